This is an optimization exercise on Yosys and OpenROAD, whose aim is small area, a short achievable clock period and few clock cycles, not a production implementation. Function was checked by simulation only, so behaviour that the tests miss may differ from the original. Order is by start time. A run may have started before the one above it ended, and the first run may already hold edits. Some runs may be left out. An edit can pass the tests and still lose a function that they never use.

## design.v

```verilog
module debounce_vertical_counter (
    input  wire        clk,
    input  wire        rst,           
    input  wire        bus_req,
    input  wire        bus_we,
    input  wire [9:0]  bus_addr,
    input  wire [1:0]  bus_size,      
    input  wire [31:0] bus_wdata,
    output wire        bus_ack,
    output wire        bus_err,
    output wire [31:0] bus_rdata,
    input  wire [31:0] sample_in,
    output wire        evt_valid
);
    localparam W           = 32;
    localparam MAX_BUTTONS = 32;
    localparam [3:0] R_OK              = 4'd0;
    localparam [3:0] R_ILLEGAL         = 4'd1;
    localparam [3:0] R_PIN_RANGE       = 4'd2;
    localparam [3:0] R_TABLE_FULL      = 4'd3;
    localparam [3:0] R_BAD_ENTRY       = 4'd4;
    localparam [3:0] R_NOT_DISPATCHING = 4'd5;
    localparam [3:0] R_HANDLER_RAISED  = 4'd6;
    localparam [3:0] R_FAULTED         = 4'd7;
    localparam [3:0] F_REENTRANT_TICK       = 4'd1;
    localparam [3:0] F_REGISTER_IN_DISPATCH = 4'd2;
    localparam [31:0] ID_VALUE     = 32'h42544E31;
    localparam [31:0] CONFIG_VALUE = {7'd0, 1'b0, 8'd8, 8'd32, 8'd32};
    localparam [1:0] S_IDLE = 2'd0;
    localparam [1:0] S_WALK = 2'd1;
    localparam [1:0] S_RESP = 2'd2;
    reg [W-1:0] raw_q, c0_q, c1_q, last_q, delta_q, rising_q, falling_q;
    reg [5:0]   count_q;
    reg [7:0]   t_pin     [0:MAX_BUTTONS-1];
    reg         t_hr_p    [0:MAX_BUTTONS-1];    
    reg [7:0]   t_hr_t    [0:MAX_BUTTONS-1];    
    reg         t_hf_p    [0:MAX_BUTTONS-1];
    reg [7:0]   t_hf_t    [0:MAX_BUTTONS-1];
    reg         t_ar_p    [0:MAX_BUTTONS-1];    
    reg [7:0]   t_ar_t    [0:MAX_BUTTONS-1];
    reg         t_af_p    [0:MAX_BUTTONS-1];
    reg [7:0]   t_af_t    [0:MAX_BUTTONS-1];
    reg         dispatching_q;
    reg [4:0]   cur_e_q;
    reg         cur_ph_q;
    reg [31:0]  event_q;
    reg [3:0]   result_q;
    reg         fault_q;
    reg [3:0]   fault_code_q;
    reg [1:0]   state_q;
    reg [5:0]   walk_e_q;
    reg         walk_ph_q;
    reg         resp_err_q;
    reg [31:0]  resp_rdata_q;
    assign bus_ack   = (state_q == S_RESP);
    assign bus_err   = resp_err_q;
    assign bus_rdata = resp_rdata_q;
    assign evt_valid = dispatching_q;
    wire req_bad   = (bus_size != 2'd2) || (bus_addr[1:0] != 2'b00);
    wire is_cmd    = bus_we && (bus_addr == 10'h004);
    wire [31:0] v  = bus_wdata;
    wire [3:0]  op = v[31:28];
    wire dec_tick  = (op == 4'h1) && (v[27:0] == 28'd0);
    wire dec_reg   = (op == 4'h2) && (v[27:8] == 20'd0);
    wire dec_set   = ((op == 4'h3) || (op == 4'h4)) && (v[27:24] == 4'd0) && (v[14:9] == 6'd0);
    wire dec_ack   = (op == 4'h5) && (v[27:1] == 27'd0);
    wire dec_reset = (v == 32'hF0000000);
    wire [7:0] f_pin     = v[7:0];
    wire [7:0] f_entry   = v[23:16];
    wire       f_edge    = v[15];
    wire       f_present = v[8];
    wire [7:0] f_token   = v[8] ? v[7:0] : 8'd0;
    wire       f_raised  = v[0];
    wire [W-1:0] d_new   = sample_in ^ raw_q;
    wire [W-1:0] c1_new  = (c1_q ^ c0_q) & d_new;
    wire [W-1:0] c0_new  = (~c0_q) & d_new;
    wire [W-1:0] raw_new = raw_q ^ (c0_new & c1_new);
    wire [W-1:0] ri_new  = raw_new & ~last_q;
    wire [W-1:0] fa_new  = ~raw_new & last_q;
    wire [4:0]  we_idx     = walk_e_q[4:0];
    wire        walk_end   = (walk_e_q >= count_q);
    wire [7:0]  w_pin      = t_pin[we_idx];
    wire [W-1:0] w_mask    = walk_ph_q ? falling_q : rising_q;
    wire        w_hp       = walk_ph_q ? t_hf_p[we_idx] : t_hr_p[we_idx];
    wire [7:0]  w_ht       = walk_ph_q ? t_hf_t[we_idx] : t_hr_t[we_idx];
    wire        w_ap       = walk_ph_q ? t_af_p[we_idx] : t_ar_p[we_idx];
    wire [7:0]  w_at       = walk_ph_q ? t_af_t[we_idx] : t_ar_t[we_idx];
    wire        w_match    = !walk_end && w_mask[w_pin[4:0]] && w_hp;
    wire [5:0]  succ_e     = cur_ph_q ? ({1'b0, cur_e_q} + 6'd1) : {1'b0, cur_e_q};
    wire        succ_ph    = ~cur_ph_q;
    reg [31:0] rd_value;
    wire [4:0] rd_i = {bus_addr[9], bus_addr[7:4]};
    always @(*) begin
        rd_value = 32'd0;
        if (bus_addr[9:8] == 2'b00) begin
            case (bus_addr[7:0])
                8'h00: rd_value = ID_VALUE;
                8'h04: rd_value = 32'd0;
                8'h08: rd_value = {8'd0, 2'd0, count_q, 4'd0, fault_code_q,
                                   2'd0, fault_q, dispatching_q, result_q};
                8'h0C: rd_value = raw_q;
                8'h10: rd_value = c0_q;
                8'h14: rd_value = c1_q;
                8'h18: rd_value = last_q;
                8'h1C: rd_value = delta_q;
                8'h20: rd_value = rising_q;
                8'h24: rd_value = falling_q;
                8'h28: rd_value = event_q;
                8'h2C: rd_value = CONFIG_VALUE;
                default: rd_value = 32'd0;
            endcase
        end else if (bus_addr[9:8] != 2'b11) begin
            case (bus_addr[3:2])
                2'd0: rd_value = {({1'b0, rd_i} < count_q), 23'd0,
                                  t_pin[rd_i]};
                2'd1: rd_value = {7'd0, t_ar_p[rd_i], t_ar_t[rd_i], 7'd0,
                                  t_hr_p[rd_i], t_hr_t[rd_i]};
                2'd2: rd_value = {7'd0, t_af_p[rd_i], t_af_t[rd_i], 7'd0,
                                  t_hf_p[rd_i], t_hf_t[rd_i]};
                default: rd_value = 32'd0;
            endcase
        end
    end
    integer i;
    always @(posedge clk) begin
        if (rst) begin
            state_q      <= S_IDLE;
            walk_e_q     <= 6'd0;
            walk_ph_q    <= 1'b0;
            resp_err_q   <= 1'b0;
            resp_rdata_q <= 32'd0;
        end else begin
            case (state_q)
                S_IDLE: begin
                    if (bus_req) begin
                        resp_err_q   <= req_bad;
                        resp_rdata_q <= (!req_bad && !bus_we) ? rd_value : 32'd0;
                        state_q      <= S_RESP;
                        if (!req_bad && is_cmd && !dec_reset && !fault_q) begin
                            if (dec_tick && !dispatching_q &&
                                ((ri_new | fa_new) != 32'd0)) begin
                                walk_e_q  <= 6'd0;
                                walk_ph_q <= 1'b0;
                                state_q   <= S_WALK;
                            end
                            if (dec_ack && dispatching_q && !f_raised) begin
                                walk_e_q  <= succ_e;
                                walk_ph_q <= succ_ph;
                                state_q   <= S_WALK;
                            end
                        end
                    end
                end
                S_WALK: begin
                    if (walk_end || w_match) begin
                        state_q <= S_RESP;
                    end else begin
                        walk_ph_q <= ~walk_ph_q;
                        if (walk_ph_q)
                            walk_e_q <= walk_e_q + 6'd1;
                    end
                end
                default: begin
                    state_q <= S_IDLE;
                end
            endcase
        end
    end
    wire do_cmd   = (state_q == S_IDLE) && bus_req && !req_bad && is_cmd;
    wire do_reset = rst || (do_cmd && dec_reset);
    always @(posedge clk) begin
        if (do_reset) begin
            raw_q         <= 32'd0;
            c0_q          <= 32'd0;
            c1_q          <= 32'd0;
            last_q        <= 32'd0;
            delta_q       <= 32'd0;
            rising_q      <= 32'd0;
            falling_q     <= 32'd0;
            count_q       <= 6'd0;
            dispatching_q <= 1'b0;
            cur_e_q       <= 5'd0;
            cur_ph_q      <= 1'b0;
            event_q       <= 32'd0;
            result_q      <= R_OK;
            fault_q       <= 1'b0;
            fault_code_q  <= 4'd0;
            for (i = 0; i < MAX_BUTTONS; i = i + 1) begin
                t_pin[i]  <= 8'd0;
                t_hr_p[i] <= 1'b0;
                t_hr_t[i] <= 8'd0;
                t_hf_p[i] <= 1'b0;
                t_hf_t[i] <= 8'd0;
                t_ar_p[i] <= 1'b0;
                t_ar_t[i] <= 8'd0;
                t_af_p[i] <= 1'b0;
                t_af_t[i] <= 8'd0;
            end
        end else if (do_cmd) begin
            if (fault_q) begin
                result_q <= R_FAULTED;
            end else if (dec_tick) begin
                if (dispatching_q) begin
                    fault_q      <= 1'b1;
                    fault_code_q <= F_REENTRANT_TICK;
                    result_q     <= R_FAULTED;
                end else begin
                    raw_q     <= raw_new;
                    c0_q      <= c0_new;
                    c1_q      <= c1_new;
                    delta_q   <= d_new;
                    rising_q  <= ri_new;
                    falling_q <= fa_new;
                    result_q  <= R_OK;
                    if ((ri_new | fa_new) == 32'd0)
                        last_q <= raw_new;
                end
            end else if (dec_reg) begin
                if (dispatching_q) begin
                    fault_q      <= 1'b1;
                    fault_code_q <= F_REGISTER_IN_DISPATCH;
                    result_q     <= R_FAULTED;
                end else if (f_pin >= W) begin
                    result_q <= R_PIN_RANGE;
                end else if (count_q == MAX_BUTTONS) begin
                    result_q <= R_TABLE_FULL;
                end else begin
                    t_pin[count_q[4:0]]  <= f_pin;
                    t_hr_p[count_q[4:0]] <= 1'b0;
                    t_hr_t[count_q[4:0]] <= 8'd0;
                    t_hf_p[count_q[4:0]] <= 1'b0;
                    t_hf_t[count_q[4:0]] <= 8'd0;
                    t_ar_p[count_q[4:0]] <= 1'b0;
                    t_ar_t[count_q[4:0]] <= 8'd0;
                    t_af_p[count_q[4:0]] <= 1'b0;
                    t_af_t[count_q[4:0]] <= 8'd0;
                    count_q  <= count_q + 6'd1;
                    raw_q    <= sample_in;
                    last_q   <= sample_in;
                    result_q <= R_OK;
                end
            end else if (dec_set) begin
                if ({2'd0, count_q} <= f_entry) begin
                    result_q <= R_BAD_ENTRY;
                end else begin
                    if (op == 4'h3) begin
                        if (f_edge) begin
                            t_hf_p[f_entry[4:0]] <= f_present;
                            t_hf_t[f_entry[4:0]] <= f_token;
                        end else begin
                            t_hr_p[f_entry[4:0]] <= f_present;
                            t_hr_t[f_entry[4:0]] <= f_token;
                        end
                    end else begin
                        if (f_edge) begin
                            t_af_p[f_entry[4:0]] <= f_present;
                            t_af_t[f_entry[4:0]] <= f_token;
                        end else begin
                            t_ar_p[f_entry[4:0]] <= f_present;
                            t_ar_t[f_entry[4:0]] <= f_token;
                        end
                    end
                    result_q <= R_OK;
                end
            end else if (dec_ack) begin
                if (!dispatching_q) begin
                    result_q <= R_NOT_DISPATCHING;
                end else if (f_raised) begin
                    dispatching_q <= 1'b0;
                    event_q       <= 32'd0;
                    result_q      <= R_HANDLER_RAISED;
                end else begin
                    result_q <= R_OK;
                end
            end else begin
                result_q <= R_ILLEGAL;
            end
        end else if (state_q == S_WALK) begin
            if (walk_end) begin
                dispatching_q <= 1'b0;
                event_q       <= 32'd0;
                last_q        <= raw_q;
            end else if (w_match) begin
                dispatching_q <= 1'b1;
                cur_e_q       <= we_idx;
                cur_ph_q      <= walk_ph_q;
                event_q       <= {1'b1, we_idx, walk_ph_q, w_ap, w_at, w_ht, w_pin};
            end
        end
    end
endmodule
```

## run.sh

```bash
#!/bin/bash
# synth_recipe.tcl (not shown) runs the flow's synth.tcl, then flattens the netlist and writes it again
# the make line also repeats each setting of config.mk as NAME=value (left out here)
make -C /OpenROAD-flow-scripts/flow DESIGN_CONFIG=/design/flow/config.mk WORK_HOME=/design/flow/orfs CLKGATE_MAP_FILE= SYNTH_SCRIPT=/design/flow/synth_recipe.tcl finish
```

## config.mk

```make
export PLATFORM = sky130hd
export DESIGN_NAME = debounce_vertical_counter
export DESIGN_NICKNAME = debounce_vertical_counter
export VERILOG_FILES = /design/flow/design.v
export SDC_FILE = /design/flow/constraint.sdc
export NUM_CORES = 4
export LEC_CHECK = 0
export CAP_MARGIN = 20
export CORE_MARGIN = 2
export CORE_UTILIZATION = 40
export SLEW_MARGIN = 20
```

## constraint.sdc

```tcl
create_clock -name core_clock -period 10.0 [get_ports {clk}]
set_input_delay 2.0000 -clock core_clock [delete_from_list [all_inputs] [get_ports {clk}]]
set_output_delay 2.0000 -clock core_clock [all_outputs]
set_load 0.01 [all_outputs]
```

==> qor.csv, run 1 <==
metric;value;unit
ios;115;
max_cap_viol_count;0;
slowest_delay;1030;ps
syn_to_final_growth;11.1;%
hold_path_class;register to register;
grt_pass1_wl;454000;microns
slowest_stage;nor3_1;
fillers;20300;
fp.dieW;483;microns
drv_slew;0;
rows;175;
cts.htree.levels;4;
die_area;233000;sq um
timing_worst_setup_path_type;primary input to register;
wl;321000;microns
grt.total_usage;27.1;%
worstPathRequired;10410;ps
regArea;48700;sq um
arrival;7950;ps
slew_headroom;13.7;%
synth-seq-cells;1730;
post-dp-hpwl;215000;microns
fin_skew;35.1;ps
final_nets;6949;
cts_buffers;183;
antenna_found_initial;40;
yosys_warnings;1;
clk_path_buf_depth;3;
fin_setup_tns;0;ps
end_kind;register;
synth_edf_count;1408;
viasPerCell;6.57;
syn_area;91700;sq um
core_area;228000;sq um
crit_chain;clkdlybuf4s50_1 -> nor3_1 -> nand4_1 -> or3_1 -> nor4_2 -> nor3_1 -> nand2_1 -> nor2_1 -> nand3_4 -> buf_4 -> nor2_1 -> a21oi_1 -> o21ai_1;
synth_top_area_share;46.1;%
initial_core_util;40.3;%
post_cts.repair.setup_buffers;0;
worst_pin_slew;1290;ps
crit_fanout;61;
wl_per_cell;32.3;microns
setup_viol;0;
grt_overflow;0;
post-route-period-util;75.3;%
fin_cells;9943;
synthTopCellsByArea;edfxtp_1 46%, mux4_2 21%, dfxtp_1 7.0%;
numPortBuffers;114;
synth_cells;6949;
routabilityCongestion;0.977;
rsz0062_at_grt;false;
cts_tree;done;
grt_pass1_vias;61900;
ys_async_sr_fraction;0;%
synth_top_area_cell;edfxtp_1;
first_pass_iters;9;
die_h;483;microns
start_kind;primary input;
place_ws;1950;ps
ys.flop_type;edfxtp_1;
postRouteAntennaNets;0;
clock.fmax;133;MHz
drive_gt1_share;21.4;%
root_buffer;clkbuf_16;
yosysMostFrequentCell;edfxtp_1;
clk-insertion-delay-late;850;ps
period_minus_slack;7530;ps
clk_pin_slew;60;ps
ys_top_cells_by_count;1408 x edfxtp_1, 1183 x nor3_1, 856 x mux4_2, 589 x clkbuf_1, 453 x nand2_1;
hold_viol_final;0;
seq_area_frac_synth;53.1;%
cts_sinks;1730;
cts_resized;0;
num_vias;65400;
dp.cells;9602;
drc_errors;0;
worst_slack;2470;ps
synthDistinctLibCells;83;
grt_max_degree;170;
multi_input_area;40400;sq um
cts_hold_buf;0;
drt_iter0_drc;9551;
syn_area_per_cell;13.2;sq um
outcome;no timing/DRC/antenna violations;
[metrics by stage]
step / hold slack (ps) / area, sq um / utilization, %
floorplan: 433 / 92100 / -
global placement: 444 / 96100 / 42.2
detailed placement: 449 / 96200 / 42.2
CTS: 456 / 102000 / 44.7
global route: 480 / 102000 / 44.8
finish: 456 / 102000 / 44.8
[cells in the final DEF (no fill, tap or decap), types with 109 or more instances in the layout]
cell type / synthesis / routed
o21ai_0: 153 / 136
clkbuf_16: 0 / 184
a21oi_1: 298 / 286
edfxtp_1: 1408 / 1408
mux4_2: 856 / 856
nor2_1: 387 / 378
mux2i_1: 149 / 149
nor3_1: 1183 / 1171
clkdlybuf4s50_1: 0 / 109
dfxtp_1: 322 / 316
nand2_1: 453 / 446
buf_4: 8 / 180
o21ai_1: 101 / 115
[kinds of logic (layout without fill, tap and decap cells)]
| family | Yosys count | count (layout) | synth area share (%) |
|---|---|---|---|
| adders and majority gates | 89 | 89 | 1.21 |
| muxes | 1054 | 1054 | 23.5 |
| buffers and inverters | 863 | 746 | 3.76 |
| AOI/OAI and AO/OA | 915 | 915 | 6.40 |
| DFF | 1730 | 1730 | 53.1 |
| other | 1 | 103 | 0.00409 |
| and+or+nand+nor | 2254 | 2254 | 11.6 |
| xor gates and xnor gates | 43 | 43 | 0.411 |
[flip-flops by register name, summed over array words and instances, names as in the netlist, 3 cells and up, named ones only]
name	count
raw_q	32
cur_e_q	5
c0_q	32
t_hf_p	32
t_hf_t	256
rising_q	32
t_pin	256
t_af_t	256
last_q	32
t_af_p	32
walk_e_q	6
t_hr_t	256
falling_q	32
t_ar_t	256
c1_q	32
count_q	6
resp_rdata_q	32
t_ar_p	32
result_q	3
delta_q	32
event_q	32
t_hr_p	32
[per-layer routing]
layer	vias up	share of wire (%)	track usage (%)	wire [microns]
li1	27100	-	-	-
met1	33200	37	36.7	120000
met2	4418	45	40.9	144000
met3	597	14	9.62	45900
met4	40	3.3	8.19	10600
met5	-	0.12	1.10	375
[area by class of cell]
cell class	count	share of cell area (%)
Sequential cell	1730	47.8
Multi-Input combinational cell	4451	39.6
Clock buffer	238	4.83
Tap cell	3009	3.69
Timing Repair Buffer	321	2.96
Clock inverter	91	0.713
Inverter	96	0.354
Antenna cell	7	0.0172
[worst max-delay path, delay by kind of cell]
kind	cells	cell delay (ps)
AND/OR/NAND/NOR	9	3850
buffers and inverters	2	1300
AO/OA/AOI/OAI	2	750
[path summary, 6_finish.rpt]
check	start	cells after the start	to	slack (ps)
setup / recovery	bus_wdata[20]	13	t_af_t[0][3]	2470
hold / removal	resp_rdata_q[22]	2	resp_rdata_q[22]	460
setup reg to reg	register	13	event_q[14]	3750
hold reg to reg	resp_rdata_q[22]	2	resp_rdata_q[22]	460
Testbench counts, summed over its fixed seeds: cycles 88,407.
Power of run 1 is not shown: the default activity estimate is doubtful for this run.
==> run 2, diff against run 1 <==
==> design.v (replaced) <==
module debounce_vertical_counter (
    input  wire        clk,
    input  wire        rst,           
    input  wire        bus_req,
    input  wire        bus_we,
    input  wire [9:0]  bus_addr,
    input  wire [1:0]  bus_size,      
    input  wire [31:0] bus_wdata,
    output wire        bus_ack,
    output wire        bus_err,
    output wire [31:0] bus_rdata,
    input  wire [31:0] sample_in,
    output wire        evt_valid
);
    localparam W           = 32;
    localparam MAX_BUTTONS = 32;
    localparam [3:0] R_OK              = 4'd0;
    localparam [3:0] R_ILLEGAL         = 4'd1;
    localparam [3:0] R_PIN_RANGE       = 4'd2;
    localparam [3:0] R_TABLE_FULL      = 4'd3;
    localparam [3:0] R_BAD_ENTRY       = 4'd4;
    localparam [3:0] R_NOT_DISPATCHING = 4'd5;
    localparam [3:0] R_HANDLER_RAISED  = 4'd6;
    localparam [3:0] R_FAULTED         = 4'd7;
    localparam [3:0] F_REENTRANT_TICK       = 4'd1;
    localparam [3:0] F_REGISTER_IN_DISPATCH = 4'd2;
    localparam [31:0] ID_VALUE     = 32'h42544E31;
    localparam [31:0] CONFIG_VALUE = {7'd0, 1'b0, 8'd8, 8'd32, 8'd32};
    reg [W-1:0] raw_q, c0_q, c1_q, last_q, delta_q, rising_q, falling_q;
    reg [5:0]   count_q;
    reg [4:0]   t_pin     [0:MAX_BUTTONS-1];    
    reg         t_hr_p    [0:MAX_BUTTONS-1];    
    reg [7:0]   t_hr_t    [0:MAX_BUTTONS-1];    
    reg         t_hf_p    [0:MAX_BUTTONS-1];
    reg [7:0]   t_hf_t    [0:MAX_BUTTONS-1];
    reg         t_ar_p    [0:MAX_BUTTONS-1];    
    reg [7:0]   t_ar_t    [0:MAX_BUTTONS-1];
    reg         t_af_p    [0:MAX_BUTTONS-1];
    reg [7:0]   t_af_t    [0:MAX_BUTTONS-1];
    reg         t_lastp   [0:MAX_BUTTONS-1];    
    reg         dispatching_q;
    reg [4:0]   cur_e_q;
    reg         cur_ph_q;
    reg         ev_loaded_q;
    reg [16:0]  ev_tok_q;                       
    reg [3:0]   result_q;
    reg         fault_q;
    reg [3:0]   fault_code_q;
    assign evt_valid = dispatching_q;
    wire req_bad   = (bus_size != 2'd2) || (bus_addr[1:0] != 2'b00);
    wire do_cmd    = bus_req && !req_bad && bus_we && (bus_addr == 10'h004);
    assign bus_ack = bus_req;
    assign bus_err = req_bad;
    wire [31:0] v  = bus_wdata;
    wire [3:0]  op = v[31:28];
    wire dec_tick  = (op == 4'h1) && (v[27:0] == 28'd0);
    wire dec_reg   = (op == 4'h2) && (v[27:8] == 20'd0);
    wire dec_set   = ((op == 4'h3) || (op == 4'h4)) && (v[27:24] == 4'd0) && (v[14:9] == 6'd0);
    wire dec_ack   = (op == 4'h5) && (v[27:1] == 27'd0);
    wire dec_reset = (v == 32'hF0000000);
    wire [7:0] f_pin     = v[7:0];
    wire [7:0] f_entry   = v[23:16];
    wire       f_edge    = v[15];
    wire       f_raised  = v[0];
    wire cmd_live  = do_cmd && !dec_reset && !fault_q;
    wire tick_ok   = cmd_live && dec_tick && !dispatching_q;
    wire reg_ok    = cmd_live && dec_reg && !dispatching_q &&
                     (f_pin[7:5] == 3'd0) && (count_q != MAX_BUTTONS);
    wire set_ok    = cmd_live && dec_set && ({2'd0, count_q} > f_entry);
    wire ack_ok    = cmd_live && dec_ack && dispatching_q && !f_raised;
    wire ack_abort = cmd_live && dec_ack && dispatching_q && f_raised;
    wire [W-1:0] d_new   = sample_in ^ raw_q;
    wire [W-1:0] c1_new  = (c1_q ^ c0_q) & d_new;
    wire [W-1:0] c0_new  = (~c0_q) & d_new;
    wire [W-1:0] raw_new = raw_q ^ (c0_new & c1_new);
    wire [W-1:0] ri_new  = raw_new & ~last_q;
    wire [W-1:0] fa_new  = ~raw_new & last_q;
    wire [W-1:0] lane_src = dec_tick ? raw_new : (dec_reg ? sample_in : raw_q);
    wire [4:0] cur_pos_hi = cur_e_q;
    reg  [63:0] m;
    reg  [MAX_BUTTONS-1:0] lane_bit;
    integer k;
    always @(*) begin
        for (k = 0; k < MAX_BUTTONS; k = k + 1) begin
            lane_bit[k] = lane_src[t_pin[k]];
            m[2*k]   = (k < count_q) && t_hr_p[k] && lane_bit[k] && !t_lastp[k] &&
                       (dec_tick || ({k[4:0], 1'b0} > {cur_e_q, cur_ph_q}));
            m[2*k+1] = (k < count_q) && t_hf_p[k] && !lane_bit[k] && t_lastp[k] &&
                       (dec_tick || ({k[4:0], 1'b1} > {cur_e_q, cur_ph_q}));
        end
    end
    wire any_match = |m;
    reg [5:0] first_pos;
    integer j;
    always @(*) begin
        first_pos = 6'd0;
        for (j = 63; j >= 0; j = j - 1)
            if (m[j]) first_pos = j[5:0];
    end
    wire lane_new_reg = sample_in[f_pin[4:0]];
    wire       in_win  = (bus_addr[9:8] != 2'b00);
    wire [4:0] rd_i    = in_win ? {bus_addr[9], bus_addr[7:4]} : cur_e_q;
    wire [4:0] e_pin = t_pin[rd_i];
    wire       e_hrp = t_hr_p[rd_i];
    wire [7:0] e_hrt = t_hr_t[rd_i];
    wire       e_hfp = t_hf_p[rd_i];
    wire [7:0] e_hft = t_hf_t[rd_i];
    wire       e_arp = t_ar_p[rd_i];
    wire [7:0] e_art = t_ar_t[rd_i];
    wire       e_afp = t_af_p[rd_i];
    wire [7:0] e_aft = t_af_t[rd_i];
    wire [16:0] ev_live = cur_ph_q ? {e_afp, e_aft & {8{e_afp}}, e_hft}
                                   : {e_arp, e_art & {8{e_arp}}, e_hrt};
    wire [16:0] ev_tok  = ev_loaded_q ? ev_tok_q : ev_live;
    wire [31:0] ev_word = dispatching_q ?
                          {1'b1, cur_e_q, cur_ph_q, ev_tok, 3'd0, e_pin} : 32'd0;
    reg [31:0] rd_value;
    wire rd_valid = ({1'b0, rd_i} < count_q);
    always @(*) begin
        rd_value = 32'd0;
        if (bus_addr[9:8] == 2'b00) begin
            case (bus_addr[7:0])
                8'h00: rd_value = ID_VALUE;
                8'h08: rd_value = {8'd0, 2'd0, count_q, 4'd0, fault_code_q,
                                   2'd0, fault_q, dispatching_q, result_q};
                8'h0C: rd_value = raw_q;
                8'h10: rd_value = c0_q;
                8'h14: rd_value = c1_q;
                8'h18: rd_value = last_q;
                8'h1C: rd_value = delta_q;
                8'h20: rd_value = rising_q;
                8'h24: rd_value = falling_q;
                8'h28: rd_value = ev_word;
                8'h2C: rd_value = CONFIG_VALUE;
                default: rd_value = 32'd0;
            endcase
        end else if (bus_addr[9:8] != 2'b11 && rd_valid) begin
            case (bus_addr[3:2])
                2'd0: rd_value = {1'b1, 23'd0, 3'd0, e_pin};
                2'd1: rd_value = {7'd0, e_arp, e_art & {8{e_arp}}, 7'd0,
                                  e_hrp, e_hrt & {8{e_hrp}}};
                2'd2: rd_value = {7'd0, e_afp, e_aft & {8{e_afp}}, 7'd0,
                                  e_hfp, e_hft & {8{e_hfp}}};
                default: rd_value = 32'd0;
            endcase
        end
    end
    assign bus_rdata = rd_value;
    wire do_reset = rst || (do_cmd && dec_reset);
    wire finish   = (tick_ok || ack_ok) && !any_match;
    wire present  = (tick_ok || ack_ok) && any_match;
    always @(posedge clk) begin
        if (do_reset) begin
            raw_q         <= 32'd0;
            c0_q          <= 32'd0;
            c1_q          <= 32'd0;
            last_q        <= 32'd0;
            delta_q       <= 32'd0;
            rising_q      <= 32'd0;
            falling_q     <= 32'd0;
            count_q       <= 6'd0;
            dispatching_q <= 1'b0;
            cur_e_q       <= 5'd0;
            cur_ph_q      <= 1'b0;
            result_q      <= R_OK;
            fault_q       <= 1'b0;
            fault_code_q  <= 4'd0;
        end else if (do_cmd) begin
            if (fault_q) begin
                result_q <= R_FAULTED;
            end else if (dec_tick) begin
                if (dispatching_q) begin
                    fault_q      <= 1'b1;
                    fault_code_q <= F_REENTRANT_TICK;
                    result_q     <= R_FAULTED;
                end else begin
                    raw_q     <= raw_new;
                    c0_q      <= c0_new;
                    c1_q      <= c1_new;
                    delta_q   <= d_new;
                    rising_q  <= ri_new;
                    falling_q <= fa_new;
                    result_q  <= R_OK;
                end
            end else if (dec_reg) begin
                if (dispatching_q) begin
                    fault_q      <= 1'b1;
                    fault_code_q <= F_REGISTER_IN_DISPATCH;
                    result_q     <= R_FAULTED;
                end else if (f_pin >= W) begin
                    result_q <= R_PIN_RANGE;
                end else if (count_q == MAX_BUTTONS) begin
                    result_q <= R_TABLE_FULL;
                end else begin
                    count_q  <= count_q + 6'd1;
                    raw_q    <= sample_in;
                    last_q   <= sample_in;
                    result_q <= R_OK;
                end
            end else if (dec_set) begin
                if ({2'd0, count_q} <= f_entry)
                    result_q <= R_BAD_ENTRY;
                else
                    result_q <= R_OK;
            end else if (dec_ack) begin
                if (!dispatching_q)
                    result_q <= R_NOT_DISPATCHING;
                else if (f_raised) begin
                    dispatching_q <= 1'b0;
                    result_q      <= R_HANDLER_RAISED;
                end else
                    result_q <= R_OK;
            end else begin
                result_q <= R_ILLEGAL;
            end
            if (present) begin
                dispatching_q <= 1'b1;
                cur_e_q       <= first_pos[5:1];
                cur_ph_q      <= first_pos[0];
            end
            if (finish) begin
                dispatching_q <= 1'b0;
                last_q        <= tick_ok ? raw_new : raw_q;
            end
        end
    end
    always @(posedge clk) begin
        if (do_cmd && present)
            ev_loaded_q <= 1'b0;
        else if (bus_req && !in_win && dispatching_q && !ev_loaded_q) begin
            ev_loaded_q <= 1'b1;
            ev_tok_q    <= ev_live;
        end
    end
    integer i;
    always @(posedge clk) begin
        for (i = 0; i < MAX_BUTTONS; i = i + 1) begin
            if (!do_reset && reg_ok && count_q[4:0] == i) begin
                t_pin[i]  <= f_pin[4:0];
                t_hr_p[i] <= 1'b0;
                t_hf_p[i] <= 1'b0;
                t_ar_p[i] <= 1'b0;
                t_af_p[i] <= 1'b0;
            end
            if (!do_reset && set_ok && f_entry[4:0] == i) begin
                if (op == 4'h3) begin
                    if (f_edge) begin
                        t_hf_p[i] <= v[8];
                        t_hf_t[i] <= v[7:0];
                    end else begin
                        t_hr_p[i] <= v[8];
                        t_hr_t[i] <= v[7:0];
                    end
                end else begin
                    if (f_edge) begin
                        t_af_p[i] <= v[8];
                        t_af_t[i] <= v[7:0];
                    end else begin
                        t_ar_p[i] <= v[8];
                        t_ar_t[i] <= v[7:0];
                    end
                end
            end
            if (!do_reset && (finish || reg_ok))
                t_lastp[i] <= (reg_ok && count_q[4:0] == i) ? lane_new_reg : lane_bit[i];
        end
    end
endmodule
==> run 2 against run 1 <==
Area after synthesis is 15% lower. Highest routed layer unchanged. Cell count hardly changed. Still clean. Synthesized cell count is 0.33% lower. Critical path type is now primary input to primary output.
==> qor.csv, run 2 <==
metric;value;unit
wl;406000;microns
ys_async_sr_fraction;0;%
die_area;199000;sq um
synthTopCellsByArea;edfxtp_1 47%, dfxtp_1 9.5%, a22oi_1 4.4%;
clk_pin_slew;60;ps
dr_wl_met3;60600;microns
final_nets;7314;
cts_buffers;172;
ys.flop_type;edfxtp_1;
postRouteAntennaNets;0;
arrival;7880;ps
core_area;195000;sq um
timing_worst_setup_path_type;primary input to primary output;
cts_tree;done;
initial_core_util;40.2;%
drv_slew;0;
first_pass_iters;10;
dp.cells;9585;
r2r_start;raw_q[3];
post-dp-hpwl;283000;microns
cts_sinks;1605;
highest_layer;met5;
max_cap_viol_count;0;
r2r_slack;3420;ps
grt_pass1_vias;63700;
fp.dieW;446;microns
outcome;no timing/DRC/antenna violations;
multi_input_area;31700;sq um
grt_max_degree;257;
syn_to_final_growth;17.1;%
fin_cells;9938;
hold_path_class;register to register;
seq_area_frac_synth;56.9;%
antenna_found_initial;35;
setup_viol;0;
synthDistinctLibCells;91;
post_cts.repair.setup_buffers;0;
reg2reg_depth;13;
num_vias;70800;
yosys_warnings;11;
wl_met1;149000;microns
cts_hold_buf;0;
grt.total_usage;39.6;%
synth_cells;6926;
synth-seq-cells;1605;
start_kind;primary input;
grt_overflow;0;
fin_skew;86.6;ps
period_minus_slack;9880;ps
clock.fmax;101;MHz
root_buffer;clkbuf_16;
syn_area;78200;sq um
post-route-period-util;98.8;%
crit_fanout;26;
crit_path_end;bus_rdata[19];
grt_pass1_wl;545000;microns
cts_resized;0;
rows;162;
fin_setup_tns;0;ps
viasPerCell;7.12;
regArea;44500;sq um
met2WireLength;163000;microns
routabilityCongestion;1.12;
drive_gt1_share;16.6;%
crit_path_start;bus_addr[9];
drt_iter0_drc;13900;
die_h;446;microns
ios;115;
worstPathRequired;8000;ps
syn_area_per_cell;11.3;sq um
synth_edf_count;1233;
numPortBuffers;114;
synth_top_area_share;47.4;%
worst_pin_slew;1320;ps
wl_per_cell;40.8;microns
cts.htree.levels;4;
clk-insertion-delay-late;890;ps
drc_errors;0;
reg2reg_to;cur_e_q[0];
fin_util;47.0;%
worst_slack;119;ps
final_common_cell;edfxtp_1;
final_cell_mix;1233 x edfxtp_1, 595 x nor2_1, 584 x nand2_1, 510 x buf_4, 459 x a22oi_1;
end_kind;primary output;
yosysMostFrequentCell;edfxtp_1;
slew_headroom;11.9;%
synth_top_area_cell;edfxtp_1;
clk_path_buf_depth;3;
hold_viol_final;0;
fillers;17500;
rsz0062_at_grt;false;
ys_top_cells_by_count;1233 x edfxtp_1, 659 x nor2_1, 585 x nand2_1, 466 x clkbuf_1, 459 x a22oi_1;
place_ws;352;ps
-- run 2: cell count changes after synthesis, moves of 175 or more --
cell / change
edfxtp_1: -175
mux4_2: -710
nor3_1: -1031
a22oi_1: +405
nor2_1: +272
nand3_1: +193
-- run 2: logic make-up (layout without fill, tap and decap cells) --
kind of cell | after synthesis | after routing | synth area share (%)
other | 0 | 31 | 0
xor gates and xnor gates | 36 | 36 | 0.403
DFF | 1605 | 1605 | 56.9
adders and majority gates | 16 | 16 | 0.256
muxes | 387 | 387 | 7.34
buffers and inverters | 693 | 1132 | 3.43
and+or+nand+nor | 2150 | 2150 | 13.1
AOI/OAI and AO/OA | 2039 | 2039 | 18.6
-- run 2: how the worst min path moves through the flow --
stage                        from            end  cells past startpoint
floorplan            falling_q[0]   falling_q[0]                      2
global placement    falling_q[12]  falling_q[12]                      2
detailed placement  falling_q[23]  falling_q[23]                      2
CTS                 falling_q[23]  falling_q[23]                      2
global route        falling_q[18]  falling_q[18]                      2
finish              falling_q[23]  falling_q[23]                      2
-- run 2: routing by layer --
layer | up-vias | track usage, %
met5 | - | 0.0244
met4 | 16 | 27.0
met3 | 1385 | 14.6
met2 | 6264 | 54.2
met1 | 35200 | 51.9
li1 | 28000 | -
-- run 2: final cells by class --
| class | count | share of cell area, % |
|---|---|---|
| clock inverters | 94 | 1.12 |
| multi-input cells | 4628 | 34.7 |
| well taps | 2542 | 3.47 |
| diodes | 31 | 0.0847 |
| flip-flops and latches | 1605 | 48.6 |
| inverters | 148 | 0.607 |
| clock buffers | 227 | 5.14 |
| repair buffers | 663 | 6.34 |
-- run 2: critical path, cell delays in order --
cell	delay, ps
clkdlybuf4s50_1	700
nor2_1	260
buf_4	230
mux2i_2	320
buf_4	270
inv_1	90
nand3_1	350
nor2_4	90
buf_12	220
a222oi_1	380
nand3_1	120
nor4_1	850
buf_4	230
a21oi_1	130
buf_4	220
nand3_1	70
o21ai_0	120
mux2_2	310
a21oi_1	150
o22ai_1	170
clkdlybuf4s50_1	570
-- run 2: through the flow --
stage	instance area (sq um)	hold WS, ps
floorplan	78200	431
global route	91500	461
CTS	91400	451
detailed placement	85700	443
global placement	85700	439
finish	91500	451
Testbench counts for the RTL of run 2, summed over its fixed seeds: cycles 9,279.
Power of run 2 is not shown: the default activity estimate is doubtful for this run.
==> run 3, diff against run 2 <==
--- a/design.v
+++ b/design.v
@@ -75,7 +75,9 @@
     wire [W-1:0] raw_new = raw_q ^ (c0_new & c1_new);
     wire [W-1:0] ri_new  = raw_new & ~last_q;
     wire [W-1:0] fa_new  = ~raw_new & last_q;
-    wire [W-1:0] lane_src = dec_tick ? raw_new : (dec_reg ? sample_in : raw_q);
+    wire         op_reg   = v[29];
+    wire         op_ack   = v[30];
+    wire [W-1:0] lane_src = op_reg ? sample_in : (op_ack ? raw_q : raw_new);
     wire [4:0] cur_pos_hi = cur_e_q;
     reg  [63:0] m;
     reg  [MAX_BUTTONS-1:0] lane_bit;
@@ -84,9 +86,9 @@
         for (k = 0; k < MAX_BUTTONS; k = k + 1) begin
             lane_bit[k] = lane_src[t_pin[k]];
             m[2*k]   = (k < count_q) && t_hr_p[k] && lane_bit[k] && !t_lastp[k] &&
-                       (dec_tick || ({k[4:0], 1'b0} > {cur_e_q, cur_ph_q}));
+                       (!op_ack || ({k[4:0], 1'b0} > {cur_e_q, cur_ph_q}));
             m[2*k+1] = (k < count_q) && t_hf_p[k] && !lane_bit[k] && t_lastp[k] &&
-                       (dec_tick || ({k[4:0], 1'b1} > {cur_e_q, cur_ph_q}));
+                       (!op_ack || ({k[4:0], 1'b1} > {cur_e_q, cur_ph_q}));
         end
     end
     wire any_match = |m;
@@ -227,10 +229,10 @@
     always @(posedge clk) begin
         if (do_cmd && present)
             ev_loaded_q <= 1'b0;
-        else if (bus_req && !in_win && dispatching_q && !ev_loaded_q) begin
+        else if (bus_req && !in_win && dispatching_q)
             ev_loaded_q <= 1'b1;
-            ev_tok_q    <= ev_live;
-        end
+        if (bus_req && !in_win && dispatching_q && !ev_loaded_q)
+            ev_tok_q <= ev_live;
     end
     integer i;
     always @(posedge clk) begin
@@ -261,8 +263,9 @@
                     end
                 end
             end
-            if (!do_reset && (finish || reg_ok))
-                t_lastp[i] <= (reg_ok && count_q[4:0] == i) ? lane_new_reg : lane_bit[i];
+            if (!do_reset && (tick_ok || ack_ok || reg_ok))
+                t_lastp[i] <= (reg_ok && count_q[4:0] == i) ? lane_new_reg :
+                              (reg_ok || !any_match) ? lane_bit[i] : t_lastp[i];
         end
     end
 endmodule
--- a/config.mk
+++ b/config.mk
@@ -5,7 +5,9 @@
 export SDC_FILE = /design/flow/constraint.sdc
 export NUM_CORES = 4
 export LEC_CHECK = 0
+export ABC_AREA = 1
 export CAP_MARGIN = 20
 export CORE_MARGIN = 2
 export CORE_UTILIZATION = 40
+export SETUP_SLACK_MARGIN = 3.5
 export SLEW_MARGIN = 20
==> run 3 against run 2 <==
First-iteration DRC count is 8.5% lower. Sequential cell count stayed put. Critical path type unchanged. Still clean on timing, DRC and antenna. Die area is 0.38% higher. Cell area is 3.9% higher. Clock skew is 34 ps lower.
==> qor.csv, run 3 <==
metric;value;unit
outcome;no timing/DRC/antenna violations;
slowest_stage;nand4_1;
synth_edf_count;1233;
start_kind;primary input;
end_kind;primary output;
die_area;200000;sq um
synth_top_area_share;47.2;%
synth_top_area_cell;edfxtp_1;
antenna_found_initial;27;
ys_top_cells_by_count;1628 x nand2_1, 1233 x edfxtp_1, 864 x o21ai_0, 741 x nor2_1, 684 x inv_1;
crit_chain;buf_8 -> buf_4 -> a21oi_4 -> buf_8 -> nor2_2 -> inv_2 -> nor2_4 -> buf_12 -> buf_6 -> buf_16 -> nand2_2 -> o2111ai_4 -> nor4_4 -> nand4_1 -> nand2_2 -> clkinv_4 -> buf_4 -> nand2_2 -> o21ai_2 -> nor2_1 -> o2111ai_1 -> a22o_1 -> buf_2;
slowest_delay;570;ps
reg2reg_depth;19;
drv_slew;0;
grt_pass1_wl;522000;microns
grt_overflow;0;
first_pass_iters;9;
synthTopCellsByArea;edfxtp_1 47%, dfxtp_1 9.5%, nand2_1 7.8%;
cts_sinks;1605;
cts_buffers;172;
clk_pin_slew;60;ps
multi_input_area;31900;sq um
min_path_cells;2;
drive_gt1_share;16.0;%
cts_tree;done;
finalInstanceArea;95100;sq um
grt_pass1_vias;66300;
fin_util;48.8;%
clock.fmax;124;MHz
syn_area_per_cell;9.13;sq um
drc_errors;0;
post-route-period-util;80.5;%
clk_path_buf_depth;3;
yosysMostFrequentCell;nand2_1;
core_area;195000;sq um
fin_setup_tns;0;ps
reg2reg_to;last_q[24];
post-dp-hpwl;254000;microns
final_common_cell;nand2_1;
regArea;44500;sq um
cts_hold_buf;0;
wl;386000;microns
synth_cells;8600;
rsz0062_at_grt;true;
wl_per_cell;32.9;microns
die_h;447;microns
num_vias;74600;
viasPerCell;6.36;
worst_pin_slew;1290;ps
critPathBufInv;10;
slew_headroom;13.9;%
period_minus_slack;8050;ps
worstHoldStart;delta_q[0];
initial_core_util;40.2;%
max_cap_viol_count;0;
hold_viol_final;0;
grt_max_degree;92;
root_buffer;clkbuf_16;
postRouteAntennaNets;0;
timing_worst_setup_path_type;primary input to primary output;
ios;115;
syn_area;78500;sq um
ys_async_sr_fraction;0;%
final_nets;9058;
hold_path_class;register to register;
drt_iter0_drc;12800;
setup_viol;0;
r2r_start;count_q[1];
cts.htree.levels;4;
synth-seq-cells;1605;
synthDistinctLibCells;72;
routabilityCongestion;1.10;
fillers;18000;
crit_family;simple AND/OR/NAND/NOR gates;
rows;162;
ys.flop_type;edfxtp_1;
crit_fanout;8;
fin_skew;52.6;ps
clk-insertion-delay-late;870;ps
seq_area_frac_synth;56.7;%
yosys_warnings;11;
placed_area;83900;sq um
hold_end;delta_q[0];
final_cell_mix;1563 x nand2_1, 1233 x edfxtp_1, 810 x o21ai_0, 626 x inv_1, 625 x nand3_1;
r2r_slack;4270;ps
crit_top_cell;nand2_2;
worstPathRequired;8000;ps
arrival;6050;ps
numPortBuffers;114;
syn_to_final_growth;21.1;%
fp.dieW;447;microns
grt.total_usage;37.2;%
-- run 3: cell count changes in the layout (fill, tap and decap cells not counted), moves of 73 or more --
| cell | change |
|---|---|
| a22oi_1 | -458 |
| o21ai_0 | +568 |
| inv_1 | +495 |
| mux2i_1 | -193 |
| a21oi_1 | +227 |
| a311oi_1 | -75 |
| mux4_2 | -146 |
| buf_6 | +73 |
| buf_4 | -78 |
| nand3_1 | +403 |
| nand2_1 | +979 |
-- run 3: how the worst max path moves through the flow --
stage | endpoint | from | slack, ps | depth (start not counted)
floorplan | bus_rdata[1] | bus_addr[8] | 3390 | 23
global placement | bus_rdata[17] | bus_addr[8] | 260 | 24
detailed placement | bus_rdata[0] | bus_addr[8] | 430 | 20
CTS | bus_rdata[12] | bus_addr[9] | 2270 | 24
global route | bus_rdata[8] | bus_addr[8] | 2000 | 26
finish | bus_rdata[18] | bus_addr[9] | 1950 | 23
-- run 3: worst reg2reg max path: cells and delay by family, from the launching register on --
family	cells	cell delay, ps
simple gates	9	1990
compound gates	3	1070
flops	1	580
buf+inv	6	1550
fa+ha+maj	1	400
-- run 3: cell type report --
cell class                      count  area share [%]
Clock inverter                     81           0.948
Tap cell                         2624            3.45
Multi-Input combinational cell   5755            33.6
Clock buffer                      228            4.86
Antenna cell                       20          0.0526
Sequential cell                  1605            46.8
Timing Repair Buffer              697            7.17
Inverter                          731            3.16
-- run 3: routing by layer --
layer  up-vias  global-route usage, %  part of all wire (%)
met2      5895                   54.1                    42
met4        16                   26.1                   8.5
met1     35800                   47.8                    36
li1      31500                      -                     -
met5         -                      0                 0.040
met3      1391                   10.2                    13
-- run 3: stage by stage --
step / hold WS (ps) / cells / worst slack [ps]
final: 459 / 11700 / 1950
after CTS: 458 / 11600 / 2270
after global placement: 444 / 11100 / 260
after detailed placement: 447 / 11100 / 430
after global routing: 477 / 11700 / 2000
after floorplan: 432 / 8600 / 3390
-- run 3: repair_timing --
action / CTS / global route
cloned: 11 / 8
pin swaps: 155 / 124
gates resized for setup: 601 / 307
endpoints found under the setup margin: 140 / 189
setup buffers: 161 / 81
-- run 3: logic make-up (layout without fill, tap and decap cells) --
kind of cell    Yosys count  after routing  share of synthesized area [%]
simple gates           3363           3365                           18.1
xor+xnor                 32             32                          0.357
mux                      16             16                          0.204
flops                  1605           1605                           56.7
fa+ha+maj                16             16                          0.255
other cells               0             20                              0
buf+inv                1242           1737                           6.37
compound gates         2326           2326                           18.0
Testbench counts for the RTL of run 3, summed over its fixed seeds: cycles 9,279.
Power of run 3 is not shown: the default activity estimate is doubtful for this run.
==> run 4, diff against run 3 <==
--- a/design.v
+++ b/design.v
@@ -37,19 +37,31 @@
     reg [7:0]   t_ar_t    [0:MAX_BUTTONS-1];
     reg         t_af_p    [0:MAX_BUTTONS-1];
     reg [7:0]   t_af_t    [0:MAX_BUTTONS-1];
+    reg         t_rawp    [0:MAX_BUTTONS-1];    
     reg         t_lastp   [0:MAX_BUTTONS-1];    
+    reg         same_q;                         
+    reg         refresh_q;                      
     reg         dispatching_q;
     reg [4:0]   cur_e_q;
     reg         cur_ph_q;
     reg         ev_loaded_q;
     reg [16:0]  ev_tok_q;                       
+    reg [4:0]   ev_pin_q;
     reg [3:0]   result_q;
     reg         fault_q;
     reg [3:0]   fault_code_q;
+    reg         w1_q, w2_q;                     
+    reg [7:0]   wa_q;                           
+    reg [31:0]  win_q;
     assign evt_valid = dispatching_q;
     wire req_bad   = (bus_size != 2'd2) || (bus_addr[1:0] != 2'b00);
-    wire do_cmd    = bus_req && !req_bad && bus_we && (bus_addr == 10'h004);
-    assign bus_ack = bus_req;
+    wire do_cmd    = bus_req && !req_bad && bus_we && (bus_addr == 10'h004) && !refresh_q;
+    wire fast_rd   = (bus_addr[9:6] == 4'd0) &&
+                     ((bus_addr[5:3] == 3'b001) || (bus_addr[5:2] == 4'h8) ||
+                      (bus_addr[5:2] == 4'h9) || (bus_addr[5:2] == 4'hA));
+    wire win_rd    = bus_req && !req_bad && !bus_we && !fast_rd;
+    wire ev_stall  = !bus_we && (bus_addr[9:2] == 8'h0A) && dispatching_q && !ev_loaded_q;
+    assign bus_ack = bus_req && !(win_rd && !w2_q) && !(bus_we && refresh_q) && !ev_stall;
     assign bus_err = req_bad;
     wire [31:0] v  = bus_wdata;
     wire [3:0]  op = v[31:28];
@@ -66,42 +78,57 @@
     wire tick_ok   = cmd_live && dec_tick && !dispatching_q;
     wire reg_ok    = cmd_live && dec_reg && !dispatching_q &&
                      (f_pin[7:5] == 3'd0) && (count_q != MAX_BUTTONS);
-    wire set_ok    = cmd_live && dec_set && ({2'd0, count_q} > f_entry);
+    wire set_cmd   = cmd_live && dec_set && (f_entry[7:5] == 3'd0);
     wire ack_ok    = cmd_live && dec_ack && dispatching_q && !f_raised;
-    wire ack_abort = cmd_live && dec_ack && dispatching_q && f_raised;
     wire [W-1:0] d_new   = sample_in ^ raw_q;
     wire [W-1:0] c1_new  = (c1_q ^ c0_q) & d_new;
     wire [W-1:0] c0_new  = (~c0_q) & d_new;
-    wire [W-1:0] raw_new = raw_q ^ (c0_new & c1_new);
-    wire [W-1:0] ri_new  = raw_new & ~last_q;
-    wire [W-1:0] fa_new  = ~raw_new & last_q;
-    wire         op_reg   = v[29];
+    wire [W-1:0] flip_ok = c1_q & ~c0_q;
+    wire [W-1:0] raw_new = (flip_ok & sample_in) | (~flip_ok & raw_q);
+    wire [W-1:0] last_v  = same_q ? raw_q : last_q;     
+    wire [W-1:0] ri_new  = raw_new & ~last_v;
+    wire [W-1:0] fa_new  = ~raw_new & last_v;
     wire         op_ack   = v[30];
-    wire [W-1:0] lane_src = op_reg ? sample_in : (op_ack ? raw_q : raw_new);
-    wire [4:0] cur_pos_hi = cur_e_q;
-    reg  [63:0] m;
-    reg  [MAX_BUTTONS-1:0] lane_bit;
+    wire [W-1:0] take_s   = flip_ok & {W{!refresh_q}};
+    wire [W-1:0] lane_src = (take_s & sample_in) | (~take_s & raw_q);
+    reg  [MAX_BUTTONS-1:0] e_gt, e_eq, valid, arm, lane_bit, m, lastp_vec, rawp_vec;
     integer k;
     always @(*) begin
         for (k = 0; k < MAX_BUTTONS; k = k + 1) begin
-            lane_bit[k] = lane_src[t_pin[k]];
-            m[2*k]   = (k < count_q) && t_hr_p[k] && lane_bit[k] && !t_lastp[k] &&
-                       (!op_ack || ({k[4:0], 1'b0} > {cur_e_q, cur_ph_q}));
-            m[2*k+1] = (k < count_q) && t_hf_p[k] && !lane_bit[k] && t_lastp[k] &&
-                       (!op_ack || ({k[4:0], 1'b1} > {cur_e_q, cur_ph_q}));
-        end
-    end
-    wire any_match = |m;
-    reg [5:0] first_pos;
-    integer j;
+            valid[k]     = (k < count_q);
+            e_gt[k]      = (k > cur_e_q);
+            e_eq[k]      = (k == cur_e_q);
+            rawp_vec[k]  = t_rawp[k];
+            lastp_vec[k] = same_q ? t_rawp[k] : t_lastp[k];
+            arm[k]       = valid[k] &&
+                           (lastp_vec[k] ? (t_hf_p[k] && (!op_ack || e_gt[k] || (e_eq[k] && !cur_ph_q)))
+                                         : (t_hr_p[k] && (!op_ack || e_gt[k])));
+            lane_bit[k]  = lane_src[t_pin[k]];
+            m[k]         = arm[k] && ((op_ack ? rawp_vec[k] : lane_bit[k]) != lastp_vec[k]);
+        end
+    end
+    reg        pf [0:62];
+    reg [4:0]  pe [0:62];
+    reg        pp [0:62];
+    integer t;
     always @(*) begin
-        first_pos = 6'd0;
-        for (j = 63; j >= 0; j = j - 1)
-            if (m[j]) first_pos = j[5:0];
-    end
-    wire lane_new_reg = sample_in[f_pin[4:0]];
-    wire       in_win  = (bus_addr[9:8] != 2'b00);
-    wire [4:0] rd_i    = in_win ? {bus_addr[9], bus_addr[7:4]} : cur_e_q;
+        for (t = 0; t < 32; t = t + 1) begin
+            pf[31+t] = m[t];
+            pe[31+t] = t[4:0];
+            pp[31+t] = lastp_vec[t];
+        end
+        for (t = 30; t >= 0; t = t - 1) begin
+            pf[t] = pf[2*t+1] | pf[2*t+2];
+            pe[t] = pf[2*t+1] ? pe[2*t+1] : pe[2*t+2];
+            pp[t] = pf[2*t+1] ? pp[2*t+1] : pp[2*t+2];
+        end
+    end
+    wire       any_match = pf[0];
+    wire [4:0] first_e   = pe[0];
+    wire       first_ph  = pp[0];
+    wire [4:0] wi_q  = {wa_q[7], wa_q[5:2]};
+    wire [1:0] wf_q  = wa_q[1:0];
+    wire [4:0] rd_i  = w1_q ? wi_q : cur_e_q;
     wire [4:0] e_pin = t_pin[rd_i];
     wire       e_hrp = t_hr_p[rd_i];
     wire [7:0] e_hrt = t_hr_t[rd_i];
@@ -113,50 +140,70 @@
     wire [7:0] e_aft = t_af_t[rd_i];
     wire [16:0] ev_live = cur_ph_q ? {e_afp, e_aft & {8{e_afp}}, e_hft}
                                    : {e_arp, e_art & {8{e_arp}}, e_hrt};
-    wire [16:0] ev_tok  = ev_loaded_q ? ev_tok_q : ev_live;
     wire [31:0] ev_word = dispatching_q ?
-                          {1'b1, cur_e_q, cur_ph_q, ev_tok, 3'd0, e_pin} : 32'd0;
-    reg [31:0] rd_value;
-    wire rd_valid = ({1'b0, rd_i} < count_q);
+                          {1'b1, cur_e_q, cur_ph_q, ev_tok_q, 3'd0, ev_pin_q} : 32'd0;
+    reg [31:0] ent_word;
     always @(*) begin
-        rd_value = 32'd0;
-        if (bus_addr[9:8] == 2'b00) begin
-            case (bus_addr[7:0])
-                8'h00: rd_value = ID_VALUE;
-                8'h08: rd_value = {8'd0, 2'd0, count_q, 4'd0, fault_code_q,
-                                   2'd0, fault_q, dispatching_q, result_q};
-                8'h0C: rd_value = raw_q;
-                8'h10: rd_value = c0_q;
-                8'h14: rd_value = c1_q;
-                8'h18: rd_value = last_q;
-                8'h1C: rd_value = delta_q;
-                8'h20: rd_value = rising_q;
-                8'h24: rd_value = falling_q;
-                8'h28: rd_value = ev_word;
-                8'h2C: rd_value = CONFIG_VALUE;
-                default: rd_value = 32'd0;
+        ent_word = 32'd0;
+        if ({1'b0, wi_q} < count_q) begin
+            case (wf_q)
+                2'd0: ent_word = {1'b1, 23'd0, 3'd0, e_pin};
+                2'd1: ent_word = {7'd0, e_arp, e_art & {8{e_arp}}, 7'd0,
+                                  e_hrp, e_hrt & {8{e_hrp}}};
+                2'd2: ent_word = {7'd0, e_afp, e_aft & {8{e_afp}}, 7'd0,
+                                  e_hfp, e_hft & {8{e_hfp}}};
+                default: ent_word = 32'd0;
             endcase
-        end else if (bus_addr[9:8] != 2'b11 && rd_valid) begin
-            case (bus_addr[3:2])
-                2'd0: rd_value = {1'b1, 23'd0, 3'd0, e_pin};
-                2'd1: rd_value = {7'd0, e_arp, e_art & {8{e_arp}}, 7'd0,
-                                  e_hrp, e_hrt & {8{e_hrp}}};
-                2'd2: rd_value = {7'd0, e_afp, e_aft & {8{e_afp}}, 7'd0,
-                                  e_hfp, e_hft & {8{e_hfp}}};
-                default: rd_value = 32'd0;
-            endcase
-        end
-    end
-    assign bus_rdata = rd_value;
+        end
+    end
+    wire [31:0] status_word = {8'd0, 2'd0, count_q, 4'd0, fault_code_q,
+                               2'd0, fault_q, dispatching_q, result_q};
+    reg [31:0] slow_word;
+    always @(*) begin
+        slow_word = 32'd0;
+        case (wa_q[7:6])
+            2'b00:
+                case (wa_q[5:0])
+                    6'h00: slow_word = ID_VALUE;
+                    6'h02: slow_word = status_word;
+                    6'h03: slow_word = raw_q;
+                    6'h04: slow_word = c0_q;
+                    6'h05: slow_word = c1_q;
+                    6'h06: slow_word = last_v;
+                    6'h07: slow_word = delta_q;
+                    6'h08: slow_word = rising_q;
+                    6'h09: slow_word = falling_q;
+                    6'h0A: slow_word = ev_word;
+                    6'h0B: slow_word = CONFIG_VALUE;
+                    default: slow_word = 32'd0;
+                endcase
+            2'b01, 2'b10: slow_word = ent_word;
+            default: slow_word = 32'd0;
+        endcase
+    end
+    wire [31:0] fast_word =
+        ({32{!bus_addr[5] && !bus_addr[2]}}                 & status_word) |
+        ({32{!bus_addr[5] &&  bus_addr[2]}}                 & raw_q)       |
+        ({32{ bus_addr[5] && !bus_addr[3] && !bus_addr[2]}} & rising_q)    |
+        ({32{ bus_addr[5] &&  bus_addr[2]}}                 & falling_q)   |
+        ({32{ bus_addr[5] &&  bus_addr[3]}}                 & ev_word);
+    assign bus_rdata = w2_q ? win_q : fast_word;
     wire do_reset = rst || (do_cmd && dec_reset);
     wire finish   = (tick_ok || ack_ok) && !any_match;
     wire present  = (tick_ok || ack_ok) && any_match;
+    always @(posedge clk) begin
+        refresh_q <= !do_reset && reg_ok;
+        w1_q   <= !rst && win_rd && !w1_q && !w2_q;
+        w2_q   <= !rst && w1_q;
+        win_q  <= slow_word;
+        wa_q   <= bus_addr[9:2];
+    end
     always @(posedge clk) begin
         if (do_reset) begin
             raw_q         <= 32'd0;
             c0_q          <= 32'd0;
             c1_q          <= 32'd0;
-            last_q        <= 32'd0;
+            same_q        <= 1'b1;
             delta_q       <= 32'd0;
             rising_q      <= 32'd0;
             falling_q     <= 32'd0;
@@ -177,6 +224,7 @@
                     result_q     <= R_FAULTED;
                 end else begin
                     raw_q     <= raw_new;
+                    last_q    <= last_v;
                     c0_q      <= c0_new;
                     c1_q      <= c1_new;
                     delta_q   <= d_new;
@@ -196,7 +244,7 @@
                 end else begin
                     count_q  <= count_q + 6'd1;
                     raw_q    <= sample_in;
-                    last_q   <= sample_in;
+                    same_q   <= 1'b1;
                     result_q <= R_OK;
                 end
             end else if (dec_set) begin
@@ -217,22 +265,26 @@
             end
             if (present) begin
                 dispatching_q <= 1'b1;
-                cur_e_q       <= first_pos[5:1];
-                cur_ph_q      <= first_pos[0];
-            end
+                cur_e_q       <= first_e;
+                cur_ph_q      <= first_ph;
+            end
+            if (tick_ok)
+                same_q        <= !any_match;
             if (finish) begin
                 dispatching_q <= 1'b0;
-                last_q        <= tick_ok ? raw_new : raw_q;
+                same_q        <= 1'b1;
             end
         end
     end
     always @(posedge clk) begin
         if (do_cmd && present)
             ev_loaded_q <= 1'b0;
-        else if (bus_req && !in_win && dispatching_q)
+        else if (dispatching_q && !w1_q)
             ev_loaded_q <= 1'b1;
-        if (bus_req && !in_win && dispatching_q && !ev_loaded_q)
+        if (dispatching_q && !w1_q && !ev_loaded_q) begin
             ev_tok_q <= ev_live;
+            ev_pin_q <= e_pin;
+        end
     end
     integer i;
     always @(posedge clk) begin
@@ -244,7 +296,7 @@
                 t_ar_p[i] <= 1'b0;
                 t_af_p[i] <= 1'b0;
             end
-            if (!do_reset && set_ok && f_entry[4:0] == i) begin
+            if (!do_reset && set_cmd && valid[i] && f_entry[4:0] == i) begin
                 if (op == 4'h3) begin
                     if (f_edge) begin
                         t_hf_p[i] <= v[8];
@@ -263,9 +315,10 @@
                     end
                 end
             end
-            if (!do_reset && (tick_ok || ack_ok || reg_ok))
-                t_lastp[i] <= (reg_ok && count_q[4:0] == i) ? lane_new_reg :
-                              (reg_ok || !any_match) ? lane_bit[i] : t_lastp[i];
+            if (refresh_q || tick_ok)
+                t_rawp[i] <= lane_bit[i];
+            if (tick_ok)
+                t_lastp[i] <= lastp_vec[i];
         end
     end
 endmodule
--- a/config.mk
+++ b/config.mk
@@ -8,6 +8,7 @@
 export ABC_AREA = 1
 export CAP_MARGIN = 20
 export CORE_MARGIN = 2
-export CORE_UTILIZATION = 40
-export SETUP_SLACK_MARGIN = 3.5
+export CORE_UTILIZATION = 50
+export PLACE_DENSITY = 0.65
+export SETUP_SLACK_MARGIN = 3.8
 export SLEW_MARGIN = 20
==> run 4 against run 3 <==
Still clean on timing, DRC and antenna. Worst hold slack better by 6.9 ps. Global-route usage up 7.4 points. Clock skew up 28 ps. Clock-buffer cell count down 1. Setup slack better by 1600 ps. Critical path depth down 8. Routed wire length up 2.3%. Cell area down 1.4%. Register-to-register slack worse by 670 ps. Critical endpoint is now t_ar_t[14][7].
==> qor.csv, run 4 <==
metric;value;unit
outcome;no timing/DRC/antenna violations;
ios;115;
yosysMostFrequentCell;nand2_1;
arrival;6950;ps
root_buffer;clkbuf_16;
ys_async_sr_fraction;0;%
die_area;171000;sq um
period_minus_slack;6450;ps
syn_area_per_cell;9.06;sq um
wl;395000;microns
drc_errors;0;
dp.cells;11200;
synth_top_area_share;46.5;%
num_vias;78300;
final_nets;9372;
core_area;167000;sq um
synth-seq-cells;1686;
cts_buffers;179;
setup_viol;0;
whs;466;ps
post-route-period-util;64.5;%
crit_path_start;bus_wdata[16];
clk-insertion-delay-late;900;ps
ys_top_cells_by_count;2039 x nand2_1, 1832 x nand3_1, 1302 x edfxtp_1, 667 x inv_1, 418 x o21ai_0;
timing_worst_setup_path_type;primary input to register;
synth_top_area_cell;edfxtp_1;
end_kind;register;
fin_util;56.1;%
clk_pin_slew;60;ps
max_cap_viol_count;0;
first_pass_iters;9;
final_cell_mix;2033 x nand2_1, 1828 x nand3_1, 1302 x edfxtp_1, 659 x inv_1, 412 x o21ai_0;
ys.flop_type;edfxtp_1;
crit_fanout;12;
seq_area_frac_synth;55.6;%
viasPerCell;6.75;
cts_tree;done;
grt_overflow;0;
drv_slew;0;
synthTopCellsByArea;edfxtp_1 47%, nand3_1 11%, dfxtp_1 9.1%;
rsz0062_at_grt;true;
fp.dieW;414;microns
grt_pass1_vias;71300;
cts_sinks;1686;
syn_to_final_growth;11.5;%
worstHoldStart;delta_q[9];
drive_gt1_share;8.98;%
final_common_cell;nand2_1;
clock.fmax;155;MHz
grt_max_degree;86;
numPortBuffers;114;
initial_core_util;50.3;%
postRouteAntennaNets;0;
die_h;414;microns
hold_viol_final;0;
synth_edf_count;1302;
clk_path_buf_depth;3;
synthDistinctLibCells;73;
r2r_start;cur_e_q[3];
post-dp-hpwl;267000;microns
drt_iter0_drc;14300;
worst_pin_slew;1280;ps
start_kind;primary input;
fin_setup_tns;0;ps
grt_pass1_wl;543000;microns
yosys_warnings;15;
grt.total_usage;44.6;%
routabilityCongestion;1.06;
hold_path_class;register to register;
synth_cells;9278;
syn_area;84100;sq um
wl_per_cell;34.0;microns
worstPathRequired;10500;ps
rows;150;
slew_headroom;14.5;%
cts.htree.levels;4;
antenna_found_initial;16;
fin_skew;80.7;ps
fin_cells;11600;
==> run 4: path summary, 6_finish.rpt <==
kind	to	slack (ps)	cells past startpoint
worst max register to register	win_q[3]	3600	16
worst min-delay path	delta_q[9]	470	2
worst max-delay path	t_ar_t[14][7]	3550	15
worst min register to register	delta_q[9]	470	2
==> run 4: logic make-up (layout without fill, tap and decap cells) <==
logic type / Yosys count / in the layout / share of synthesized area (%)
flip-flops: 1686 / 1686 / 55.6
adder cells (fa/ha/maj): 50 / 50 / 0.744
AO/OA/AOI/OAI: 1439 / 1440 / 10.9
buffers and inverters: 1323 / 1443 / 6.64
XOR/XNOR: 30 / 30 / 0.313
other: 0 / 6 / 0
multiplexers: 10 / 10 / 0.122
AND/OR/NAND/NOR: 4740 / 4740 / 25.6
==> run 4: metal layers <==
layer	vias to the layer above	track usage (%)	part of all wire (%)
met5	-	0	0.025
li1	32900	-	-
met3	1524	12.3	13
met1	37500	57.1	36
met4	16	32.6	8.8
met2	6375	64.8	42
==> run 4: area by class of cell <==
cell class,count,area [sq um]
clock buffer,227,4800
tap,2204,2760
sequential,1686,46800
multi-input combinational,6270,32200
fill,14900,73300
antenna,6,15.0
clock inverter,111,1370
timing repair inverter,1,7.51
inverter,761,2890
timing repair buffer,343,2930
==> run 4: timing repair <==
action | 4_1_cts | 5_1_grt
gates cloned | 4 | 0
hold buffers | 0 | 0
pin swaps | 3 | 3
setup buffers | 7 | 12
endpoints found under the setup margin | 543 | 471
resized for setup | 84 | 45
==> run 4: stage by stage <==
stage	instance area, sq um	worst slack (ps)
floorplan	84100	4710
global placement	87000	2370
detailed placement	87000	2290
CTS	93500	3680
global route	93800	3450
finish	93800	3550
==> run 4: worst max-delay path: stages <==
cell and delay (ps):
clkdlybuf4s50_1 880, inv_2 70, nand2_1 160, inv_2 100, nand3_1 200, nor4_1 80, nand2_1 180, nor2_1 110
nand2_1 100, inv_1 140, a21oi_4 500, nand2_1 430, nor3_2 720, nand4_1 630, nor2_2 620
Testbench counts for the RTL of run 4, summed over its fixed seeds: cycles 9,279.
Power of run 4 is not shown: the default activity estimate is doubtful for this run.
==> run 5, diff against run 4 <==
--- a/design.v
+++ b/design.v
@@ -47,10 +47,18 @@
     reg         ev_loaded_q;
     reg [16:0]  ev_tok_q;                       
     reg [4:0]   ev_pin_q;
+    reg         ent_fresh_q;                    
+    reg [40:0]  ent_q;                          
+    reg         set_v_q;
+    reg [4:0]   set_e_q;
+    reg         set_a_q;                        
+    reg         set_f_q;                        
+    reg         set_p_q;
+    reg [7:0]   set_t_q;
     reg [3:0]   result_q;
     reg         fault_q;
     reg [3:0]   fault_code_q;
-    reg         w1_q, w2_q;                     
+    reg         w1_q, w2_q, w3_q;               
     reg [7:0]   wa_q;                           
     reg [31:0]  win_q;
     assign evt_valid = dispatching_q;
@@ -60,8 +68,9 @@
                      ((bus_addr[5:3] == 3'b001) || (bus_addr[5:2] == 4'h8) ||
                       (bus_addr[5:2] == 4'h9) || (bus_addr[5:2] == 4'hA));
     wire win_rd    = bus_req && !req_bad && !bus_we && !fast_rd;
-    wire ev_stall  = !bus_we && (bus_addr[9:2] == 8'h0A) && dispatching_q && !ev_loaded_q;
-    assign bus_ack = bus_req && !(win_rd && !w2_q) && !(bus_we && refresh_q) && !ev_stall;
+    wire ev_stall  = !bus_we && (bus_addr[9:2] == 8'h0A) && dispatching_q &&
+                     !ev_loaded_q && !ent_fresh_q;
+    assign bus_ack = bus_req && !(win_rd && !w3_q) && !(bus_we && refresh_q) && !ev_stall;
     assign bus_err = req_bad;
     wire [31:0] v  = bus_wdata;
     wire [3:0]  op = v[31:28];
@@ -78,7 +87,7 @@
     wire tick_ok   = cmd_live && dec_tick && !dispatching_q;
     wire reg_ok    = cmd_live && dec_reg && !dispatching_q &&
                      (f_pin[7:5] == 3'd0) && (count_q != MAX_BUTTONS);
-    wire set_cmd   = cmd_live && dec_set && (f_entry[7:5] == 3'd0);
+    wire set_cmd   = cmd_live && dec_set && ({2'd0, count_q} > f_entry);
     wire ack_ok    = cmd_live && dec_ack && dispatching_q && !f_raised;
     wire [W-1:0] d_new   = sample_in ^ raw_q;
     wire [W-1:0] c1_new  = (c1_q ^ c0_q) & d_new;
@@ -92,17 +101,20 @@
     wire [W-1:0] take_s   = flip_ok & {W{!refresh_q}};
     wire [W-1:0] lane_src = (take_s & sample_in) | (~take_s & raw_q);
     reg  [MAX_BUTTONS-1:0] e_gt, e_eq, valid, arm, lane_bit, m, lastp_vec, rawp_vec;
+    reg  [MAX_BUTTONS-1:0] hr_p_v, hf_p_v;
     integer k;
     always @(*) begin
         for (k = 0; k < MAX_BUTTONS; k = k + 1) begin
+            hr_p_v[k]    = (set_v_q && !set_a_q && !set_f_q && set_e_q == k) ? set_p_q : t_hr_p[k];
+            hf_p_v[k]    = (set_v_q && !set_a_q &&  set_f_q && set_e_q == k) ? set_p_q : t_hf_p[k];
             valid[k]     = (k < count_q);
             e_gt[k]      = (k > cur_e_q);
             e_eq[k]      = (k == cur_e_q);
             rawp_vec[k]  = t_rawp[k];
             lastp_vec[k] = same_q ? t_rawp[k] : t_lastp[k];
             arm[k]       = valid[k] &&
-                           (lastp_vec[k] ? (t_hf_p[k] && (!op_ack || e_gt[k] || (e_eq[k] && !cur_ph_q)))
-                                         : (t_hr_p[k] && (!op_ack || e_gt[k])));
+                           (lastp_vec[k] ? (hf_p_v[k] && (!op_ack || e_gt[k] || (e_eq[k] && !cur_ph_q)))
+                                         : (hr_p_v[k] && (!op_ack || e_gt[k])));
             lane_bit[k]  = lane_src[t_pin[k]];
             m[k]         = arm[k] && ((op_ack ? rawp_vec[k] : lane_bit[k]) != lastp_vec[k]);
         end
@@ -129,19 +141,23 @@
     wire [4:0] wi_q  = {wa_q[7], wa_q[5:2]};
     wire [1:0] wf_q  = wa_q[1:0];
     wire [4:0] rd_i  = w1_q ? wi_q : cur_e_q;
-    wire [4:0] e_pin = t_pin[rd_i];
-    wire       e_hrp = t_hr_p[rd_i];
-    wire [7:0] e_hrt = t_hr_t[rd_i];
-    wire       e_hfp = t_hf_p[rd_i];
-    wire [7:0] e_hft = t_hf_t[rd_i];
-    wire       e_arp = t_ar_p[rd_i];
-    wire [7:0] e_art = t_ar_t[rd_i];
-    wire       e_afp = t_af_p[rd_i];
-    wire [7:0] e_aft = t_af_t[rd_i];
+    wire [40:0] ent_mux = {t_pin[rd_i], t_hr_p[rd_i], t_hr_t[rd_i], t_hf_p[rd_i], t_hf_t[rd_i],
+                           t_ar_p[rd_i], t_ar_t[rd_i], t_af_p[rd_i], t_af_t[rd_i]};
+    wire [4:0] e_pin = ent_q[40:36];
+    wire       e_hrp = ent_q[35];
+    wire [7:0] e_hrt = ent_q[34:27];
+    wire       e_hfp = ent_q[26];
+    wire [7:0] e_hft = ent_q[25:18];
+    wire       e_arp = ent_q[17];
+    wire [7:0] e_art = ent_q[16:9];
+    wire       e_afp = ent_q[8];
+    wire [7:0] e_aft = ent_q[7:0];
     wire [16:0] ev_live = cur_ph_q ? {e_afp, e_aft & {8{e_afp}}, e_hft}
                                    : {e_arp, e_art & {8{e_arp}}, e_hrt};
+    wire [16:0] ev_tok  = ev_loaded_q ? ev_tok_q : ev_live;
+    wire [4:0]  ev_pin  = ev_loaded_q ? ev_pin_q : e_pin;
     wire [31:0] ev_word = dispatching_q ?
-                          {1'b1, cur_e_q, cur_ph_q, ev_tok_q, 3'd0, ev_pin_q} : 32'd0;
+                          {1'b1, cur_e_q, cur_ph_q, ev_tok, 3'd0, ev_pin} : 32'd0;
     reg [31:0] ent_word;
     always @(*) begin
         ent_word = 32'd0;
@@ -187,14 +203,23 @@
         ({32{ bus_addr[5] && !bus_addr[3] && !bus_addr[2]}} & rising_q)    |
         ({32{ bus_addr[5] &&  bus_addr[2]}}                 & falling_q)   |
         ({32{ bus_addr[5] &&  bus_addr[3]}}                 & ev_word);
-    assign bus_rdata = w2_q ? win_q : fast_word;
+    assign bus_rdata = w3_q ? win_q : fast_word;
     wire do_reset = rst || (do_cmd && dec_reset);
     wire finish   = (tick_ok || ack_ok) && !any_match;
     wire present  = (tick_ok || ack_ok) && any_match;
     always @(posedge clk) begin
         refresh_q <= !do_reset && reg_ok;
-        w1_q   <= !rst && win_rd && !w1_q && !w2_q;
+        w1_q   <= !rst && win_rd && !w1_q && !w2_q && !w3_q;
         w2_q   <= !rst && w1_q;
+        w3_q   <= !rst && w2_q;
+        ent_q  <= ent_mux;
+        ent_fresh_q <= !w1_q && !(do_cmd && present);
+        set_v_q <= !do_reset && set_cmd;
+        set_e_q <= f_entry[4:0];
+        set_a_q <= (op == 4'h4);
+        set_f_q <= f_edge;
+        set_p_q <= v[8];
+        set_t_q <= v[7:0];
         win_q  <= slow_word;
         wa_q   <= bus_addr[9:2];
     end
@@ -279,9 +304,9 @@
     always @(posedge clk) begin
         if (do_cmd && present)
             ev_loaded_q <= 1'b0;
-        else if (dispatching_q && !w1_q)
+        else if (dispatching_q && ent_fresh_q)
             ev_loaded_q <= 1'b1;
-        if (dispatching_q && !w1_q && !ev_loaded_q) begin
+        if (dispatching_q && ent_fresh_q && !ev_loaded_q) begin
             ev_tok_q <= ev_live;
             ev_pin_q <= e_pin;
         end
@@ -296,22 +321,22 @@
                 t_ar_p[i] <= 1'b0;
                 t_af_p[i] <= 1'b0;
             end
-            if (!do_reset && set_cmd && valid[i] && f_entry[4:0] == i) begin
-                if (op == 4'h3) begin
-                    if (f_edge) begin
-                        t_hf_p[i] <= v[8];
-                        t_hf_t[i] <= v[7:0];
+            if (set_v_q && set_e_q == i) begin
+                if (!set_a_q) begin
+                    if (set_f_q) begin
+                        t_hf_p[i] <= set_p_q;
+                        t_hf_t[i] <= set_t_q;
                     end else begin
-                        t_hr_p[i] <= v[8];
-                        t_hr_t[i] <= v[7:0];
+                        t_hr_p[i] <= set_p_q;
+                        t_hr_t[i] <= set_t_q;
                     end
                 end else begin
-                    if (f_edge) begin
-                        t_af_p[i] <= v[8];
-                        t_af_t[i] <= v[7:0];
+                    if (set_f_q) begin
+                        t_af_p[i] <= set_p_q;
+                        t_af_t[i] <= set_t_q;
                     end else begin
-                        t_ar_p[i] <= v[8];
-                        t_ar_t[i] <= v[7:0];
+                        t_ar_p[i] <= set_p_q;
+                        t_ar_t[i] <= set_t_q;
                     end
                 end
             end
==> flow/run.sh (new file) <==
#!/bin/bash
# The standard layout (standard.sh: the standard flow's synthesis and ORFS flow, unchanged),
# except that the port buffers are inserted as buf_4 cells instead of the
# default delay buffer, which the timing repair keeps in its footprint.
set -euo pipefail
bash standard.sh "BUFFER_PORTS_ARGS=-buffer_cell sky130_fd_sc_hd__buf_4" finish > flow_make.log 2>&1
==> standard.sh (new file) <==
#!/bin/bash
# synth_recipe.tcl (not shown) runs the flow's synth.tcl, then flattens the netlist and writes it again
# the make line also repeats each setting of config.mk as NAME=value (left out here)
make -C /OpenROAD-flow-scripts/flow DESIGN_CONFIG=/design/flow/config.mk WORK_HOME=/design/flow/orfs CLKGATE_MAP_FILE= SYNTH_SCRIPT=/design/flow/synth_recipe.tcl "${@:-finish}"
--- a/config.mk
+++ b/config.mk
@@ -10,5 +10,5 @@
 export CORE_MARGIN = 2
 export CORE_UTILIZATION = 50
 export PLACE_DENSITY = 0.65
-export SETUP_SLACK_MARGIN = 3.8
+export SETUP_SLACK_MARGIN = 4.0
 export SLEW_MARGIN = 20
removed: run.sh
==> run 5 against run 4 <==
Still clean on timing, DRC and antenna. Cell area grew 2.0%. Critical path depth shrank 6. Sequential cell count grew 60. Utilization grew 0.16 points. Synthesized cell count grew 3.1%. Largest cell class unchanged.
==> qor.csv, run 5 <==
metric;value;unit
first_pass_iters;13;
grt_max_degree;94;
outcome;no timing/DRC/antenna violations;
grt_overflow;0;
synth-xor-area-share;0.327;%
setup_viol;0;
syn_area_per_cell;8.96;sq um
num_vias;80400;
synth_edf_count;1302;
ios;115;
ys_async_sr_fraction;0;%
routabilityCongestion;1.07;
wl;401000;microns
fillers;15000;
worstPathRequired;8000;ps
cts_buffers;183;
synth_cells;9565;
regArea;48000;sq um
synthMuxAreaShare;0;%
max_cap_viol_count;0;
ys_top_cells_by_count;1942 x nand2_1, 1896 x nand3_1, 1302 x edfxtp_1, 849 x inv_1, 500 x nor2_1;
initial_core_util;50.5;%
wl_per_cell;33.6;microns
drive_gt1_share;9.53;%
start_kind;primary input;
period_minus_slack;6020;ps
r2r_start;refresh_q;
clk_pin_slew;60;ps
final_nets;9705;
synth_top_area_cell;edfxtp_1;
final_cell_mix;1936 x nand2_1, 1894 x nand3_1, 1302 x edfxtp_1, 845 x inv_1, 482 x o21ai_0;
drt_iter0_drc;15000;
yosys_warnings;15;
hold_end;w3_q;
fin_setup_tns;0;ps
synth_compound_area_share;11.3;%
rows;151;
die_area;175000;sq um
antenna_found_initial;24;
cts.htree.levels;4;
clk_path_buf_depth;3;
worst_pin_slew;1290;ps
synth-seq-cells;1746;
synthTopCellsByArea;edfxtp_1 46%, nand3_1 11%, dfxtp_1 10%;
yosysMostFrequentCell;nand2_1;
reg2reg_depth;23;
multi_input_area;32300;sq um
hold_path_class;register to register;
synth_comb_area_leader;simple AND/OR/NAND/NOR gates;
grt_pass1_vias;73300;
grt.total_usage;44.7;%
rsz0062_at_grt;false;
worstHoldStart;w2_q;
whs;435;ps
cts_sinks;1746;
post-dp-hpwl;267000;microns
crit_fanout;14;
postRouteAntennaNets;0;
clk-insertion-delay-late;890;ps
r2r_slack;4190;ps
grt_pass1_wl;552000;microns
synthSimpleGateAreaFrac;24.8;%
drc_errors;0;
clock.fmax;166;MHz
post-route-period-util;60.2;%
core_area;170000;sq um
final_common_cell;nand2_1;
fin_skew;73.9;ps
hold_viol_final;0;
numPortBuffers;114;
synthAdderAreaFrac;0.730;%
syn_area;85700;sq um
die_h;418;microns
reg2reg_to;cur_e_q[2];
arrival;4020;ps
synthDistinctLibCells;69;
drv_slew;0;
slew_headroom;14.0;%
end_kind;primary output;
syn_to_final_growth;11.5;%
fp.dieW;418;microns
cts_tree;done;
root_buffer;clkbuf_16;
timing_worst_setup_path_type;primary input to primary output;
synth_top_area_share;45.6;%
ys.flop_type;edfxtp_1;
viasPerCell;6.72;
min_path_cells;2;
seq_area_frac_synth;56.0;%
[run 5: per-stage QoR]
stage	setup WS [ps]	std cells	instance area, sq um	utilization, %
after floorplan	4420	9565	85700	-
after global placement	3480	11600	89400	52.6
after detailed placement	3480	11600	89400	52.6
after CTS	4090	11900	95500	56.2
after global routing	4030	12000	95600	56.3
final	3980	12000	95600	56.3
[run 5: kinds of logic (layout without fill, tap and decap cells)]
group | after synthesis | count (layout)
compound gates | 1530 | 1530
other cells | 0 | 6
buf+inv | 1488 | 1654
flops | 1746 | 1746
simple gates | 4719 | 4720
fa+ha+maj | 50 | 50
xor+xnor | 32 | 32
[run 5: how the worst max path moves through the flow]
stage                             start       endpoint  slack, ps  cells after the start
after global placement      bus_addr[2]  bus_rdata[28]       3480                      8
after detailed placement    bus_addr[2]  bus_rdata[28]       3480                      8
final                       bus_addr[3]  bus_rdata[24]       3980                      9
after floorplan           bus_wdata[25]  falling_q[12]       4420                     12
after global routing        bus_addr[3]  bus_rdata[24]       4030                      9
after CTS                   bus_addr[3]  bus_rdata[20]       4090                      7
[run 5: area by class of cell]
class / instances / share of cell area, %
sequential: 1746 / 50.2
timing repair buffer: 395 / 3.12
clock buffer: 238 / 5.18
multi-input combinational: 6332 / 33.8
clock inverter: 104 / 1.18
inverter: 917 / 3.61
antenna: 6 / 0.0157
tap: 2218 / 2.90
[run 5: repair_timing]
item	in CTS	in global routing
pin swaps	1	0
hold buffers	0	0
setup endpoints to repair	29	3
gates cloned	1	0
resized for setup	4	2
endpoints found under the hold margin	0	0
setup buffers	0	0
[run 5: per-layer routing]
layer / vias to the layer above / GRT usage (%) / share of wire (%)
met2: 6627 / 64.3 / 42
met1: 38200 / 55.2 / 35
met4: 20 / 34.7 / 9.5
met5: - / 0.445 / 0.056
li1: 33800 / - / -
met3: 1743 / 14.9 / 14
[run 5: worst max-delay path, cell delays in order]
cell	delay [ps]
buf_4	120
inv_1	130
nand2_1	250
nor2_4	520
inv_1	220
o22ai_1	160
a211oi_1	70
o21ai_0	350
buf_4	200
Testbench counts for the RTL of run 5, summed over its fixed seeds: cycles 9,279.
Power of run 5 is not shown: the default activity estimate is doubtful for this run.
==> run 6, diff against run 5 <==
--- a/config.mk
+++ b/config.mk
@@ -10,5 +10,5 @@
 export CORE_MARGIN = 2
 export CORE_UTILIZATION = 50
 export PLACE_DENSITY = 0.65
-export SETUP_SLACK_MARGIN = 4.0
+export SETUP_SLACK_MARGIN = 4.4
 export SLEW_MARGIN = 20
==> run 6 against run 5 <==
Still clean on timing, DRC and antenna. Register-to-register slack improved by 310 ps. Critical endpoint unchanged. Clock-buffer cell count unchanged. Cell count barely moved.
==> qor.csv, run 6 <==
metric;value;unit
synth_edf_count;1302;
rsz0062_at_grt;true;
final_common_cell;nand2_1;
yosys_warnings;15;
ys.flop_type;edfxtp_1;
clock.fmax;177;MHz
cts_buffers;183;
clk_path_buf_depth;3;
die_area;175000;sq um
crit_path_start;bus_addr[3];
drv_slew;0;
post-dp-hpwl;267000;microns
clk-insertion-delay-late;880;ps
wl_per_cell;33.5;microns
yosysMostFrequentCell;nand2_1;
slowest_delay;320;ps
initial_core_util;50.5;%
fp.dieW;418;microns
antenna_found_initial;27;
grt_overflow;0;
r2r_slack;4500;ps
arrival;3640;ps
routabilityCongestion;1.07;
synth_cells;9565;
fin_skew;74.3;ps
setup_viol;0;
rows;151;
ys_async_sr_fraction;0;%
grt_max_degree;94;
worstPathRequired;8000;ps
slowest_stage;o21ai_0;
syn_to_final_growth;11.7;%
grt.total_usage;44.7;%
drc_errors;0;
synthDistinctLibCells;69;
seq_area_frac_synth;56.0;%
period_minus_slack;5640;ps
syn_area;85700;sq um
crit_path_end;bus_rdata[24];
viasPerCell;6.74;
root_buffer;clkbuf_16;
ys_top_cells_by_count;1942 x nand2_1, 1896 x nand3_1, 1302 x edfxtp_1, 849 x inv_1, 500 x nor2_1;
reg2reg_to;ent_q[19];
clk_pin_slew;60;ps
crit_fanout;5;
end_kind;primary output;
die_h;418;microns
timing_worst_setup_path_type;primary input to primary output;
grt_pass1_vias;73300;
first_pass_iters;10;
final_nets;9711;
grt_pass1_wl;551000;microns
drt_iter0_drc;15300;
cts_sinks;1746;
synth_top_area_share;45.6;%
cts_tree;done;
crit_chain;buf_4 -> inv_1 -> nand2_2 -> nor2_4 -> inv_1 -> o22ai_1 -> a211oi_1 -> o21ai_0 -> buf_4;
wl;401000;microns
numPortBuffers;114;
post-route-period-util;56.4;%
ios;115;
final_cell_mix;1934 x nand2_1, 1893 x nand3_1, 1302 x edfxtp_1, 844 x inv_1, 480 x o21ai_0;
drive_gt1_share;9.65;%
whs;433;ps
outcome;no timing/DRC/antenna violations;
r2r_start;w1_q;
cts.htree.levels;4;
critPathBufInv;4;
slew_headroom;14.2;%
core_area;170000;sq um
worst_pin_slew;1270;ps
worst-path-stages;9;
fillers;15000;
num_vias;80700;
start_kind;primary input;
synth_top_area_cell;edfxtp_1;
hold_path_class;register to register;
postRouteAntennaNets;0;
synthTopCellsByArea;edfxtp_1 46%, nand3_1 11%, dfxtp_1 10%;
syn_area_per_cell;8.96;sq um
max_cap_viol_count;0;
crit_family;buffers and inverters;
fin_setup_tns;0;ps
synth-seq-cells;1746;
hold_viol_final;0;
reg2reg_depth;17;
-- run 6: changes by cell type in the layout (fill, tap and decap cells not counted), sizes merged --
cell   before  now
buf       394  400
diode       6   11
-- run 6: through the flow --
step	cells	utilization [%]	setup WS, ps	area [sq um]
after floorplan	9565	-	4420	85700
after global placement	11600	52.6	3480	89400
after detailed placement	11600	52.6	3480	89400
after CTS	11900	56.2	4400	95500
after global routing	12000	56.4	4390	95700
final	12000	56.4	4360	95800
-- run 6: timing repair --
| action | in CTS | in global routing |
|---|---|---|
| endpoints found under the setup margin | 33 | 26 |
| gates resized for setup | 12 | 11 |
| setup buffers | 3 | 3 |
| gates cloned | 1 | 0 |
| hold buffers | 0 | 0 |
| pin swaps | 3 | 1 |
-- run 6: kinds of logic after synthesis --
kind of cell	share of synthesized area [%]
AO/OA/AOI/OAI	11.3
XOR/XNOR	0.327
adder cells (fa/ha/maj)	0.730
buffers and inverters	6.93
flip-flops	56.0
AND/OR/NAND/NOR	24.8
-- run 6: worst min-delay path: stages, from the launching register on --
cell and delay, ps:
dfxtp_1 310, inv_1 50, nor2_1 30
-- run 6: cell type report --
class	instances	area [sq um]	area share (%)
Antenna cell	11	27.5	0.0287
Timing Repair Buffer	401	3050	3.18
Clock buffer	238	4960	5.18
Sequential cell	1746	48000	50.2
Tap cell	2218	2780	2.90
Inverter	917	3460	3.61
Multi-Input combinational cell	6332	32300	33.8
Clock inverter	104	1130	1.18
-- run 6: how the worst min path moves through the flow --
stage | startpoint | endpoint | slack (ps) | cells past startpoint
6_report | w2_q | w3_q | 430 | 2
5_1_grt | w2_q | w1_q | 450 | 1
4_1_cts | w2_q | w3_q | 430 | 2
3_5_place_dp | w2_q | w3_q | 420 | 2
3_3_place_gp | w2_q | w3_q | 430 | 2
2_1_floorplan | w2_q | w1_q | 400 | 1
-- run 6: routing by layer --
layer	vias to the layer above	share of wire (%)	GRT usage, %
met5	-	0.028	0.139
met4	12	9.6	34.6
met3	1807	14	14.8
met2	6632	42	64.3
met1	38400	35	55.3
li1	33800	-	-
Power of run 6 is not shown: the default activity estimate is doubtful for this run.
==> run 7, diff against run 6 <==
--- a/config.mk
+++ b/config.mk
@@ -10,5 +10,5 @@
 export CORE_MARGIN = 2
 export CORE_UTILIZATION = 50
 export PLACE_DENSITY = 0.65
-export SETUP_SLACK_MARGIN = 4.4
+export SETUP_SLACK_MARGIN = 4.9
 export SLEW_MARGIN = 20
==> run 7 against run 6 <==
Sequential share of layout area down 1.2 points. Fmax rose by 1.5%. Clock skew rose by 23 ps. Via count up 0.60%.
==> qor.csv, run 7 <==
metric;value;unit
wl;408000;microns
grt_pass1_wl;559000;microns
synth-seq-cells;1746;
clk-insertion-delay-late;910;ps
worstHoldStart;delta_q[7];
fin_skew;97.2;ps
wl_per_cell;33.9;microns
seq_area_frac_synth;56.0;%
rsz0062_at_grt;true;
first_pass_iters;8;
crit_path_start;cur_ph_q;
arrival;3550;ps
r2r_start;wa_q[7];
synth_edf_count;1302;
clock.fmax;180;MHz
fin_setup_tns;0;ps
max_cap_viol_count;0;
finalInstanceArea;98000;sq um
fillers;14700;
outcome;no timing/DRC/antenna violations;
yosys_warnings;15;
final_common_cell;nand2_1;
ys.flop_type;edfxtp_1;
drc_errors;0;
ios;115;
post-route-period-util;55.5;%
synthDistinctLibCells;69;
period_minus_slack;5550;ps
syn_to_final_growth;14.3;%
fp.dieW;418;microns
post-dp-hpwl;266000;microns
hold_viol_final;0;
initial_core_util;50.5;%
clk_pin_slew;60;ps
grt.total_usage;45.4;%
hold_path_class;register to register;
grt_overflow;0;
die_h;418;microns
root_buffer;clkbuf_16;
placed_area;89400;sq um
die_area;175000;sq um
yosysMostFrequentCell;nand2_1;
clk_path_buf_depth;3;
crit_fanout;34;
cts.htree.levels;4;
syn_area;85700;sq um
setup_viol;0;
start_kind;register;
drt_iter0_drc;14900;
antenna_found_initial;26;
synth_cells;9565;
final_cell_mix;1924 x nand2_1, 1895 x nand3_1, 1302 x edfxtp_1, 832 x inv_1, 457 x o21ai_0;
syn_area_per_cell;8.96;sq um
crit_chain;buf_6 -> clkinvlp_4 -> buf_4 -> nand3_1 -> nand2_1 -> o21ai_0 -> or2_2 -> a31oi_2 -> buf_4;
slowest_delay;910;ps
slew_headroom;16.5;%
critPathBufInv;4;
core_area;170000;sq um
drive_gt1_share;11.9;%
worst_pin_slew;1250;ps
synthTopCellsByArea;edfxtp_1 46%, nand3_1 11%, dfxtp_1 10%;
slowest_stage;o21ai_0;
num_vias;81200;
rows;151;
numPortBuffers;114;
postRouteAntennaNets;0;
cts_tree;done;
worstPathRequired;8000;ps
timing_worst_setup_path_type;register to primary output;
crit_top_cell;buf_4;
synth_top_area_cell;edfxtp_1;
ys_async_sr_fraction;0;%
ys_top_cells_by_count;1942 x nand2_1, 1896 x nand3_1, 1302 x edfxtp_1, 849 x inv_1, 500 x nor2_1;
crit_family;compound AO/OA/AOI/OAI gates;
final_nets;9788;
cts_sinks;1746;
synth_top_area_share;45.6;%
viasPerCell;6.74;
cts_buffers;185;
grt_pass1_vias;74000;
grt_max_degree;106;
routabilityCongestion;1.09;
drv_slew;0;
end_kind;primary output;
run 7: cell counts after synthesis:
Identical to the previous run, type by type.
run 7: routing by layer:
layer  wire length (microns)  global-route usage, %
met1                  141000                   55.9
met2                  169000                   65.2
met3                   57900                   15.4
met4                   39700                   35.5
met5                     215                  0.250
run 7: kinds of logic (layout without fill, tap and decap cells):
family | Yosys count | in the layout | synth area share, %
and+or+nand+nor | 4719 | 4723 | 24.8
DFF | 1746 | 1746 | 56.0
AOI/OAI and AO/OA | 1530 | 1530 | 11.3
buffers and inverters | 1488 | 1739 | 6.93
adders and majority gates | 50 | 50 | 0.730
xor gates and xnor gates | 32 | 32 | 0.327
other | 0 | 5 | 0
run 7: path summary, 6_finish.rpt:
path | end | slack [ps] | cells past startpoint
max | bus_rdata[16] | 4450 | 9
min reg2reg | delta_q[7] | 470 | 2
max reg2reg | ent_q[38] | 4700 | 16
min | delta_q[7] | 470 | 2
run 7: worst reg2reg max path, delay by kind of cell, from the launching register on:
family          cells  cell delay [ps]
buf+inv             7             1960
compound gates      5             1480
simple gates        4             1160
flops               1              450
run 7: final cells by class:
class                      instances  area [sq um]  area share [%]
sequential                      1746         48000            49.0
clock buffer                     245          5040            5.14
antenna                            5          12.5          0.0128
multi-input combinational       6335         33400            34.1
timing repair inverter             4          51.3          0.0523
clock inverter                   104          1220            1.24
tap                             2218          2780            2.83
inverter                         917          3550            3.62
timing repair buffer             469          3950            4.03
run 7: timing repair:
item / CTS / global route
cloned: 6 / 4
setup buffers: 38 / 36
endpoints found under the setup margin: 329 / 372
pin swaps: 29 / 42
resized for setup: 197 / 155
hold buffers: 0 / 0
run 7: through the flow:
step	std cells	setup WS [ps]	hold WS, ps	util, %
after floorplan	9565	4850	398	-
after global placement	11600	2820	418	52.6
after detailed placement	11600	3480	422	52.6
after CTS	12000	4640	469	57.0
after global routing	12000	4620	482	57.7
final	12000	4450	470	57.7
Power of run 7 is not shown: the default activity estimate is doubtful for this run.

==> what the ideal ports hide <==
The flow's constraints put no driver on any port. The routed layouts listed below were extracted and timed again, unchanged, in two steps. Step 1 sets driving cells, clkbuf_16 on the clock port and buf_2 on the other inputs (assumed; they add their load-dependent delay and slew). Step 2 times the ports against the registers' clock, not the clock port: input delays grow and output delays shrink by t, the midpoint of the rising clock arrivals with the driver on. a / b / c = no drivers / after step 1 / after step 2; a / b = the first two.
run | shift t [ns] | setup slack, ns | worst hold slack (ns) | cell pins on the clock port's net
run 1 | 0.920 | 2.466 / 2.491 / 1.571 | 0.456 / 0.456 / 0.456 | 1
run 2 | 0.942 | 0.119 / 0.097 / 0.097 | 0.451 / 0.451 / 0.451 | 1
run 3 | 0.932 | 1.946 / 1.883 / 1.883 | 0.459 / 0.459 / 0.459 | 1
run 4 | 0.947 | 3.550 / 3.593 / 2.646 | 0.466 / 0.466 / 0.466 | 1
run 5 | 0.942 | 3.978 / 3.952 / 3.539 | 0.435 / 0.435 / 0.435 | 1
run 6 | 0.938 | 4.363 / 4.337 / 3.598 | 0.433 / 0.433 / 0.433 | 1
run 7 | 0.954 | 4.448 / 4.355 / 4.093 | 0.470 / 0.470 / 0.470 | 1
After both steps setup and hold are still met in every run listed. For run 4, which loses most, drivers alone change the setup slack by +0.043 ns; drivers and shift together by -0.904 ns.
